Context: an optimization exercise on an open-source flow, tuned for small area, a short achievable clock period and few clock cycles per item. The choices shown serve that exercise and are no tape-out recipe.
In this exercise RTL edits were held to simulation tests only and were not proved equivalent to the original.
The runs stand in the order in which they began. Some may have run side by side, so a run need not build on the results above it, and the first need not be the original design.
The series may have gaps, and a smaller design here may also do less where the tests do not look.
Power is estimated from default activity; no workload was simulated.

**flow/design.v**
```verilog
module fwi_arith (
    input  wire         clk,
    input  wire         rst,       
    input  wire         start,
    input  wire [2:0]   op,
    input  wire [247:0] a,
    input  wire [247:0] b,
    output wire         ready,
    output reg          done,
    output reg  [247:0] result,
    output reg          eq,
    output reg          lt
);
    localparam OP_ADD = 3'd0;
    localparam OP_SUB = 3'd1;
    localparam OP_MUL = 3'd2;
    localparam OP_DIV = 3'd3;
    localparam OP_CMP = 3'd4;
    localparam W = 248;
    reg           busy;
    reg  [2:0]    op_r;
    reg  [W-1:0]  opa;      
    reg  [W-1:0]  opb;      
    reg  [W-1:0]  acc;      
    reg  [7:0]    cnt;      
    assign ready = ~busy;
    wire [W-1:0]  mul_next = {acc[W-2:0], 1'b0} + (opb[W-1] ? opa : {W{1'b0}});
    wire [W:0]    div_shift = {acc, opa[W-1]};
    wire [W+1:0]  div_trial = {1'b0, div_shift} - {2'b00, opb};
    wire          div_qbit  = ~div_trial[W+1];
    wire [W-1:0]  div_rem   = div_qbit ? div_trial[W-1:0] : div_shift[W-1:0];
    always @(posedge clk) begin
        if (rst) begin
            busy <= 1'b0;
            done <= 1'b0;
        end else begin
            done <= 1'b0;
            if (!busy) begin
                if (start) begin
                    busy <= 1'b1;
                    op_r <= op;
                    opa  <= a;
                    opb  <= b;
                    acc  <= {W{1'b0}};
                    cnt  <= W - 1;
                end
            end else begin
                case (op_r)
                    OP_ADD: begin
                        result <= opa + opb;
                        busy   <= 1'b0;
                        done   <= 1'b1;
                    end
                    OP_SUB: begin
                        result <= opa - opb;
                        busy   <= 1'b0;
                        done   <= 1'b1;
                    end
                    OP_MUL: begin
                        acc <= mul_next;
                        opb <= {opb[W-2:0], 1'b0};
                        cnt <= cnt - 8'd1;
                        if (cnt == 8'd0) begin
                            result <= mul_next;
                            busy   <= 1'b0;
                            done   <= 1'b1;
                        end
                    end
                    OP_DIV: begin
                        acc <= div_rem;
                        opa <= {opa[W-2:0], div_qbit};
                        cnt <= cnt - 8'd1;
                        if (cnt == 8'd0) begin
                            result <= (opb == {W{1'b0}}) ? {W{1'b0}}
                                                         : {opa[W-2:0], div_qbit};
                            busy   <= 1'b0;
                            done   <= 1'b1;
                        end
                    end
                    default: begin   
                        eq   <= (opa == opb);
                        lt   <= (opa < opb);
                        busy <= 1'b0;
                        done <= 1'b1;
                    end
                endcase
            end
        end
    end
endmodule
```
**flow/run.sh**
```bash
#!/bin/bash
# synth_recipe.tcl (not shown) runs the flow's synth.tcl, then flattens the netlist and writes it again
# the make line also repeats each setting of config.mk as NAME=value (left out here)
make -C /OpenROAD-flow-scripts/flow DESIGN_CONFIG=/design/flow/config.mk WORK_HOME=/design/flow/orfs CLKGATE_MAP_FILE= SYNTH_SCRIPT=/design/flow/synth_recipe.tcl finish
```
**flow/config.mk**
```make
export PLATFORM = sky130hd
export DESIGN_NAME = fwi_arith
export DESIGN_NICKNAME = fwi_arith
export VERILOG_FILES = /design/flow/design.v
export SDC_FILE = /design/flow/constraint.sdc
export NUM_CORES = 4
export LEC_CHECK = 0
export CAP_MARGIN = 20
export CORE_MARGIN = 2
export CORE_UTILIZATION = 25
export PLACE_DENSITY = 0.35
export SLEW_MARGIN = 20
```
**flow/constraint.sdc**
```tcl
create_clock -name core_clock -period 10.0 [get_ports {clk}]
set_input_delay 2.0000 -clock core_clock [delete_from_list [all_inputs] [get_ports {clk}]]
set_output_delay 2.0000 -clock core_clock [all_outputs]
set_load 0.01 [all_outputs]
```
==> key figures, run 1 <==
Worst setup path
  – Element type at the critical path end: register
  – Max Fanout on Critical Path: 11
  – Reg-to-reg slack, setup: 0.92 ns
  – Critical path class: reg -> reg
  – CP bufs+invs: 5
  – R2R Path End: result[247]
  – Crit-path slowest cell: edfxtp_1
  – CP Cell Sequence: inv_1 > ha_1 > inv_1 > nand4_1 > nor2_1 > nand2_1 > nor3_1 > o211ai_1 > buf_4 > a2111oi_2 > buf_4 > nor4_2 > buf_4 > a21oi_2 > a21oi_1 > o21ai_1 > nand3_1 > a311o_1 > o32ai_1 > nand3_1
  – CP peak stage delay: 1.05 ns
  – Worst EP arrival: 9.71 ns
  – R2r worst-path depth: 20
  – Crit path launch type: register
  – CP top delay family: simple AND/OR/NAND/NOR gates
  – Crit-path most repeated cell: buf_4
  – Worst EP required: about 11 ns
  – Crit Reg-Reg Startpoint: opb[150]

Drt
  – Detail Route Antenna Nets: 0
  – Max layer used: met5
  – Routed length per instance: 38.8 µm
  – Routed wire length: 877 mm
  – Drt drc: 0
  – Vias per inst: a little over 6
  – Initial DRC count: about 17000
  – DR pass1 iterations: 6
  – Via count: 136000
  – Length of routed met2 wiring: a little under 400 mm
  – Routed length on met3: 63.8 mm
  – Wl on met1: between 300 and 400 mm

Yosys
  – Syn Inst Count: roughly 16000
  – Synth Flop Type: edfxtp_1
  – Netlist Area Pre-Place: roughly 0.12 mm²
  – Yosys warns: 1
  – Unique cell type count in the Yosys netlist: roughly 110
  – Avg Cell Area, Syn: about 7.7 µm²
  – Post-synth EDFFs: ~1000
  – Register bit total from synthesis: 1007
  – Register area share after synthesis: roughly 25%
  – Syn nets: 17200
  – Async set or reset register ratio after synthesis: 0%

Finish
  – Fin nets: 17500
  – Layout cell share with drive strength beyond 1: 7.96%
  – Commonest non-fill, non-tap cell in the layout: a21oi_1
  – Most frequent cells in the layout: a21oi_1, nand2_1, nor2_1, o21ai_0, edfxtp_1
  – Synth-to-Final Area Change: 17.1%

Global routing
  – First-pass GRT wire length: 1160 mm
  – Initial antenna violation count: 80
  – Global Route Usage Sum: ~34%
  – GR Overflow Total: 0
  – Vias in the first global route: 131000
  – Largest net degree at the start of global routing: 119

Clock network
  – CTS buffer count: 154
  – CTS H-tree lvls: 4
  – Buffer depth of the longest clock path: 4
  – Post-CTS setup buffers: 0
  – Clock latency (worst-skew pair): roughly 0.93 ns
  – CTS Hold Buffers Added: 0
  – Clock Tree Root: clkbuf_16
  – Post_cts resized: 0
  – Worst-path clk slew: 0.06 ns
  – Sink Count: 1007
  – CTS tree: done

STA
  – Worst-Margin Slew: 1.34 ns
  – Post-route minimum period: 9.08 ns
  – Final Max Slew Viols: 0
  – Post-route clock period utilization: 90.8%
  – FMAX: 110 MHz
  – Final setup violation count: 0
  – Hold WS: 0.621 ns
  – Rel. slew slack: 10.2%
  – Clock Skew: 0.0650 ns
  – Endpoints failing hold: 0
  – RSZ-0062 raised after global routing: no
  – Worst Setup Slack, final: 0.921 ns
  – Setup TNS: 0 ns

Power and ir drop
  – Net load switching power: 8.59 mW
  – PwrDens: 136 mW/mm²
  – Clock network fraction of total power: 30.2%
  – Peak VDD IR: roughly 0.00011 V
  – Gate power share: a little over two fifths
  – Internal power: 10.7 mW
  – Switching share of total power: approximately 45%
  – Reg power frac: between 20% and 30%
  – Leak: 50.6 nW

Min path
  – Worst hold path type: reg -> reg
  – Hold path start: cnt[0]
  – Hold depth: 1
  – Hold Path Sink: cnt[0]

Floorplanning
  – Core box area: 0.482 mm²
  – Die H: 699 µm
  – Cell Rows: 255
  – # IOs: 754
  – Die Wd: 699 µm
  – Die Area: slightly below 0.5 mm²
  – Initial Utilization: 25.1%

Outcome
  – Status: no timing/DRC/antenna violations

Place
  – DP Wirelength: between 700 and 800 mm
  – Place WS: 0.866 ns
  – Final GP Congestion: roughly 1.0
  – Port buffer count: 753

Run
  – Max-Cap Viols: 0
-- cell type report --
type | count | area (µm²)
clock buffer | 195 | 4070
multi-input combinational | 13000 | 85000
inverter | 778 | 2920
antenna | 39 | 97.6
fill | 53100 | 340000
sequential | 1007 | 30200
tap | 6425 | 8040
clock inverter | 79 | 956
timing repair buffer | 1062 | 10200
-- power groups by stage --
stage | clock network [mW] | logic, mW | registers [mW]
finish | 5.83 | 8.08 | 5.38
global route | 6.08 | 8.41 | 5.38
global placement | 0 | 7.87 | 5.46
CTS | 5.99 | 7.84 | 5.37
detailed placement | 0 | 7.80 | 5.45
floorplan | 0 | 4.38 | 5.25
-- layer usage --
layer,vias up,GRT usage (%)
met5,-,0
met4,18,19.2
met3,1310,6.19
met2,6495,53.8
met1,68600,43.9
li1,59900,-
-- registers in the layout, indices dropped and copies added, names as in the netlist --
register  count
done          1
lt            1
busy          1
eq            1
opb         248
opa         248
acc         248
op_r          3
cnt           8
result      248
-- worst max-delay path by stage --
stage / cells after the start / from / endpoint
floorplan: 2 / start / acc[0]
global placement: 18 / opb[150] / result[247]
detailed placement: 19 / opb[150] / result[247]
CTS: 19 / opb[150] / result[247]
global route: 20 / opb[150] / result[247]
finish: 20 / opb[150] / result[247]
-- cell usage after synthesis, types with 299 or more instances --
| library cell | count | area share, % |
|---|---|---|
| o21bai_1 | 384 | 2.4 |
| nor4_1 | 336 | 1.7 |
| nand2_1 | 1393 | 4.3 |
| nand4_1 | 554 | 2.9 |
| xnor2_1 | 441 | 3.2 |
| edfxtp_1 | 1005 | 25 |
| clkbuf_1 | 786 | 2.4 |
| and2_1 | 299 | 1.5 |
| inv_1 | 771 | 2.4 |
| o21ai_0 | 1296 | 5.4 |
| nor2_1 | 1300 | 4.0 |
| ha_1 | 992 | 10 |
| a21o_1 | 304 | 1.9 |
| a21oi_1 | 2109 | 8.7 |
| mux2_2 | 495 | 4.6 |
-- kinds of logic (layout without fill, tap and decap cells) --
group | Yosys count | after routing | synth area share (%)
AND/OR/NAND/NOR | 4889 | 4889 | 19.4
flip-flops | 1007 | 1007 | 25.0
AO/OA/AOI/OAI | 5953 | 5953 | 30.6
buffers and inverters | 1658 | 2114 | 5.20
multiplexers | 516 | 516 | 4.79
other | 0 | 39 | 0
adder cells (fa/ha/maj) | 996 | 996 | 10.3
XOR/XNOR | 637 | 637 | 4.62
-- metrics by stage --
| stage | cells | total power, mW | util [%] | cell area [µm²] |
|---|---|---|---|---|
| 3_3_place_gp | 22300 | 13.3 | 28.2 | 136000 |
| 6_report | 22600 | 19.3 | 29.4 | 141000 |
| 5_1_grt | 22600 | 19.9 | 29.3 | 141000 |
| 3_5_place_dp | 22300 | 13.3 | 28.3 | 136000 |
| 2_1_floorplan | 15700 | 9.63 | - | 121000 |
| 4_1_cts | 22500 | 19.2 | 29.3 | 141000 |
Testbench counts, summed over its fixed seeds: cycles 190,086, items 1,920.
==> inputs of run 2 (changes only) <==
==> flow/design.v (replaced) <==
module fwi_arith (
    input  wire         clk,
    input  wire         rst,       
    input  wire         start,
    input  wire [2:0]   op,
    input  wire [247:0] a,
    input  wire [247:0] b,
    output wire         ready,
    output reg          done,
    output reg  [247:0] result,
    output reg          eq,
    output reg          lt
);
    localparam W = 248;
    localparam S_FIRST = 3'd0;
    localparam S_MSTEP = 3'd1;
    localparam S_MFIN  = 3'd2;
    localparam S_ALIGN = 3'd3;
    localparam S_DSTEP = 3'd4;
    reg           busy;
    reg  [2:0]    st;
    reg           o_as, o_mul, o_div, o_cmp;    
    reg           cin;                          
    reg  [W-1:0]  X;       
    reg  [W+7:0]  Y;       
    reg  [W-1:0]  C;       
    reg           cprev;   
    reg  [7:0]    cnt;     
    assign ready = ~busy;
    wire [W-1:0]  ap = X ^ Y[W-1:0];
    wire [W-1:0]  ag = X & Y[W-1:0];
    reg  [255:0]  G, P;
    integer       i, l;
    always @* begin
        G = 256'd0;
        P = 256'd0;
        G[W-1:0] = ag;
        P[W-1:0] = ap;
        G[0] = ag[0] | (ap[0] & cin);
        for (l = 1; l < 256; l = l * 2)
            for (i = 0; i < 256; i = i + 1)
                if (((i / l) % 2) == 1) begin
                    G[i] = G[i] | (P[i] & G[(i / l) * l - 1]);
                    P[i] = P[i] & P[(i / l) * l - 1];
                end
    end
    wire [W-1:0]  sum  = ap ^ {G[W-2:0], cin};
    wire          cout = G[W-1];                  
    wire          x_eq = &ap;                     
    wire          x_zero = ~|X;
    wire          b_zero = &Y[W-1:0];             
    wire [31:0]   nzx, nzy;
    genvar gi;
    generate
        for (gi = 0; gi < 32; gi = gi + 1) begin : g_nz
            if (gi < 31) begin : g_x
                assign nzx[gi] = |X[8*gi+7:8*gi];
            end else begin : g_x31
                assign nzx[gi] = 1'b0;
            end
            assign nzy[gi] = ~&Y[8*gi+7:8*gi];
        end
    endgenerate
    reg  [31:0]   sfx;    
    integer       k;
    always @* begin
        sfx[31] = nzx[31];
        for (k = 30; k >= 0; k = k - 1)
            sfx[k] = sfx[k+1] | nzx[k];
    end
    wire          y_fits = ~|(nzy & ~sfx);
    wire          one0 = C[0] ^ cprev;
    wire          two0 = (C[1] & ~C[0] & ~cprev) | (~C[1] & C[0] & cprev);
    wire          neg0 = C[1];
    wire          one1 = C[2] ^ C[1];
    wire          two1 = (C[3] & ~C[2] & ~C[1]) | (~C[3] & C[2] & C[1]);
    wire          neg1 = C[3];
    wire [W-1:0]  m0  = result;
    wire [W-1:0]  m1  = {result[W-2:0], 1'b0};
    wire [W-1:0]  m2  = {result[W-3:0], 2'b0};
    wire [W-1:0]  m3  = {result[W-4:0], 3'b0};
    wire [W-1:0]  pp0 = (({W{one0}} & m0) | ({W{two0}} & m1)) ^ {W{neg0}};
    wire [W-1:0]  pp1 = (({W{one1}} & m2) | ({W{two1}} & m3)) ^ {W{neg1}};
    wire [W-1:0]  s1  = X ^ Y[W-1:0] ^ pp0;
    wire [W-1:0]  c1  = {((X & Y[W-2:0]) | (X & pp0) | (Y[W-1:0] & pp0)), neg0};
    wire [W-1:0]  ms  = s1 ^ c1 ^ pp1;
    wire [W-1:0]  mc  = {((s1 & c1) | (s1 & pp1) | (c1 & pp1)), neg1};
    wire          c_last = ~|C[W-1:3];
    always @(posedge clk) begin
        if (rst) begin
            busy <= 1'b0;
            done <= 1'b0;
        end else begin
            done <= 1'b0;
            if (!busy) begin
                if (start) begin
                    busy  <= 1'b1;
                    st    <= S_FIRST;
                    o_as  <= (op == 3'd0) | (op == 3'd1);
                    o_mul <= (op == 3'd2);
                    o_div <= (op == 3'd3);
                    o_cmp <= (op != 3'd0) & (op != 3'd1) & (op != 3'd2) & (op != 3'd3);
                    cin   <= (op != 3'd0) & (op != 3'd2);
                    X     <= a;
                    Y     <= (op == 3'd0) ? {8'hff, b} : {8'hff, ~b};
                end
            end else begin
                case (st)
                    S_FIRST: begin
                        if (o_as) begin
                            result <= sum;
                            busy   <= 1'b0;
                            done   <= 1'b1;
                        end else if (o_cmp) begin
                            eq   <= x_eq;
                            lt   <= ~cout;
                            busy <= 1'b0;
                            done <= 1'b1;
                        end else if (o_mul) begin
                            result <= y_fits ? X : ~Y[W-1:0];
                            C      <= y_fits ? ~Y[W-1:0] : X;
                            cprev  <= 1'b0;
                            X      <= {W{1'b0}};
                            Y      <= {(W+8){1'b0}};
                            cin    <= 1'b0;
                            if (x_zero | b_zero) st <= S_MFIN;
                            else                 st <= S_MSTEP;
                        end else begin  
                            result <= {W{1'b0}};
                            Y      <= {Y[W-1:0], 8'hff};
                            cnt    <= 8'd8;
                            st     <= S_ALIGN;
                            if (b_zero | ~cout) begin
                                busy <= 1'b0;
                                done <= 1'b1;
                            end
                        end
                    end
                    S_MSTEP: begin
                        X      <= ms;
                        Y      <= {8'd0, mc};
                        result <= {result[W-5:0], 4'd0};
                        C      <= {4'd0, C[W-1:4]};
                        cprev  <= C[3];
                        if (c_last) st <= S_MFIN;
                    end
                    S_MFIN: begin
                        result <= sum;
                        busy   <= 1'b0;
                        done   <= 1'b1;
                    end
                    S_ALIGN: begin
                        if (y_fits) begin
                            Y   <= {Y[W-1:0], 8'hff};
                            cnt <= cnt + 8'd8;
                        end else begin
                            Y   <= {1'b1, Y[W+7:1]};
                            cnt <= cnt - 8'd1;
                            st  <= S_DSTEP;
                        end
                    end
                    default: begin  
                        if (cout & (&Y[W+7:W])) X <= sum;
                        result <= {result[W-2:0], cout & (&Y[W+7:W])};
                        Y      <= {1'b1, Y[W+7:1]};
                        cnt    <= cnt - 8'd1;
                        if (cnt == 8'd0) begin
                            busy <= 1'b0;
                            done <= 1'b1;
                        end
                    end
                endcase
            end
        end
    end
endmodule
--- a/flow/config.mk
+++ b/flow/config.mk
@@ -9,4 +9,5 @@
 export CORE_MARGIN = 2
 export CORE_UTILIZATION = 25
 export PLACE_DENSITY = 0.35
+export SETUP_SLACK_MARGIN = 5
 export SLEW_MARGIN = 20
==> run 2 against run 1 <==
Critical path depth stayed put. Highest routed layer unchanged. Synthesized area is 16% lower. Final cell count is 18% lower. Wire length is 28% lower. Still clean on timing, DRC and antenna. Clock-buffer cell count is 2 lower. Maximum frequency is 84% higher. Critical endpoint is now X[121]. Utilization is 0.55 points higher. Hold slack worse by 0.075 ns.
==> key figures, run 2 <==
Place
  – DP Wirelength: 422 mm (-43%)
  – Port buffer count: 753 (unchanged)
  – Final GP Congestion: 0.907 (-13%)

Floorplanning
  – # IOs: 754 (unchanged)
  – Die Wd: 643 µm (-8.1%)
  – Die Area: 0.413 mm² (-16%)
  – Core box area: 0.406 mm² (-16%)
  – Die H: 643 µm (-8.1%)
  – Initial Utilization: 25.1% (+0.035 points)
  – Cell Rows: 234 (-8.2%)

Clock network
  – CTS buffer count: 163 (+5.8%)
  – Clock latency (worst-skew pair): 0.92 ns (about the same)
  – Buffer depth of the longest clock path: 4 (unchanged)
  – Worst-path clk slew: 0.06 ns (about the same)
  – CTS H-tree lvls: 4 (unchanged)
  – CTS tree: done
  – CTS Hold Buffers Added: 0 (unchanged)
  – Sink Count: 1020 (+1.3%)
  – Clock Tree Root: clkbuf_16

Min path
  – Hold depth: 2 (+1)
  – Worst hold path type: reg -> reg
  – Hold Path Sink: C[154]
  – Hold path start: C[158]

Worst setup path
  – Worst EP arrival: 5.55 ns (-4.16 ns)
  – Crit Reg-Reg Startpoint: X[25]
  – Reg-to-reg slack, setup: 5.06 ns (+4.14 ns)
  – R2R Path End: X[121]
  – Element type at the critical path end: register
  – Max Fanout on Critical Path: 11 (unchanged)
  – Critical path class: reg -> reg
  – Crit path from: X[25]
  – Crit path launch type: register
  – Worst EP required: 10.61 ns (-0.02 ns)
  – R2r worst-path depth: 20 (unchanged)

Drt
  – Via count: 108000 (-21%)
  – Routed wire length: 631 mm (-28%)
  – Initial DRC count: 12300 (-26%)
  – Vias per inst: 5.82 (-3.5%)
  – Drt drc: 0 (unchanged)
  – Routed length per instance: 34.1 µm (-12%)
  – Detail Route Antenna Nets: 0 (unchanged)
  – DR pass1 iterations: 9 (+3)

Yosys
  – Post-synthesis xor/xnor area fraction: 3.93% (-0.68 points)
  – Register area share after synthesis: 30.0% (+5.0 points)
  – Top cells by area, synth: edfxtp_1, fa_1, a21oi_1
  – Top-area cell type share of the netlist area: 30.0% (+5.0 points)
  – Syn Inst Count: 13000 (-17%)
  – Avg Cell Area, Syn: 7.87 µm² (+2.0%)
  – Simple-gate share of the synthesized area: 14.9% (-4.6 points)
  – Async set or reset register ratio after synthesis: 0% (unchanged)
  – Unique cell type count in the Yosys netlist: 111 (+1.8%)
  – Post-synth EDFFs: 1018 (+1.3%)
  – Register bit total from synthesis: 1020 (+1.3%)
  – Synth Flop Type: edfxtp_1
  – Yosys top cell by area: edfxtp_1
  – Compound-Gate Fraction of Synth Area: 30.6% (about the same)
  – Syn nets: 14200 (-17%)
  – Post-synthesis adder-cell area fraction: 13.3% (+3.0 points)
  – Multiplexer share of the synthesized area: 0.254% (-4.5 points)
  – Yosys warns: 1 (unchanged)
  – Commonest cells post-synth: a21oi_1, nand2_1, o21ai_0
  – Netlist Area Pre-Place: 0.102 mm² (-16%)
  – Largest family of logic cells by synthesized area: compound AO/OA/AOI/OAI gates
  – Cell with the most instances after synthesis: a21oi_1

Finish
  – Commonest non-fill, non-tap cell in the layout: a21oi_1
  – Most frequent cells in the layout: a21oi_1, nand2_1, o21ai_0, nor2_1, edfxtp_1
  – Post-Route Utilization: 29.9% (+0.55 points)
  – Max reg flops: 256
  – Layout cell share with drive strength beyond 1: 6.14% (-1.8 points)
  – Synth-to-Final Area Change: 19.1%
  – Top reg by flops: Y
  – Fin nets: 14200 (-19%)

STA
  – Post-route clock period utilization: 49.4% (-41 points)
  – Rel. slew slack: 5.13% (-5.1 points)
  – Post-route minimum period: 4.94 ns (-4.14 ns)
  – Endpoints failing hold: 0 (unchanged)
  – Setup TNS: 0 ns (unchanged)
  – Worst-Margin Slew: 1.42 ns (+0.0855 ns)
  – Final Max Slew Viols: 0 (unchanged)
  – Clock Skew: 0.0629 ns (-0.00207 ns)
  – FMAX: 203 MHz (+84%)
  – Final setup violation count: 0 (unchanged)
  – RSZ-0062 raised after global routing: yes

Power and ir drop
  – Reg power frac: 31.9% (+4.0 points)
  – Peak VDD IR: 0.000117 V (+5.2%)
  – Net load switching power: 7.93 mW (-7.7%)
  – PwrDens: 156 mW/mm² (+14%)
  – Clock network fraction of total power: 30.3% (about the same)
  – Switching share of total power: 41.9% (-2.6 points)
  – Leak: 42.6 nW (-16%)
  – Internal power: 11.0 mW (+2.6%)
  – Gate power share: 37.8% (-4.1 points)

Global routing
  – Global Route Usage Sum: 29.1% (-5.0 points)
  – Vias in the first global route: 105000 (-20%)
  – First-pass GRT wire length: 867 mm (-26%)
  – Initial antenna violation count: 26 (-68%)
  – GR Overflow Total: 0 (unchanged)
  – Largest net degree at the start of global routing: 195 (+64%)

Run
  – Max-Cap Viols: 0 (unchanged)

Outcome
  – Status: no timing/DRC/antenna violations
==> run 2: cell count changes after synthesis, moves of 273 or more <==
cell and delta:
clkbuf_1 +342, and2_1 -273, ha_1 -741, o211ai_1 +543
a21oi_1 -303, o21bai_1 -353, nand4_1 -421, mux2_2 -488
xnor2_1 -309, fa_1 +499, a22oi_1 +355
==> run 2: worst max-delay path by stage <==
stage,cells past startpoint,slack (ns),end
floorplan,2,0.72,result[0]
global placement,13,2.56,result[38]
detailed placement,13,3.10,result[38]
CTS,15,4.83,result[38]
global route,21,4.97,X[121]
finish,20,5.06,X[121]
==> run 2: critical path, stage by stage (launching register included) <==
cell	delay [ns]
edfxtp_1	0.48
ha_1	0.41
a21oi_1	0.20
o21ai_0	0.20
a22oi_1	0.23
o311ai_0	0.18
buf_4	0.19
a21oi_2	0.25
buf_6	0.25
nand2_2	0.12
inv_6	0.16
o2111a_1	0.21
buf_6	0.21
a21oi_4	0.09
a211oi_4	0.36
a21oi_4	0.13
nand3_2	0.12
a31oi_4	0.10
buf_12	0.19
buf_16	0.17
clkbuf_16	0.25
==> run 2: cells by family (layout without fill, tap and decap cells) <==
logic type / after synthesis / in the layout
AO/OA/AOI/OAI: 5189 / 5189
XOR/XNOR: 458 / 458
adder cells (fa/ha/maj): 792 / 792
buffers and inverters: 1885 / 2005
flip-flops: 1020 / 1020
multiplexers: 25 / 25
other: 0 / 11
AND/OR/NAND/NOR: 3590 / 3594
==> run 2: power by group through the flow <==
stage / registers (mW) / clock network [mW] / logic [mW]
floorplan: 5.70 / 0 / 4.26
global placement: 6.11 / 0 / 6.78
detailed placement: 6.13 / 0 / 6.76
CTS: 6.03 / 5.85 / 7.00
global route: 6.07 / 5.95 / 7.72
finish: 6.03 / 5.72 / 7.15
==> run 2: timing repair <==
action,in CTS,in global routing
gates resized for setup,118,55
setup buffers,69,50
setup endpoints to repair,1141,451
pin swaps,27,16
cloned,19,12
==> run 2: cell type report <==
type | instances | area [µm²]
timing repair buffer | 1120 | 11700
inverter | 597 | 2260
antenna | 11 | 27.5
fill | 43200 | 285000
clock buffer | 193 | 4210
multi-input combinational | 10100 | 65200
sequential | 1020 | 30600
tap | 5428 | 6790
clock inverter | 95 | 668
==> run 2: stage by stage <==
step | cells | hold WS [ns] | setup slack [ns] | power, mW | area, µm²
2_1_floorplan | 13000 | 0.522 | 0.724 | 9.95 | 102000
3_3_place_gp | 18100 | 0.543 | 2.56 | 12.9 | 114000
3_5_place_dp | 18100 | 0.545 | 3.10 | 12.9 | 114000
4_1_cts | 18400 | 0.560 | 4.83 | 18.9 | 120000
5_1_grt | 18500 | 0.587 | 4.97 | 19.7 | 121000
6_report | 18500 | 0.546 | 5.06 | 18.9 | 121000
==> run 2: layer usage <==
metal	routed length, µm	up-vias	global-route usage, %
met2	286000	5425	46.8
li1	-	46900	-
met1	270000	54500	39.0
met5	12	-	0
met3	42800	946	3.89
met4	32000	2	12.6
Testbench counts for the RTL of run 2, summed over its fixed seeds: cycles 30,671, items 1,920.
==> inputs of run 3 (changes only) <==
--- a/flow/design.v
+++ b/flow/design.v
@@ -19,7 +19,7 @@
     localparam S_DSTEP = 3'd4;
     reg           busy;
     reg  [2:0]    st;
-    reg           o_as, o_mul, o_div, o_cmp;    
+    reg           o_as, o_div, o_cmp;    
     reg           cin;                          
     reg  [W-1:0]  X;       
     reg  [W+7:0]  Y;       
@@ -47,7 +47,6 @@
     wire [W-1:0]  sum  = ap ^ {G[W-2:0], cin};
     wire          cout = G[W-1];                  
     wire          x_eq = &ap;                     
-    wire          x_zero = ~|X;
     wire          b_zero = &Y[W-1:0];             
     wire [31:0]   nzx, nzy;
     genvar gi;
@@ -69,6 +68,27 @@
             sfx[k] = sfx[k+1] | nzx[k];
     end
     wire          y_fits = ~|(nzy & ~sfx);
+    wire          y_fits4 = ~|(nzy[27:0] & ~sfx[31:4]) & ~|nzy[31:28];
+    wire [7:0]    nwa, nwb;
+    generate
+        for (gi = 0; gi < 8; gi = gi + 1) begin : g_nw
+            if (gi < 7) begin : g_w
+                assign nwa[gi] = |a[32*gi+31:32*gi];
+                assign nwb[gi] = |b[32*gi+31:32*gi];
+            end else begin : g_w7
+                assign nwa[gi] = |a[W-1:224];
+                assign nwb[gi] = |b[W-1:224];
+            end
+        end
+    endgenerate
+    reg  [7:0]    sfa;    
+    integer       kw;
+    always @* begin
+        sfa[7] = nwa[7];
+        for (kw = 6; kw >= 0; kw = kw - 1)
+            sfa[kw] = sfa[kw+1] | nwa[kw];
+    end
+    wire          b_short = ~|(nwb & ~sfa);    
     wire          one0 = C[0] ^ cprev;
     wire          two0 = (C[1] & ~C[0] & ~cprev) | (~C[1] & C[0] & cprev);
     wire          neg0 = C[1];
@@ -97,12 +117,20 @@
                     busy  <= 1'b1;
                     st    <= S_FIRST;
                     o_as  <= (op == 3'd0) | (op == 3'd1);
-                    o_mul <= (op == 3'd2);
                     o_div <= (op == 3'd3);
                     o_cmp <= (op != 3'd0) & (op != 3'd1) & (op != 3'd2) & (op != 3'd3);
                     cin   <= (op != 3'd0) & (op != 3'd2);
-                    X     <= a;
-                    Y     <= (op == 3'd0) ? {8'hff, b} : {8'hff, ~b};
+                    X     <= (op == 3'd2) ? {W{1'b0}} : a;
+                    Y     <= (op == 3'd2) ? {(W+8){1'b0}} :
+                             (op == 3'd0) ? {8'hff, b} : {8'hff, ~b};
+                    if (op == 3'd2) begin
+                        result <= b_short ? a : b;
+                        C      <= b_short ? b : a;
+                        cprev  <= 1'b0;
+                        st     <= S_MSTEP;
+                    end else begin
+                        result <= {W{1'b0}};
+                    end
                 end
             end else begin
                 case (st)
@@ -116,17 +144,7 @@
                             lt   <= ~cout;
                             busy <= 1'b0;
                             done <= 1'b1;
-                        end else if (o_mul) begin
-                            result <= y_fits ? X : ~Y[W-1:0];
-                            C      <= y_fits ? ~Y[W-1:0] : X;
-                            cprev  <= 1'b0;
-                            X      <= {W{1'b0}};
-                            Y      <= {(W+8){1'b0}};
-                            cin    <= 1'b0;
-                            if (x_zero | b_zero) st <= S_MFIN;
-                            else                 st <= S_MSTEP;
                         end else begin  
-                            result <= {W{1'b0}};
                             Y      <= {Y[W-1:0], 8'hff};
                             cnt    <= 8'd8;
                             st     <= S_ALIGN;
@@ -150,7 +168,10 @@
                         done   <= 1'b1;
                     end
                     S_ALIGN: begin
-                        if (y_fits) begin
+                        if (y_fits4) begin
+                            Y   <= {Y[W-25:0], 32'hffffffff};
+                            cnt <= cnt + 8'd32;
+                        end else if (y_fits) begin
                             Y   <= {Y[W-1:0], 8'hff};
                             cnt <= cnt + 8'd8;
                         end else begin
==> run 3 against run 2 <==
Via count increased by 15%. Hold slack got worse by 0.0022 ns. Combinational power increased by 1%. Register-to-register slack got worse by 0.17 ns. Maximum frequency decreased by 15%. Clock-buffer cell count increased by 15. Sequential power decreased by 3%. Synthesized area increased by 15%. Critical endpoint is now result[21]. Largest power group unchanged.
==> key figures, run 3 <==
Outcome
  – Status: no timing/DRC/antenna violations

Finish
  – Synth-to-Final Area Change: 22.8%
  – Commonest non-fill, non-tap cell in the layout: nand2_1
  – Fin nets: 16700 (+18%)
  – Fillers: 50000 (+16%)
  – Multi-input logic area: 0.0796 mm² (+22%)
  – FF/Latch Area: 0.0306 mm² (about the same)
  – Post-Route Utilization: 30.8% (+0.93 points)
  – Most frequent cells in the layout: nand2_1, o21ai_0, nor2_1, a21oi_1, inv_1
  – Final cell count without fillers: 21800 (+18%)
  – Max reg flops: 256 (unchanged)
  – Top reg by flops: Y
  – Layout cell share with drive strength beyond 1: 9.09% (+2.9 points)

Clock network
  – CTS H-tree lvls: 4 (unchanged)
  – Sink Count: 1019 (-0.098%)
  – Clock Tree Root: clkbuf_16
  – CTS tree: done
  – CTS buffer count: 165 (+1.2%)
  – CTS Hold Buffers Added: 0 (unchanged)
  – Worst-path clk slew: 0.06 ns (about the same)
  – Clock latency (worst-skew pair): 0.95 ns (+0.03 ns)
  – Buffer depth of the longest clock path: 4 (unchanged)

STA
  – Post-route minimum period: 5.79 ns (+0.849 ns)
  – RSZ-0062 raised after global routing: yes
  – Setup TNS: 0 ns (unchanged)
  – Endpoints failing hold: 0 (unchanged)
  – Clock Skew: 0.0632 ns (+0.000308 ns)
  – Final setup violation count: 0 (unchanged)
  – Worst-Margin Slew: 1.42 ns (-0.00658 ns)
  – Final Max Slew Viols: 0 (unchanged)
  – Rel. slew slack: 4.70% (-0.43 points)
  – FMAX: 173 MHz (-15%)
  – Post-route clock period utilization: 57.9% (+8.5 points)
  – Hold WS: 0.544 ns (-0.00218 ns)

Drt
  – DR pass1 iterations: 8 (-1)
  – Via count: 124000 (+15%)
  – Vias per inst: 5.67 (-2.7%)
  – Drt drc: 0 (unchanged)
  – Routed length per instance: 32.7 µm (-4.0%)
  – Routed wire length: 714 mm (+13%)
  – Detail Route Antenna Nets: 0 (unchanged)
  – Initial DRC count: 13400 (+9.4%)

Yosys
  – Top cells by area, synth: edfxtp_1, fa_1, o21ai_0
  – Yosys top cell by area: edfxtp_1
  – Syn Inst Count: 15400 (+19%)
  – Register area share after synthesis: 26.0% (-4.0 points)
  – Async set or reset register ratio after synthesis: 0% (unchanged)
  – Post-synth EDFFs: 1017 (-0.098%)
  – Register bit total from synthesis: 1019 (-0.098%)
  – Syn nets: 16600 (+17%)
  – Netlist Area Pre-Place: 0.117 mm² (+15%)
  – Avg Cell Area, Syn: 7.64 µm² (-2.9%)
  – Top-area cell type share of the netlist area: 26.0% (-4.0 points)
  – Cell with the most instances after synthesis: nand2_1
  – Commonest cells post-synth: nand2_1, o21ai_0, clkbuf_1
  – Unique cell type count in the Yosys netlist: 97 (-13%)
  – Synth Flop Type: edfxtp_1
  – Yosys warns: 1 (unchanged)

Place
  – Port buffer count: 753 (unchanged)
  – Cells after DPL: 21200 (+17%)
  – DP Wirelength: 490 mm (+16%)
  – Final GP Congestion: 0.877 (-3.3%)

Global routing
  – Grt peak-use layer: met2
  – Vias in the first global route: 114000 (+9.0%)
  – GR Overflow Total: 0 (unchanged)
  – Met3 Resource Use GR: 3.89% (+0.0062 points)
  – Grt met1 use: 39.8% (+0.83 points)
  – First-pass GRT wire length: 968 mm (+12%)
  – Met2 usage: 44.5% (-2.3 points)
  – Largest net degree at the start of global routing: 210 (+7.7%)
  – Initial antenna violation count: 54 (+110%)
  – Global Route Usage Sum: 28.5% (-0.65 points)

Worst setup path
  – Worst EP required: 10.60 ns (about the same)
  – Critical path class: in -> reg
  – Worst EP arrival: 6.39 ns (+0.84 ns)
  – Crit path launch type: input pin
  – Element type at the critical path end: register
  – Max Fanout on Critical Path: 7 (-4)

Power and ir drop
  – Peak VDD IR: 0.000126 V (+7.4%)
  – PwrDens: 132 mW/mm² (-15%)
  – Leak: 53.5 nW (+26%)

Run
  – Max-Cap Viols: 0 (unchanged)

Floorplanning
  – Cell Rows: 251 (+7.3%)
  – Core box area: 0.468 mm² (+15%)
  – Die H: 689 µm (+7.2%)
  – Die Wd: 689 µm (+7.2%)
  – Die Area: 0.475 mm² (+15%)
  – # IOs: 754 (unchanged)
  – Initial Utilization: 25.1% (about the same)

Min path
  – Worst hold path type: reg -> reg
==> run 3: changes by cell type after synthesis, moves of 237 or more <==
cell      change
o21ai_0     +438
inv_1       +469
o22ai_1     +280
a21oi_1     -638
nand2_1     +748
o221ai_1    +248
maj3_1      +452
xnor2_1     +243
mux2i_1     +348
xor2_1      -237
==> run 3: path summary, 6_finish.rpt <==
check	from	end	slack [ns]	depth (start not counted)
worst max register to register	Y[125]	result[186]	4.89	15
worst min register to register	C[140]	C[136]	0.54	2
worst max-delay path	b[1]	result[21]	4.21	16
worst min-delay path	C[140]	C[136]	0.54	2
==> run 3: final cells by class <==
cell class              count  area share [%]
flip-flops and latches   1019            21.2
diodes                     29          0.0503
inverters                1066            2.80
multi-input cells       11800            55.2
well taps                6198            5.38
clock inverters            86           0.506
repair buffers           1465            11.9
clock buffers             208            3.02
repair inverters            1         0.00607
==> run 3: cells by family after synthesis <==
family          after synthesis  share of synthesized area, %
fa+ha+maj                  1246                          15.5
simple gates               4299                          15.3
compound gates             5376                          28.2
xor+xnor                    464                          3.46
buf+inv                    2592                          8.31
mux                         373                          3.19
flops                      1019                          26.0
==> run 3: critical path, stage by stage <==
cell and delay [ns]:
buf_12 0.12, nor4_4 0.28, nand4_1 0.42, o211ai_1 0.87, a211oi_4 0.22, o31ai_4 0.61
a21oi_4 0.25, o311ai_4 0.36, o21ai_4 0.14, buf_6 0.17, buf_12 0.14, buf_16 0.16
buf_12 0.15, buf_16 0.16, mux2i_2 0.18, o22ai_1 0.09
==> run 3: where the power goes <==
| group | total, mW | leakage, nW | internal [mW] | switching [mW] |
|---|---|---|---|---|
| logic | 7.22 | 41.4 | 2.59 | 4.63 |
| registers | 5.83 | 9.63 | 5.19 | 0.640 |
| clock network | 5.99 | 2.45 | 3.32 | 2.68 |
| total | 19.0 | 53.5 | 11.1 | 7.95 |
==> run 3: per-layer routing <==
layer | up-vias | part of all wire [%] | routed length [µm]
met3 | 803 | 6.5 | 46300
met5 | - | 0.0043 | 31
met1 | 62500 | 45 | 320000
li1 | 55500 | - | -
met4 | 4 | 4.2 | 30200
met2 | 4831 | 44 | 318000
==> run 3: repair_timing <==
item	CTS	global route
setup endpoints to repair	1260	1042
endpoints found under the hold margin	0	0
pin swaps	96	115
setup buffers	147	74
gates resized for setup	585	515
gates cloned	81	46
==> run 3: per-stage QoR <==
step / power, mW / instance area [µm²] / worst slack (ns)
6_report: 19.0 / 144000 / 4.21
5_1_grt: 19.9 / 144000 / 4.33
4_1_cts: 18.9 / 141000 / 4.29
3_5_place_dp: 12.6 / 131000 / 0.980
3_3_place_gp: 12.7 / 131000 / 0.518
2_1_floorplan: 9.54 / 118000 / 0.732
Testbench counts for the RTL of run 3, summed over its fixed seeds: cycles 29,256, items 1,920.
==> inputs of run 4 (changes only) <==
--- a/flow/design.v
+++ b/flow/design.v
@@ -19,23 +19,24 @@
     localparam S_DSTEP = 3'd4;
     reg           busy;
     reg  [2:0]    st;
-    reg           o_as, o_div, o_cmp;    
+    reg           o_as, o_mul, o_div, o_cmp;    
     reg           cin;                          
-    reg  [W-1:0]  X;       
+    reg  [W:0]    X;       
     reg  [W+7:0]  Y;       
     reg  [W-1:0]  C;       
     reg           cprev;   
     reg  [7:0]    cnt;     
     assign ready = ~busy;
-    wire [W-1:0]  ap = X ^ Y[W-1:0];
-    wire [W-1:0]  ag = X & Y[W-1:0];
+    wire [W:0]    yo = Y[W:0] ^ {(W+1){X[W]}};
+    wire [W:0]    ap = X ^ yo;
+    wire [W:0]    ag = X & yo;
     reg  [255:0]  G, P;
     integer       i, l;
     always @* begin
         G = 256'd0;
         P = 256'd0;
-        G[W-1:0] = ag;
-        P[W-1:0] = ap;
+        G[W:0] = ag;
+        P[W:0] = ap;
         G[0] = ag[0] | (ap[0] & cin);
         for (l = 1; l < 256; l = l * 2)
             for (i = 0; i < 256; i = i + 1)
@@ -44,9 +45,10 @@
                     P[i] = P[i] & P[(i / l) * l - 1];
                 end
     end
-    wire [W-1:0]  sum  = ap ^ {G[W-2:0], cin};
-    wire          cout = G[W-1];                  
-    wire          x_eq = &ap;                     
+    wire [W:0]    sum  = ap ^ {G[W-1:0], cin};
+    wire          neg  = sum[W];                  
+    wire          x_eq = &ap[W-1:0];              
+    wire          x_zero = ~|X[W-1:0];
     wire          b_zero = &Y[W-1:0];             
     wire [31:0]   nzx, nzy;
     genvar gi;
@@ -69,26 +71,7 @@
     end
     wire          y_fits = ~|(nzy & ~sfx);
     wire          y_fits4 = ~|(nzy[27:0] & ~sfx[31:4]) & ~|nzy[31:28];
-    wire [7:0]    nwa, nwb;
-    generate
-        for (gi = 0; gi < 8; gi = gi + 1) begin : g_nw
-            if (gi < 7) begin : g_w
-                assign nwa[gi] = |a[32*gi+31:32*gi];
-                assign nwb[gi] = |b[32*gi+31:32*gi];
-            end else begin : g_w7
-                assign nwa[gi] = |a[W-1:224];
-                assign nwb[gi] = |b[W-1:224];
-            end
-        end
-    endgenerate
-    reg  [7:0]    sfa;    
-    integer       kw;
-    always @* begin
-        sfa[7] = nwa[7];
-        for (kw = 6; kw >= 0; kw = kw - 1)
-            sfa[kw] = sfa[kw+1] | nwa[kw];
-    end
-    wire          b_short = ~|(nwb & ~sfa);    
+    wire          d_lo = &Y[W+7:W];
     wire          one0 = C[0] ^ cprev;
     wire          two0 = (C[1] & ~C[0] & ~cprev) | (~C[1] & C[0] & cprev);
     wire          neg0 = C[1];
@@ -101,8 +84,9 @@
     wire [W-1:0]  m3  = {result[W-4:0], 3'b0};
     wire [W-1:0]  pp0 = (({W{one0}} & m0) | ({W{two0}} & m1)) ^ {W{neg0}};
     wire [W-1:0]  pp1 = (({W{one1}} & m2) | ({W{two1}} & m3)) ^ {W{neg1}};
-    wire [W-1:0]  s1  = X ^ Y[W-1:0] ^ pp0;
-    wire [W-1:0]  c1  = {((X & Y[W-2:0]) | (X & pp0) | (Y[W-1:0] & pp0)), neg0};
+    wire [W-1:0]  s1  = X[W-1:0] ^ Y[W-1:0] ^ pp0;
+    wire [W-1:0]  c1  = {((X[W-2:0] & Y[W-2:0]) | (X[W-2:0] & pp0[W-2:0]) |
+                          (Y[W-2:0] & pp0[W-2:0])), neg0};
     wire [W-1:0]  ms  = s1 ^ c1 ^ pp1;
     wire [W-1:0]  mc  = {((s1 & c1) | (s1 & pp1) | (c1 & pp1)), neg1};
     wire          c_last = ~|C[W-1:3];
@@ -117,45 +101,47 @@
                     busy  <= 1'b1;
                     st    <= S_FIRST;
                     o_as  <= (op == 3'd0) | (op == 3'd1);
+                    o_mul <= (op == 3'd2);
                     o_div <= (op == 3'd3);
                     o_cmp <= (op != 3'd0) & (op != 3'd1) & (op != 3'd2) & (op != 3'd3);
                     cin   <= (op != 3'd0) & (op != 3'd2);
-                    X     <= (op == 3'd2) ? {W{1'b0}} : a;
-                    Y     <= (op == 3'd2) ? {(W+8){1'b0}} :
-                             (op == 3'd0) ? {8'hff, b} : {8'hff, ~b};
-                    if (op == 3'd2) begin
-                        result <= b_short ? a : b;
-                        C      <= b_short ? b : a;
-                        cprev  <= 1'b0;
-                        st     <= S_MSTEP;
-                    end else begin
-                        result <= {W{1'b0}};
-                    end
+                    X     <= {1'b0, a};
+                    Y     <= (op == 3'd0) ? {8'h00, b} : {8'hff, ~b};
                 end
             end else begin
                 case (st)
                     S_FIRST: begin
                         if (o_as) begin
-                            result <= sum;
+                            result <= sum[W-1:0];
                             busy   <= 1'b0;
                             done   <= 1'b1;
                         end else if (o_cmp) begin
                             eq   <= x_eq;
-                            lt   <= ~cout;
+                            lt   <= neg;
                             busy <= 1'b0;
                             done <= 1'b1;
+                        end else if (o_mul) begin
+                            result <= y_fits ? X[W-1:0] : ~Y[W-1:0];
+                            C      <= y_fits ? ~Y[W-1:0] : X[W-1:0];
+                            cprev  <= 1'b0;
+                            X      <= {(W+1){1'b0}};
+                            Y      <= {(W+8){1'b0}};
+                            cin    <= 1'b0;
+                            if (x_zero | b_zero) st <= S_MFIN;
+                            else                 st <= S_MSTEP;
                         end else begin  
+                            result <= {W{1'b0}};
                             Y      <= {Y[W-1:0], 8'hff};
                             cnt    <= 8'd8;
                             st     <= S_ALIGN;
-                            if (b_zero | ~cout) begin
+                            if (b_zero | neg) begin
                                 busy <= 1'b0;
                                 done <= 1'b1;
                             end
                         end
                     end
                     S_MSTEP: begin
-                        X      <= ms;
+                        X      <= {1'b0, ms};
                         Y      <= {8'd0, mc};
                         result <= {result[W-5:0], 4'd0};
                         C      <= {4'd0, C[W-1:4]};
@@ -163,7 +149,7 @@
                         if (c_last) st <= S_MFIN;
                     end
                     S_MFIN: begin
-                        result <= sum;
+                        result <= sum[W-1:0];
                         busy   <= 1'b0;
                         done   <= 1'b1;
                     end
@@ -181,8 +167,11 @@
                         end
                     end
                     default: begin  
-                        if (cout & (&Y[W+7:W])) X <= sum;
-                        result <= {result[W-2:0], cout & (&Y[W+7:W])};
+                        if (d_lo) begin
+                            X   <= sum;
+                            cin <= ~neg;
+                        end
+                        result <= {result[W-2:0], d_lo & ~neg};
                         Y      <= {1'b1, Y[W+7:1]};
                         cnt    <= cnt - 8'd1;
                         if (cnt == 8'd0) begin
==> run 4 against run 3 <==
Still clean on timing, DRC and antenna. Clock skew grew 0.011 ns. Global-route usage grew 2.6 points. Design area shrank 9.6%. Non-clock buffer count shrank 38. Critical path depth grew 6. Synthesized area shrank 9.5%. Critical path type is now reg -> reg. Critical endpoint is now X[243]. Highest routed layer unchanged.
==> key figures, run 4 <==
Yosys
  – Async set or reset register ratio after synthesis: 0% (unchanged)
  – Synth Flop Type: edfxtp_1
  – Post-synth EDFFs: 1019 (+0.20%)
  – Syn Inst Count: 13500 (-12%)
  – Yosys top cell by area: edfxtp_1
  – Cell with the most instances after synthesis: nand2_1
  – Unique cell type count in the Yosys netlist: 86 (-11%)
  – Netlist Area Pre-Place: 0.106 mm² (-9.5%)
  – Yosys warns: 1 (unchanged)
  – Commonest cells post-synth: nand2_1, o21ai_0, a21oi_1
  – Top cells by area, synth: edfxtp_1, fa_1, o21ai_0
  – Register area share after synthesis: 28.8% (+2.8 points)
  – Top-area cell type share of the netlist area: 28.8% (+2.8 points)
  – Syn nets: 14800 (-11%)
  – Register bit total from synthesis: 1021 (+0.20%)
  – Avg Cell Area, Syn: 7.87 µm² (+3.0%)

Worst setup path
  – Worst EP arrival: 5.80 ns (-0.59 ns)
  – Crit path launch type: register
  – Max Fanout on Critical Path: 13 (+6)
  – Reg-to-reg slack, setup: 4.82 ns (-0.07 ns)
  – Element type at the critical path end: register
  – Worst EP required: 10.62 ns (+0.02 ns)
  – R2r worst-path depth: 22 (+7)
  – Crit Reg-Reg Startpoint: X[248]
  – Crit path from: X[248]
  – CP peak stage delay: 0.44 ns (-0.43 ns)
  – Crit-path slowest cell: or3_4
  – CP Cell Sequence: buf_6 > buf_16 > buf_16 > buf_16 > xor2_1 > ha_1 > o21ai_0 > o21a_1 > o31ai_1 > a41o_1 > a2bb2oi_2 > buf_4 > or3_4 > a211oi_4 > buf_12 > buf_6 > nor3_4 > buf_12 > buf_12 > o31ai_2 > xnor2_1 > a221o_1
  – R2R Path End: X[243]
  – Critical path class: reg -> reg
  – Critical Path Sink: X[243]

Clock network
  – Worst-path clk slew: 0.06 ns (about the same)
  – Clock latency (worst-skew pair): 0.94 ns (about the same)
  – CTS tree: done
  – Clock Tree Root: clkbuf_16
  – CTS Hold Buffers Added: 0 (unchanged)
  – Sink Count: 1021 (+0.20%)
  – CTS buffer count: 163 (-1.2%)
  – CTS H-tree lvls: 4 (unchanged)
  – Buffer depth of the longest clock path: 4 (unchanged)

Place
  – Port buffer count: 753 (unchanged)
  – DP Wirelength: 481 mm (-1.9%)
  – Final GP Congestion: 0.928 (+5.8%)
  – Cells after DPL: 18800 (-11%)

Finish
  – Synth-to-Final Area Change: 22.7%
  – Final cell count without fillers: 19400 (-11%)
  – Commonest non-fill, non-tap cell in the layout: nand2_1
  – Layout cell share with drive strength beyond 1: 10.2% (+1.1 points)
  – Top reg by flops: Y
  – Most frequent cells in the layout: nand2_1, o21ai_0, a21oi_1, nor2_1, edfxtp_1
  – Fin nets: 14800 (-11%)
  – Max reg flops: 256 (unchanged)
  – Fillers: 45100 (-9.8%)
  – Top Registers: Y: 256 flops, X: 249 flops

Global routing
  – GR Overflow Total: 0 (unchanged)
  – Largest net degree at the start of global routing: 200 (-4.8%)
  – Initial antenna violation count: 46 (-15%)
  – First-pass GRT wire length: 948 mm (-2.1%)
  – Global Route Usage Sum: 31.0% (+2.6 points)
  – Vias in the first global route: 109000 (-4.7%)

Drt
  – Initial DRC count: 14600 (+9.0%)
  – Vias per inst: 5.96 (+5.2%)
  – Via count: 115000 (-6.7%)
  – Drt drc: 0 (unchanged)
  – DR pass1 iterations: 24 (+16)
  – Routed length per instance: 36.6 µm (+12%)
  – Detail Route Antenna Nets: 0 (unchanged)
  – Routed wire length: 709 mm (-0.76%)

Power and ir drop
  – Switching share of total power: 43.9% (+2.1 points)
  – Leak: 45.9 nW (-14%)
  – Net load switching power: 9.95 mW (+25%)
  – PwrDens: 174 mW/mm² (+32%)
  – Reg power frac: 27.1% (-3.5 points)
  – Internal power: 12.7 mW (+15%)
  – Gate power share: 45.7% (+7.8 points)
  – Clock network fraction of total power: 27.2% (-4.3 points)
  – Peak VDD IR: 0.000130 V (+3.3%)

Floorplanning
  – Die Area: 0.430 mm² (-9.4%)
  – # IOs: 754 (unchanged)
  – Initial Utilization: 25.1% (about the same)
  – Die Wd: 656 µm (-4.8%)
  – Die H: 656 µm (-4.8%)
  – Core box area: 0.423 mm² (-9.4%)
  – Cell Rows: 239 (-4.8%)

STA
  – FMAX: 193 MHz (+12%)
  – Worst-Margin Slew: 1.29 ns (-0.127 ns)
  – Post-route minimum period: 5.18 ns (-0.610 ns)
  – Setup TNS: 0 ns (unchanged)
  – Final setup violation count: 0 (unchanged)
  – Endpoints failing hold: 0 (unchanged)
  – Rel. slew slack: 14.0% (+9.3 points)
  – Post-route clock period utilization: 51.8% (-6.1 points)
  – RSZ-0062 raised after global routing: yes
  – Clock Skew: 0.0746 ns (+0.0114 ns)
  – Final Max Slew Viols: 0 (unchanged)

Min path
  – Worst hold path type: reg -> reg

Run
  – Max-Cap Viols: 0 (unchanged)

Outcome
  – Status: no timing/DRC/antenna violations
-- run 4: cell types whose count changed in the layout (fill, tap and decap cells not counted), sizes merged, moves of 354 or more --
cell    previous run  this run
o21ai           1919      1529
mux2i            366        12
nand2           2360      1778
inv             1073       583
o211ai           579       187
maj3             490        31
-- run 4: worst min path at each step --
stage | startpoint | endpoint | slack (ns) | depth (start not counted)
after detailed placement | C[23] | C[19] | 0.54 | 2
final | C[215] | C[211] | 0.54 | 2
after global placement | C[55] | C[51] | 0.54 | 2
after global routing | C[25] | C[21] | 0.58 | 2
after floorplan | C[107] | C[103] | 0.52 | 2
after CTS | C[34] | C[30] | 0.55 | 2
-- run 4: critical path: cells and delay by family, from the launching register on --
family	cells	cell delay, ns
xor+xnor	2	0.26
compound gates	8	1.82
fa+ha+maj	1	0.35
buf+inv	9	1.46
flops	1	0.42
simple gates	2	0.48
-- run 4: metrics by stage --
stage,hold WS [ns],area (µm²),power [mW],utilization (%),setup WS (ns)
finish,0.544,130000,22.7,30.8,4.82
global placement,0.541,119000,15.2,28.0,2.38
global route,0.583,130000,23.5,30.8,4.73
floorplan,0.522,106000,11.3,-,1.13
CTS,0.552,127000,21.9,30.0,4.89
detailed placement,0.542,119000,15.3,28.0,2.46
-- run 4: power by group through the flow --
| stage | Combinational [mW] | Clock [mW] | Sequential [mW] |
|---|---|---|---|
| 2_1_floorplan | 5.62 | 0 | 5.68 |
| 3_3_place_gp | 8.99 | 0 | 6.21 |
| 3_5_place_dp | 9.04 | 0 | 6.21 |
| 4_1_cts | 9.55 | 6.24 | 6.13 |
| 5_1_grt | 11.0 | 6.36 | 6.16 |
| 6_report | 10.4 | 6.17 | 6.13 |
-- run 4: area by class of cell --
class | count | area, µm² | share of cell area (%)
multi-input combinational | 10400 | 70800 | 54.3
antenna | 12 | 30.0 | 0.0230
inverter | 579 | 2210 | 1.70
timing repair buffer | 1427 | 14300 | 11.0
clock buffer | 203 | 4250 | 3.26
clock inverter | 88 | 1050 | 0.803
sequential | 1021 | 30600 | 23.5
tap | 5663 | 7090 | 5.44
-- run 4: timing repair --
| item | 4_1_cts | 5_1_grt |
|---|---|---|
| pin swaps | 95 | 244 |
| resized for setup | 295 | 393 |
| cloned | 22 | 12 |
| setup endpoints to repair | 1373 | 547 |
| setup buffers | 121 | 146 |
-- run 4: metal layers --
| layer | up-vias | global-route usage, % | share of wire, % |
|---|---|---|---|
| li1 | 49000 | - | - |
| met3 | 1242 | 5.10 | 8.2 |
| met2 | 6473 | 46.8 | 43 |
| met5 | - | 0 | 0.0080 |
| met1 | 58700 | 42.2 | 42 |
| met4 | 10 | 16.7 | 6.5 |
-- run 4: cells by family after synthesis --
kind of cell / Yosys count / share of synthesized area (%)
compound gates: 5158 / 30.4
fa+ha+maj: 787 / 12.7
flops: 1021 / 28.8
buf+inv: 2115 / 7.50
mux: 20 / 0.198
xor+xnor: 712 / 5.87
simple gates: 3688 / 14.4
Testbench counts for the RTL of run 4, summed over its fixed seeds: cycles 29,555, items 1,920.
==> inputs of run 5 (changes only) <==
==> flow/design.v (replaced) <==
module fwi_arith (
    input  wire         clk,
    input  wire         rst,       
    input  wire         start,
    input  wire [2:0]   op,
    input  wire [247:0] a,
    input  wire [247:0] b,
    output wire         ready,
    output reg          done,
    output reg  [247:0] result,
    output reg          eq,
    output reg          lt
);
    localparam W = 248;
    localparam S_FIRST = 2'd0;
    localparam S_MSTEP = 2'd1;
    localparam S_ALIGN = 2'd2;
    localparam S_DSTEP = 2'd3;
    reg           busy;
    reg  [1:0]    st;
    reg           o_as, o_mul, o_div, o_cmp;    
    reg           cin;       
    reg  [W:0]    X;         
    reg  [W+7:0]  Y;         
    reg  [7:0]    cnt;       
    assign ready = ~busy;
    wire [31:0]   nzx, nzy;
    genvar gi;
    generate
        for (gi = 0; gi < 32; gi = gi + 1) begin : g_nz
            if (gi < 31) begin : g_x
                assign nzx[gi] = |X[8*gi+7:8*gi];
            end else begin : g_x31
                assign nzx[gi] = 1'b0;
            end
            assign nzy[gi] = |Y[8*gi+7:8*gi];
        end
    endgenerate
    reg  [31:0]   sfx;    
    integer       k;
    always @* begin
        sfx[31] = nzx[31];
        for (k = 30; k >= 0; k = k - 1)
            sfx[k] = sfx[k+1] | nzx[k];
    end
    wire          y_fits  = ~|(nzy & ~sfx);
    wire          y_fits4 = ~|(nzy[27:0] & ~sfx[31:4]) & ~|nzy[31:28];
    wire          d_lo = ~|Y[W+7:W];
    wire          mstep = (st == S_MSTEP);
    reg           s_one, s_two, s_inv;
    wire [W:0]    pp  = (({(W+1){s_one}} & Y[W:0]) | ({(W+1){s_two}} & {Y[W-1:0], 1'b0}))
                        ^ {(W+1){s_inv}};
    wire [W:0]    ap  = X ^ pp;
    wire [W:0]    ag  = X & pp;
    wire          aci = s_inv;
    reg  [255:0]  G, P;
    integer       i, l;
    always @* begin
        G = 256'd0;
        P = 256'd0;
        G[W:0] = ag;
        P[W:0] = ap;
        G[0] = ag[0] | (ap[0] & aci);
        for (l = 1; l < 256; l = l * 2)
            for (i = 0; i < 256; i = i + 1)
                if (((i / l) % 2) == 1) begin
                    G[i] = G[i] | (P[i] & G[(i / l) * l - 1]);
                    P[i] = P[i] & P[(i / l) * l - 1];
                end
    end
    wire [W:0]    sum  = ap ^ {G[W-1:0], aci};
    wire          neg  = sum[W];                  
    wire          x_eq = &ap[W-1:0];              
    wire          b_zero = ~|Y[W-1:0];
    wire          mul_next = ~rst & busy &
                             (((st == S_FIRST) & o_mul) | (mstep & |result[W-1:1]));
    wire [1:0]    nr  = (st == S_FIRST) ? (y_fits ? Y[1:0] : X[1:0]) : result[3:2];
    wire          ncp = (st == S_FIRST) ? 1'b0 : result[1];
    wire          cin_next = rst ? cin :
                             ~busy ? (start ? ((op != 3'd0) & (op != 3'd2)) : cin) :
                             ((st == S_DSTEP) & d_lo) ? ~neg : cin;
    always @(posedge clk) begin
        if (mul_next) begin
            s_one <= nr[0] ^ ncp;
            s_two <= (nr[1] & ~nr[0] & ~ncp) | (~nr[1] & nr[0] & ncp);
            s_inv <= nr[1];
        end else begin
            s_one <= 1'b1;
            s_two <= 1'b0;
            s_inv <= cin_next;
        end
    end
    always @(posedge clk) begin
        if (rst) begin
            busy <= 1'b0;
            done <= 1'b0;
        end else begin
            done <= 1'b0;
            if (!busy) begin
                if (start) begin
                    busy  <= 1'b1;
                    st    <= S_FIRST;
                    o_as  <= (op == 3'd0) | (op == 3'd1);
                    o_mul <= (op == 3'd2);
                    o_div <= (op == 3'd3);
                    o_cmp <= (op != 3'd0) & (op != 3'd1) & (op != 3'd2) & (op != 3'd3);
                    cin   <= (op != 3'd0) & (op != 3'd2);
                    X     <= {1'b0, a};
                    Y     <= {8'h00, b};
                end
            end else begin
                case (st)
                    S_FIRST: begin
                        if (o_as) begin
                            result <= sum[W-1:0];
                            busy   <= 1'b0;
                            done   <= 1'b1;
                        end else if (o_cmp) begin
                            eq   <= x_eq;
                            lt   <= neg;
                            busy <= 1'b0;
                            done <= 1'b1;
                        end else if (o_mul) begin
                            if (y_fits) begin
                                result <= Y[W-1:0];
                                Y      <= {8'h00, X[W-1:0]};
                            end else begin
                                result <= X[W-1:0];
                            end
                            X     <= {(W+1){1'b0}};
                            st    <= S_MSTEP;
                        end else begin  
                            result <= {W{1'b0}};
                            Y      <= {Y[W-1:0], 8'h00};
                            cnt    <= 8'd8;
                            st     <= S_ALIGN;
                            if (b_zero | neg) begin
                                busy <= 1'b0;
                                done <= 1'b1;
                            end
                        end
                    end
                    S_MSTEP: begin
                        Y     <= {Y[W+5:0], 2'd0};
                        if (~|result[W-1:1]) begin
                            result <= sum[W-1:0];
                            busy   <= 1'b0;
                            done   <= 1'b1;
                        end else begin
                            result <= {2'd0, result[W-1:2]};
                            X      <= {1'b0, sum[W-1:0]};
                        end
                    end
                    S_ALIGN: begin
                        if (y_fits4) begin
                            Y   <= {Y[W-25:0], 32'd0};
                            cnt <= cnt + 8'd32;
                        end else if (y_fits) begin
                            Y   <= {Y[W-1:0], 8'd0};
                            cnt <= cnt + 8'd8;
                        end else begin
                            Y   <= {1'b0, Y[W+7:1]};
                            cnt <= cnt - 8'd1;
                            st  <= S_DSTEP;
                        end
                    end
                    default: begin  
                        if (d_lo) begin
                            X   <= sum;
                            cin <= ~neg;
                        end
                        result <= {result[W-2:0], d_lo & ~neg};
                        Y      <= {1'b0, Y[W+7:1]};
                        cnt    <= cnt - 8'd1;
                        if (cnt == 8'd0) begin
                            busy <= 1'b0;
                            done <= 1'b1;
                        end
                    end
                endcase
            end
        end
    end
endmodule
==> run 5 against run 4 <==
Final cell count is 36% lower. Design area down 30%. Critical path depth decreased by 9. Flip-flop and latch count down 247. Hold slack improved by 0.065 ns. Highest routed layer unchanged. Clock-buffer cell count shrank 63. Largest power group unchanged. Critical path type unchanged. First-iteration DRC count is 32% lower. Utilization rose by 1.7 points. Register-to-register slack worse by 0.03 ns.
==> key figures, run 5 <==
Finish
  – Max reg flops: 256 (unchanged)
  – Final instance area: 0.0907 mm² (-30%)
  – Synth-to-Final Area Change: 29.2%
  – Top Registers: Y: 256 flops, X: 249 flops, result: 248 flops
  – Fin nets: 9326 (-37%)
  – Commonest non-fill, non-tap cell in the layout: edfxtp_1
  – Layout cell share with drive strength beyond 1: 13.5% (+3.3 points)
  – Top reg by flops: Y
  – Most frequent cells in the layout: edfxtp_1, clkdlybuf4s50_1, nor2_1, o21ai_0, nand2_1

Clock network
  – CTS H-tree lvls: 3 (-1)
  – Clock latency (worst-skew pair): 0.81 ns (-0.13 ns)
  – Buffer depth of the longest clock path: 3 (-1)
  – Worst-path clk slew: 0.06 ns (about the same)
  – Sink Count: 774 (-24%)
  – Clock Tree Root: clkbuf_16
  – CTS tree: done
  – CTS buffer count: 113 (-31%)

STA
  – Final setup violation count: 0 (unchanged)
  – FMAX: 192 MHz (-0.55%)
  – Clock Skew: 0.0448 ns (-0.0298 ns)
  – Endpoints failing hold: 0 (unchanged)
  – Worst-Margin Slew: 1.28 ns (-0.0107 ns)
  – Setup TNS: 0 ns (unchanged)
  – Rel. slew slack: 14.7% (+0.71 points)
  – Final Max Slew Viols: 0 (unchanged)
  – Post-route minimum period: 5.20 ns (+0.0284 ns)
  – RSZ-0062 raised after global routing: yes
  – Hold WS: 0.609 ns (+0.0646 ns)
  – Post-route clock period utilization: 52.0% (+0.28 points)

Yosys
  – Top cells by area, synth: edfxtp_1, mux2i_1, o21ai_0
  – Register bit total from synthesis: 774 (-24%)
  – Unique cell type count in the Yosys netlist: 93 (+8.1%)
  – Netlist Area Pre-Place: 0.0702 mm² (-34%)
  – Post-synth EDFFs: 769 (-25%)
  – Avg Cell Area, Syn: 8.68 µm² (+10%)
  – Syn nets: 8850 (-40%)
  – Cell with the most instances after synthesis: edfxtp_1
  – Yosys warns: 1 (unchanged)
  – Commonest cells post-synth: edfxtp_1, clkbuf_1, o21ai_0
  – Syn Inst Count: 8088 (-40%)
  – Register area share after synthesis: 33.0% (+4.2 points)
  – Top-area cell type share of the netlist area: 32.9% (+4.1 points)
  – Async set or reset register ratio after synthesis: 0% (unchanged)
  – Synth Flop Type: edfxtp_1
  – Yosys top cell by area: edfxtp_1

Outcome
  – Status: no timing/DRC/antenna violations

Floorplanning
  – Cell Rows: 194 (-19%)
  – Initial Utilization: 25.1% (+0.037 points)
  – Core box area: 0.279 mm² (-34%)
  – Die Area: 0.285 mm² (-34%)
  – Die Wd: 534 µm (-19%)
  – # IOs: 754 (unchanged)
  – Die H: 534 µm (-19%)

Place
  – Port buffer count: 753 (unchanged)
  – Final GP Congestion: 0.901 (-2.9%)
  – DP Wirelength: 311 mm (-35%)
  – Placed cell area: 0.0810 mm² (-32%)

Drt
  – Via count: 76600 (-34%)
  – Wl on met1: 206 mm (-31%)
  – Max layer used: met5
  – Detail Route Antenna Nets: 0 (unchanged)
  – Initial DRC count: 9956 (-32%)
  – Vias per inst: 6.17 (+3.6%)
  – DR pass1 iterations: 6 (-75%)
  – Routed wire length: 475 mm (-33%)
  – Routed length on met3: 38.2 mm (-34%)
  – Routed length per instance: 38.3 µm (+4.7%)
  – Drt drc: 0 (unchanged)
  – Length of routed met2 wiring: 206 mm (-32%)

Run
  – Max-Cap Viols: 0 (unchanged)

Global routing
  – First-pass GRT wire length: 636 mm (-33%)
  – GR Overflow Total: 0 (unchanged)
  – Largest net degree at the start of global routing: 181 (-9.5%)
  – Vias in the first global route: 72000 (-34%)
  – Initial antenna violation count: 31 (-33%)
  – Global Route Usage Sum: 31.5% (+0.52 points)

Worst setup path
  – Worst EP required: 10.54 ns (-0.08 ns)
  – Max Fanout on Critical Path: 158 (+145)
  – Worst EP arrival: 5.74 ns (-0.06 ns)
  – Element type at the critical path end: register
  – Critical path class: reg -> reg
  – Crit path launch type: register

Power and ir drop
  – Peak VDD IR: 0.000167 V (+28%)
  – Reg power frac: 19.5% (-7.6 points)
  – Clock network fraction of total power: 11.8% (-15 points)
  – Internal power: 17.5 mW (+38%)
  – Total power: 36.7 mW (+62%)
  – Switching share of total power: 52.2% (+8.3 points)
  – Gate power share: 68.6% (+23 points)
  – Net load switching power: 19.2 mW (+93%)
  – Leak: 32.2 nW (-30%)
  – PwrDens: 405 mW/mm² (+130%)

Min path
  – Worst hold path type: reg -> reg
[run 5: layout make-up]
cell class | count | area [µm²]
clock inverters | 74 | 704
multi-input cells | 6277 | 45400
diodes | 15 | 37.5
fillers | 28800 | 189000
flip-flops and latches | 774 | 23200
clock buffers | 140 | 3040
repair buffers | 1272 | 13100
well taps | 3724 | 4660
inverters | 126 | 495
[run 5: repair_timing]
item,CTS,global route
pin swaps,79,116
resized for setup,279,274
setup endpoints to repair,1082,656
setup buffers,189,76
gates cloned,26,5
hold buffers,0,0
[run 5: cell families (layout without fill, tap and decap cells)]
kind of cell	count (synthesis)	after routing	synth area share, %
compound gates	3138	3139	31.1
xor+xnor	454	454	5.66
fa+ha+maj	260	260	4.72
buf+inv	1038	1612	5.83
flops	774	774	33.0
mux	468	468	6.90
other cells	0	15	0
simple gates	1956	1956	12.8
[run 5: worst max-delay path, stage by stage, from the launching register on]
cell       delay (ns)
edfxtp_1         0.66
nor4_2           0.63
nand2_1          0.44
a31oi_1          0.26
o21ai_0          0.11
a31o_2           0.26
a211oi_1         0.63
o211a_2          0.51
nor2_4           0.08
buf_12           0.18
buf_16           0.19
o21ai_0          0.26
o22a_1           0.27
o2bb2ai_1        0.10
[run 5: routing by layer]
metal / vias to the layer above / track usage, %
met5: - / 0
met1: 39200 / 43.5
met4: 6 / 14.3
met3: 734 / 5.26
met2: 4328 / 48.0
li1: 32300 / -
[run 5: through the flow]
step | instances | setup WS, ns | utilization (%)
after floorplan | 8088 | 2.20 | -
after detailed placement | 11900 | 3.03 | 29.0
after global placement | 11900 | 3.14 | 29.0
after CTS | 12300 | 4.85 | 31.7
after global routing | 12400 | 4.76 | 32.5
final | 12400 | 4.80 | 32.5
[run 5: final timing paths]
check | startpoint | endpoint | slack, ns | cells past startpoint
worst max register to register | Y[187] | Y[138] | 4.80 | 13
worst max-delay path | Y[187] | Y[138] | 4.80 | 13
worst min register to register | cnt[0] | cnt[0] | 0.61 | 1
worst min-delay path | cnt[0] | cnt[0] | 0.61 | 1
[run 5: power by group through the flow]
stage | registers (mW) | clock network [mW] | logic [mW]
floorplan | 5.84 | 0 | 14.6
global placement | 7.45 | 0 | 20.9
detailed placement | 7.43 | 0 | 21.0
CTS | 7.12 | 4.39 | 23.1
global route | 7.20 | 4.49 | 26.6
finish | 7.18 | 4.34 | 25.2
Testbench counts for the RTL of run 5, summed over its fixed seeds: cycles 36,575, items 1,920.
==> inputs of run 6 (changes only) <==
--- a/flow/config.mk
+++ b/flow/config.mk
@@ -7,7 +7,7 @@
 export LEC_CHECK = 0
 export CAP_MARGIN = 20
 export CORE_MARGIN = 2
-export CORE_UTILIZATION = 25
-export PLACE_DENSITY = 0.35
+export CORE_UTILIZATION = 50
+export PLACE_DENSITY = 0.65
 export SETUP_SLACK_MARGIN = 5
 export SLEW_MARGIN = 20
==> run 6 against run 5 <==
Still clean. Power decreased by 9.2%. Utilization is 29 points higher. Wire length down 18%. First-iteration DRC count increased by 47%. Hold slack got worse by 0.020 ns. Highest routed layer unchanged.
==> key figures, run 6 <==
Outcome
  – Status: no timing/DRC/antenna violations

Clock network
  – CTS buffer count: 98 (-13%)
  – Clock latency (worst-skew pair): 0.76 ns (-0.05 ns)
  – Worst-path clk slew: 0.06 ns (about the same)
  – CTS tree: done
  – Sink Count: 774 (unchanged)
  – Clock Tree Root: clkbuf_16
  – Buffer depth of the longest clock path: 3 (unchanged)
  – CTS H-tree lvls: 3 (unchanged)

Drt
  – Initial DRC count: 14700 (+47%)
  – Wl on met1: 134 mm (-35%)
  – Max layer used: met5
  – Routed length on met3: 66.0 mm (+73%)
  – Routed length per instance: 37.4 µm (-2.5%)
  – Vias per inst: 7.69 (+25%)
  – DR pass1 iterations: 10 (+4)
  – Routed wire length: 388 mm (-18%)
  – Length of routed met2 wiring: 154 mm (-26%)
  – Detail Route Antenna Nets: 0 (unchanged)
  – Via count: 79800 (+4.3%)
  – Drt drc: 0 (unchanged)

Finish
  – Top reg by flops: Y
  – Fin nets: 9169 (-1.7%)
  – Max reg flops: 256 (unchanged)
  – Most frequent cells in the layout: edfxtp_1, clkdlybuf4s50_1, o21ai_0, nor2_1, nand2_1
  – Synth-to-Final Area Change: 21.2%
  – Layout cell share with drive strength beyond 1: 9.98% (-3.5 points)
  – Post-Route Utilization: 61.0% (+29 points)
  – Top Registers: Y: 256 flops, X: 249 flops, result: 248 flops
  – Commonest non-fill, non-tap cell in the layout: edfxtp_1

Yosys
  – Multiplexer share of the synthesized area: 6.90% (unchanged)
  – Netlist Area Pre-Place: 0.0702 mm² (unchanged)
  – Async set or reset register ratio after synthesis: 0% (unchanged)
  – Register bit total from synthesis: 774 (unchanged)
  – Post-synthesis adder-cell area fraction: 4.72% (unchanged)
  – Post-synthesis xor/xnor area fraction: 5.66% (unchanged)
  – Largest family of logic cells by synthesized area: compound AO/OA/AOI/OAI gates
  – Post-synth EDFFs: 769 (unchanged)
  – Yosys warns: 1 (unchanged)
  – Register area share after synthesis: 33.0% (unchanged)
  – Avg Cell Area, Syn: 8.68 µm² (unchanged)
  – Commonest cells post-synth: edfxtp_1, clkbuf_1, o21ai_0
  – Syn nets: 8850 (unchanged)
  – Top cells by area, synth: edfxtp_1, mux2i_1, o21ai_0
  – Simple-gate share of the synthesized area: 12.8% (unchanged)
  – Synth Flop Type: edfxtp_1
  – Compound-Gate Fraction of Synth Area: 31.1% (unchanged)
  – Cell with the most instances after synthesis: edfxtp_1
  – Unique cell type count in the Yosys netlist: 93 (unchanged)
  – Syn Inst Count: 8088 (unchanged)
  – Top-area cell type share of the netlist area: 32.9% (unchanged)
  – Yosys top cell by area: edfxtp_1

Worst setup path
  – CP peak stage delay: 0.72 ns (+0.06 ns)
  – Crit path launch type: register
  – Crit path from: Y[189]
  – R2R Path End: Y[9]
  – R2r worst-path depth: 13 (unchanged)
  – Crit-path slowest cell: nor4_1
  – CP top delay family: compound AO/OA/AOI/OAI gates
  – Crit Reg-Reg Startpoint: Y[189]
  – Stages on worst setup path: 13 (unchanged)
  – CP Cell Sequence: nor4_1 > nand2_1 > a31oi_1 > o21ai_0 > a31o_2 > a211oi_1 > o211a_1 > nor2_4 > buf_4 > buf_16 > o21a_1 > o221ai_1 > o21ai_0
  – Crit-path most repeated cell: o21ai_0
  – Max Fanout on Critical Path: 99 (-37%)
  – Critical Path Sink: Y[9]
  – Element type at the critical path end: register
  – Critical path class: reg -> reg
  – CP bufs+invs: 2 (unchanged)
  – Worst EP required: 10.45 ns (-0.09 ns)
  – Reg-to-reg slack, setup: 4.93 ns (+0.14 ns)
  – Worst EP arrival: 5.52 ns (-0.22 ns)

Floorplanning
  – Initial Utilization: 50.4% (+25 points)
  – Cell Rows: 137 (-29%)
  – Die H: 379 µm (-29%)
  – Die Area: 0.143 mm² (-50%)
  – # IOs: 754 (unchanged)
  – Die Wd: 379 µm (-29%)
  – Core box area: 0.139 mm² (-50%)

STA
  – Final setup violation count: 0 (unchanged)
  – Final Max Slew Viols: 0 (unchanged)
  – RSZ-0062 raised after global routing: yes
  – Post-route clock period utilization: 50.7% (-1.4 points)
  – Setup TNS: 0 ns (unchanged)
  – Post-route minimum period: 5.07 ns (-0.138 ns)
  – Worst-Margin Slew: 1.24 ns (-0.0338 ns)
  – Rel. slew slack: 17.0% (+2.3 points)
  – Clock Skew: 0.0371 ns (-0.00777 ns)
  – FMAX: 197 MHz (+2.7%)
  – Endpoints failing hold: 0 (unchanged)

Global routing
  – Largest net degree at the start of global routing: 199 (+9.9%)
  – First-pass GRT wire length: 530 mm (-17%)
  – Vias in the first global route: 71800 (-0.39%)
  – Initial antenna violation count: 26 (-16%)
  – Global Route Usage Sum: 50.6% (+19 points)
  – GR Overflow Total: 0 (unchanged)

Power and ir drop
  – Peak VDD IR: 0.000261 V (+57%)
  – Total power: 33.3 mW (-9.2%)
  – PwrDens: 392 mW/mm² (-3.2%)
  – Leak: 30.7 nW (-4.8%)

Place
  – Final GP Congestion: 1.02 (+13%)
  – Port buffer count: 753 (unchanged)
  – DP Wirelength: 243 mm (-22%)

Run
  – Max-Cap Viols: 0 (unchanged)

Min path
  – Worst hold path type: reg -> reg
-- run 6: cell counts after synthesis --
No cell type changed its count.
-- run 6: per-layer routing --
layer | up-vias | GRT usage, %
li1 | 32000 | -
met1 | 38100 | 63.4
met2 | 7867 | 70.2
met3 | 1856 | 21.1
met4 | 32 | 34.3
met5 | - | 0
-- run 6: layout make-up --
class,count,area (µm²)
fill,12100,54300
multi-input combinational,6277,44300
sequential,774,23200
timing repair buffer,1130,11600
clock buffer,125,2620
tap,1876,2350
inverter,126,495
clock inverter,47,432
antenna,20,50.0
-- run 6: logic make-up (layout without fill, tap and decap cells) --
logic type	count (synthesis)	count (layout)
AO/OA/AOI/OAI	3138	3139
XOR/XNOR	454	454
adder cells (fa/ha/maj)	260	260
buffers and inverters	1038	1428
flip-flops	774	774
multiplexers	468	468
other	0	20
AND/OR/NAND/NOR	1956	1956
-- run 6: per-stage QoR --
step                hold WS, ns  setup WS (ns)  cell area [µm²]  std cells
finish                    0.588           4.93            85100      10400
global route              0.610           4.88            85000      10400
CTS                       0.589           4.90            82900      10200
detailed placement        0.581           3.25            78100       9960
global placement          0.570           3.27            78100       9960
floorplan                 0.485           2.20            70300       8088
-- run 6: power breakdown --
part	switching [mW]	internal, mW	leakage (nW)
registers	2.21	5.19	7.25
logic	13.5	8.76	22.0
clock network	1.65	2.01	1.47
-- run 6: worst min path at each step --
stage / startpoint / endpoint / slack, ns / cells after the start
floorplan: busy / done / 0.48 / 2
global placement: cnt[0] / cnt[0] / 0.57 / 1
detailed placement: cnt[0] / cnt[0] / 0.58 / 1
CTS: cnt[0] / cnt[0] / 0.59 / 1
global route: cnt[0] / cnt[0] / 0.61 / 1
finish: cnt[0] / cnt[0] / 0.59 / 1
-- run 6: what timing repair did --
action	in CTS	in global routing
setup buffers	62	131
setup endpoints to repair	845	722
gates resized for setup	141	148
endpoints found under the hold margin	0	0
pin swaps	9	79
cloned	15	13
hold buffers	0	0
==> inputs of run 7 (changes only) <==
--- a/flow/design.v
+++ b/flow/design.v
@@ -43,8 +43,21 @@
         for (k = 30; k >= 0; k = k - 1)
             sfx[k] = sfx[k+1] | nzx[k];
     end
-    wire          y_fits  = ~|(nzy & ~sfx);
-    wire          y_fits4 = ~|(nzy[27:0] & ~sfx[31:4]) & ~|nzy[31:28];
+    reg           fits_r, fits4_r;
+    wire [31:0]   nzy_nx = ((st == S_ALIGN) & fits4_r) ? {nzy[27:0], 4'd0}
+                                                       : {nzy[30:0], 1'd0};
+    wire          fits_nx  = ~|(nzy_nx & ~sfx);
+    wire          fits4_nx = ~|(nzy_nx[27:0] & ~sfx[31:4]) & ~|nzy_nx[31:28];
+    wire [30:0]   nza, nzb;
+    wire [30:0]   fit_in;
+    generate
+        for (gi = 0; gi < 31; gi = gi + 1) begin : g_in
+            assign nza[gi] = |a[8*gi+7:8*gi];
+            assign nzb[gi] = |b[8*gi+7:8*gi];
+            assign fit_in[gi] = ~nzb[gi] | (|nza[30:gi]);
+        end
+    endgenerate
+    wire          fits_in = &fit_in;
     wire          d_lo = ~|Y[W+7:W];
     wire          mstep = (st == S_MSTEP);
     reg           s_one, s_two, s_inv;
@@ -74,7 +87,7 @@
     wire          b_zero = ~|Y[W-1:0];
     wire          mul_next = ~rst & busy &
                              (((st == S_FIRST) & o_mul) | (mstep & |result[W-1:1]));
-    wire [1:0]    nr  = (st == S_FIRST) ? (y_fits ? Y[1:0] : X[1:0]) : result[3:2];
+    wire [1:0]    nr  = (st == S_FIRST) ? (fits_r ? Y[1:0] : X[1:0]) : result[3:2];
     wire          ncp = (st == S_FIRST) ? 1'b0 : result[1];
     wire          cin_next = rst ? cin :
                              ~busy ? (start ? ((op != 3'd0) & (op != 3'd2)) : cin) :
@@ -107,6 +120,8 @@
                     cin   <= (op != 3'd0) & (op != 3'd2);
                     X     <= {1'b0, a};
                     Y     <= {8'h00, b};
+                    fits_r  <= fits_in;
+                    fits4_r <= 1'b0;
                 end
             end else begin
                 case (st)
@@ -121,7 +136,7 @@
                             busy <= 1'b0;
                             done <= 1'b1;
                         end else if (o_mul) begin
-                            if (y_fits) begin
+                            if (fits_r) begin
                                 result <= Y[W-1:0];
                                 Y      <= {8'h00, X[W-1:0]};
                             end else begin
@@ -130,8 +145,10 @@
                             X     <= {(W+1){1'b0}};
                             st    <= S_MSTEP;
                         end else begin  
-                            result <= {W{1'b0}};
-                            Y      <= {Y[W-1:0], 8'h00};
+                            result  <= {W{1'b0}};
+                            Y       <= {Y[W-1:0], 8'h00};
+                            fits_r  <= fits_nx;
+                            fits4_r <= fits4_nx;
                             cnt    <= 8'd8;
                             st     <= S_ALIGN;
                             if (b_zero | neg) begin
@@ -152,10 +169,12 @@
                         end
                     end
                     S_ALIGN: begin
-                        if (y_fits4) begin
+                        fits_r  <= fits_nx;
+                        fits4_r <= fits4_nx;
+                        if (fits4_r) begin
                             Y   <= {Y[W-25:0], 32'd0};
                             cnt <= cnt + 8'd32;
-                        end else if (y_fits) begin
+                        end else if (fits_r) begin
                             Y   <= {Y[W-1:0], 8'd0};
                             cnt <= cnt + 8'd8;
                         end else begin
==> run 7 against run 6 <==
Design area is 8.4% lower. Utilization is 0.87 points lower. Largest power group unchanged. Still clean on timing, DRC and antenna. Critical endpoint is now result[152]. Clock skew is 0.00089 ns higher. Clock-buffer cell count is 8 lower. Flip-flop and latch count is 2 higher. Register-to-register slack worse by 0.08 ns. Largest cell class unchanged.
==> key figures, run 7 <==
Drt
  – Routed wire length: 351 mm (-9.4%)
  – Drt drc: 0 (unchanged)
  – Initial DRC count: 14400 (-1.9%)
  – Routed length per instance: 36.9 µm (-1.3%)
  – Detail Route Antenna Nets: 0 (unchanged)
  – DR pass1 iterations: 8 (-2)
  – Via count: 72500 (-9.2%)
  – Vias per inst: 7.61 (-1.1%)

Run
  – Max-Cap Viols: 0 (unchanged)

Power and ir drop
  – Internal power: 9.86 mW (-38%)
  – Clock network fraction of total power: 21.0% (+10 points)
  – Peak VDD IR: 0.000163 V (-38%)
  – Reg power frac: 28.5% (+6.3 points)
  – Gate power share: 50.4% (-16 points)
  – PwrDens: 229 mW/mm² (-41%)
  – Total power: 17.9 mW (-46%)
  – Switching share of total power: 44.8% (-7.2 points)
  – Net load switching power: 8.01 mW (-54%)
  – Leak: 27.4 nW (-11%)

Yosys
  – Largest family of logic cells by synthesized area: compound AO/OA/AOI/OAI gates
  – Yosys top cell by area: edfxtp_1
  – Syn nets: 8181 (-7.6%)
  – Cell with the most instances after synthesis: nand2_1
  – Synth Flop Type: edfxtp_1
  – Syn Inst Count: 7419 (-8.3%)
  – Commonest cells post-synth: nand2_1, edfxtp_1, clkbuf_1
  – Top-area cell type share of the netlist area: 35.5% (+2.6 points)
  – Avg Cell Area, Syn: 8.78 µm² (+1.2%)
  – Post-synthesis adder-cell area fraction: 5.09% (+0.37 points)
  – Multiplexer share of the synthesized area: 4.34% (-2.6 points)
  – Register bit total from synthesis: 776 (+0.26%)
  – Netlist Area Pre-Place: 0.0651 mm² (-7.2%)
  – Yosys warns: 1 (unchanged)
  – Compound-Gate Fraction of Synth Area: 27.7% (-3.4 points)
  – Post-synthesis xor/xnor area fraction: 6.49% (+0.83 points)
  – Post-synth EDFFs: 771 (+0.26%)
  – Async set or reset register ratio after synthesis: 0% (unchanged)
  – Register area share after synthesis: 35.7% (+2.7 points)
  – Top cells by area, synth: edfxtp_1, a22oi_1, nand2_1
  – Unique cell type count in the Yosys netlist: 97 (+4.3%)
  – Simple-gate share of the synthesized area: 15.5% (+2.7 points)

Finish
  – Synth-to-Final Area Change: 19.6%
  – Top reg by flops: Y
  – Top Registers: Y: 256 flops, X: 249 flops, result: 248 flops
  – Multi-input logic area: 0.0393 mm² (-11%)
  – Max reg flops: 256 (unchanged)
  – Commonest non-fill, non-tap cell in the layout: nand2_1
  – Layout cell share with drive strength beyond 1: 8.03% (-1.9 points)
  – Most frequent cells in the layout: nand2_1, edfxtp_1, clkdlybuf4s50_1, a21oi_1, nor2_1
  – FF/Latch Area: 0.0233 mm² (+0.26%)
  – Fillers: 11300 (-6.6%)
  – Fin nets: 8453 (-7.8%)

Global routing
  – Met3 Resource Use GR: 18.0% (-3.1 points)
  – GR Overflow Total: 0 (unchanged)
  – Met2 usage: 71.0% (+0.77 points)
  – Grt peak-use layer: met2
  – Grt met1 use: 62.4% (-0.96 points)
  – Global Route Usage Sum: 49.8% (-0.80 points)
  – Vias in the first global route: 66700 (-7.0%)
  – Largest net degree at the start of global routing: 197 (-1.0%)
  – Initial antenna violation count: 22 (-15%)
  – First-pass GRT wire length: 485 mm (-8.5%)

Floorplanning
  – Die Wd: 365 µm (-3.6%)
  – Initial Utilization: 50.3% (-0.063 points)
  – Cell Rows: 132 (-3.6%)
  – # IOs: 754 (unchanged)
  – Core box area: 0.129 mm² (-7.1%)
  – Die H: 365 µm (-3.6%)
  – Die Area: 0.133 mm² (-7.1%)

Min path
  – Hold Path Sink: cnt[0]
  – Hold depth: 1 (unchanged)
  – Hold path start: cnt[0]
  – Worst hold path type: reg -> reg

STA
  – FMAX: 194 MHz (-1.6%)
  – Endpoints failing hold: 0 (unchanged)
  – Post-route minimum period: 5.15 ns (+0.0830 ns)
  – Setup TNS: 0 ns (unchanged)
  – Post-route clock period utilization: 51.5% (+0.83 points)
  – Worst-Margin Slew: 1.38 ns (+0.136 ns)
  – RSZ-0062 raised after global routing: yes
  – Final setup violation count: 0 (unchanged)
  – Rel. slew slack: 7.90% (-9.1 points)
  – Final Max Slew Viols: 0 (unchanged)
  – Clock Skew: 0.0380 ns (+0.000886 ns)

Worst setup path
  – R2r worst-path depth: 12 (-1)
  – Crit path launch type: register
  – Worst EP arrival: 5.77 ns (+0.25 ns)
  – Element type at the critical path end: register
  – R2R Path End: result[152]
  – Crit Reg-Reg Startpoint: result[151]
  – Critical path class: reg -> reg
  – Worst EP required: 10.62 ns (+0.17 ns)
  – Reg-to-reg slack, setup: 4.85 ns (-0.08 ns)
  – Max Fanout on Critical Path: 36 (-64%)

Clock network
  – Clock latency (worst-skew pair): 0.78 ns (+0.02 ns)
  – Buffer depth of the longest clock path: 3 (unchanged)
  – CTS Hold Buffers Added: 0 (unchanged)
  – CTS tree: done
  – CTS buffer count: 97 (-1.0%)
  – Sink Count: 776 (+0.26%)
  – Clock Tree Root: clkbuf_16
  – CTS H-tree lvls: 3 (unchanged)
  – Worst-path clk slew: 0.06 ns (about the same)

Place
  – Port buffer count: 753 (unchanged)
  – DP Wirelength: 233 mm (-4.2%)
  – Final GP Congestion: 1.03 (+1.0%)

Outcome
  – Status: no timing/DRC/antenna violations
-- run 7: worst max path at each step --
stage,from,end,cells after the start
after floorplan,start,Y[0],3
after global placement,a[7],fits_r,13
after detailed placement,a[7],fits_r,13
after CTS,s_one,result[229],19
after global routing,s_one,X[229],17
final,result[151],result[152],12
-- run 7: repair_timing --
action / 4_1_cts / 5_1_grt
resized for setup: 56 / 83
setup buffers: 15 / 25
gates cloned: 6 / 6
pin swaps: 7 / 19
hold endpoints to repair: 0 / 0
setup endpoints to repair: 848 / 376
-- run 7: kinds of logic after synthesis --
family | after synthesis
AOI/OAI and AO/OA | 2556
adders and majority gates | 260
xor gates and xnor gates | 483
muxes | 266
buffers and inverters | 876
and+or+nand+nor | 2202
DFF | 776
-- run 7: area by class of cell --
| cell class | instances | share of cell area, % |
|---|---|---|
| Inverter | 138 | 0.691 |
| Clock buffer | 117 | 3.27 |
| Timing Repair Buffer | 910 | 12.1 |
| Clock inverter | 63 | 0.832 |
| Tap cell | 1742 | 2.80 |
| Multi-Input combinational cell | 5768 | 50.4 |
| Sequential cell | 776 | 29.9 |
| Antenna cell | 16 | 0.0514 |
-- run 7: metrics by stage --
stage / hold WS [ns] / utilization (%) / std cells / setup slack (ns) / area (µm²)
2_1_floorplan: 0.556 / - / 7419 / 2.77 / 65200
3_3_place_gp: 0.575 / 56.5 / 9279 / 3.77 / 73200
3_5_place_dp: 0.592 / 56.5 / 9279 / 3.77 / 73200
4_1_cts: 0.599 / 59.5 / 9480 / 5.00 / 77000
5_1_grt: 0.635 / 60.1 / 9515 / 4.84 / 77900
6_report: 0.594 / 60.2 / 9530 / 4.85 / 77900
-- run 7: metal layers --
layer / up-vias / part of all wire [%]
met5: - / 0.046
met4: 26 / 8.6
met3: 1693 / 16
met2: 7320 / 41
met1: 34400 / 34
li1: 29100 / -
-- run 7: power by group through the flow --
stage          Combinational [mW]  Sequential (mW)  Clock [mW]
4_1_cts                      8.45             5.02        3.69
3_3_place_gp                 8.19             5.09           0
2_1_floorplan                6.09             4.55           0
5_1_grt                      9.51             5.08        3.81
6_report                     9.01             5.10        3.76
3_5_place_dp                 8.28             5.09           0
-- run 7: critical path, stage by stage, from the launching register on --
cell and delay (ns):
edfxtp_1 0.47, nor4_1 0.68, nand4_1 0.48, nor4_1 0.76, nand4_1 0.16, buf_4 0.31
nor2_1 0.26, inv_1 0.24, nand2_8 0.44, buf_6 0.56, nor2_1 0.10, o21ai_0 0.26
o21a_1 0.16
Testbench counts for the RTL of run 7, summed over its fixed seeds: cycles 36,575, items 1,920.
==> inputs of run 8 (changes only) <==
--- a/flow/design.v
+++ b/flow/design.v
@@ -85,8 +85,11 @@
     wire          neg  = sum[W];                  
     wire          x_eq = &ap[W-1:0];              
     wire          b_zero = ~|Y[W-1:0];
+    reg           mlast;
+    wire          mlast_nx = (st == S_FIRST) ? (fits_r ? ~|Y[W-1:1] : ~|X[W-1:1])
+                                             : ~|result[W-1:3];
     wire          mul_next = ~rst & busy &
-                             (((st == S_FIRST) & o_mul) | (mstep & |result[W-1:1]));
+                             (((st == S_FIRST) & o_mul) | (mstep & ~mlast));
     wire [1:0]    nr  = (st == S_FIRST) ? (fits_r ? Y[1:0] : X[1:0]) : result[3:2];
     wire          ncp = (st == S_FIRST) ? 1'b0 : result[1];
     wire          cin_next = rst ? cin :
@@ -143,6 +146,7 @@
                                 result <= X[W-1:0];
                             end
                             X     <= {(W+1){1'b0}};
+                            mlast <= mlast_nx;
                             st    <= S_MSTEP;
                         end else begin  
                             result  <= {W{1'b0}};
@@ -159,7 +163,8 @@
                     end
                     S_MSTEP: begin
                         Y     <= {Y[W+5:0], 2'd0};
-                        if (~|result[W-1:1]) begin
+                        mlast <= mlast_nx;
+                        if (mlast) begin
                             result <= sum[W-1:0];
                             busy   <= 1'b0;
                             done   <= 1'b1;
==> run 8 against run 7 <==
Flip-flop and latch count is 1 higher. Utilization is 1.5 points higher. Register-to-register slack better by 0.03 ns. Maximum frequency is 0.55% higher. Largest cell class unchanged. Critical endpoint is now result[226]. Via count is 1.6% higher. Die area is 0.37% higher. Clock skew is 0.0018 ns lower. Sequential share of layout area is 0.75 points lower.
==> key figures, run 8 <==
Finish
  – Fillers: 11100 (-2.0%)
  – Most frequent cells in the layout: nand2_1, edfxtp_1, clkdlybuf4s50_1, a22oi_1, nor2_1
  – Synth-to-Final Area Change: 22.4%
  – Max reg flops: 256 (unchanged)
  – Commonest non-fill, non-tap cell in the layout: nand2_1
  – Fin nets: 8680 (+2.7%)
  – Top reg by flops: Y
  – Final instance area: 0.0800 mm² (+2.7%)
  – Top Registers: Y: 256 flops, X: 249 flops, result: 248 flops
  – Layout cell share with drive strength beyond 1: 10.0% (+2.0 points)
  – Post-Route Utilization: 61.7% (+1.5 points)

Drt
  – Detail Route Antenna Nets: 0 (unchanged)
  – Drt drc: 0 (unchanged)
  – Initial DRC count: 14500 (+0.51%)
  – Via count: 73700 (+1.6%)
  – DR pass1 iterations: 10 (+2)
  – Vias per inst: 7.55 (-0.77%)
  – Routed wire length: 354 mm (+0.83%)
  – Routed length per instance: 36.3 µm (-1.5%)

Worst setup path
  – Worst EP required: 10.47 ns (-0.15 ns)
  – Critical path class: reg -> reg
  – Crit-path slowest cell: edfxtp_1
  – CP Cell Sequence: a22oi_1 > xnor2_1 > ha_1 > a21o_1 > a221o_1 > a21oi_2 > o221ai_2 > o311ai_2 > o311a_1 > or3b_4 > a211oi_4 > buf_6 > buf_4 > o21bai_4 > a31oi_4 > xnor2_1 > a22oi_1 > a221o_1
  – Crit path launch type: register
  – Element type at the critical path end: register
  – Worst EP arrival: 5.59 ns (-0.18 ns)
  – CP peak stage delay: 0.77 ns (about the same)
  – Max Fanout on Critical Path: 8 (-78%)
  – CP top delay family: compound AO/OA/AOI/OAI gates
  – CP bufs+invs: 2 (-1)

Global routing
  – First-pass GRT wire length: 488 mm (+0.59%)
  – Vias in the first global route: 67400 (+1.1%)
  – Global Route Usage Sum: 50.1% (+0.30 points)
  – GR Overflow Total: 0 (unchanged)
  – Largest net degree at the start of global routing: 221 (+12%)
  – Initial antenna violation count: 20 (-9.1%)

Yosys
  – Unique cell type count in the Yosys netlist: 89 (-8.2%)
  – Post-synth EDFFs: 772 (+0.13%)
  – Synth Flop Type: edfxtp_1
  – Cell with the most instances after synthesis: nand2_1
  – Syn nets: 8272 (+1.1%)
  – Register bit total from synthesis: 777 (+0.13%)
  – Yosys top cell by area: edfxtp_1
  – Avg Cell Area, Syn: 8.71 µm² (-0.84%)
  – Top cells by area, synth: edfxtp_1, a22oi_1, xnor2_1
  – Commonest cells post-synth: nand2_1, edfxtp_1, clkbuf_1
  – Top-area cell type share of the netlist area: 35.5% (-0.086 points)
  – Register area share after synthesis: 35.6% (-0.087 points)
  – Netlist Area Pre-Place: 0.0654 mm² (+0.37%)
  – Async set or reset register ratio after synthesis: 0% (unchanged)
  – Syn Inst Count: 7510 (+1.2%)
  – Yosys warns: 1 (unchanged)

STA
  – Worst Setup Slack, final: 4.88 ns (+0.0282 ns)
  – Post-route minimum period: 5.12 ns (-0.0282 ns)
  – FMAX: 195 MHz (+0.55%)
  – Setup TNS: 0 ns (unchanged)
  – Post-route clock period utilization: 51.2% (-0.28 points)
  – Worst-Margin Slew: 1.32 ns (-0.0615 ns)
  – Clock Skew: 0.0362 ns (-0.00175 ns)
  – Final setup violation count: 0 (unchanged)
  – Final Max Slew Viols: 0 (unchanged)
  – Endpoints failing hold: 0 (unchanged)
  – RSZ-0062 raised after global routing: yes
  – Rel. slew slack: 12.0% (+4.1 points)

Clock network
  – CTS H-tree lvls: 3 (unchanged)
  – Worst-path clk slew: 0.07 ns (about the same)
  – Sink Count: 777 (+0.13%)
  – CTS tree: done
  – Clock Tree Root: clkbuf_16
  – CTS buffer count: 95 (-2.1%)
  – Buffer depth of the longest clock path: 3 (unchanged)
  – Clock latency (worst-skew pair): 0.74 ns (-0.04 ns)

Place
  – Final GP Congestion: 1.02 (-0.88%)
  – Port buffer count: 753 (unchanged)
  – Place WS: 2.84 ns (-0.931 ns)
  – DP Wirelength: 234 mm (+0.71%)
  – Placed cell area: 0.0735 mm² (+0.51%)

Floorplanning
  – Initial Utilization: 50.4% (+0.12 points)
  – Die Area: 0.134 mm² (+0.37%)
  – # IOs: 754 (unchanged)
  – Die Wd: 366 µm (+0.18%)
  – Cell Rows: 132 (unchanged)
  – Die H: 366 µm (+0.18%)
  – Core box area: 0.130 mm² (+0.13%)

Power and ir drop
  – Peak VDD IR: 0.000149 V (-8.7%)
  – Leak: 28.4 nW (+3.8%)
  – PwrDens: 196 mW/mm² (-14%)

Run
  – Max-Cap Viols: 0 (unchanged)

Outcome
  – Status: no timing/DRC/antenna violations

Min path
  – Worst hold path type: reg -> reg
run 8: changes by cell type after synthesis, moves of 48 or more:
cell      before  now
clkbuf_2      71    9
o21ai_0      374  314
nor2_1       512  578
nand3_1       83  131
nor3_1        62  118
a22oi_1      477  589
buf_2         12   83
run 8: logic make-up (layout without fill, tap and decap cells):
logic type / count (synthesis) / count (layout) / share of synthesized area, %
other cells: 0 / 17 / 0
simple gates: 2297 / 2297 / 16.1
fa+ha+maj: 260 / 260 / 5.07
buf+inv: 917 / 1403 / 5.44
xor+xnor: 469 / 469 / 6.29
flops: 777 / 777 / 35.6
compound gates: 2528 / 2528 / 27.3
mux: 262 / 262 / 4.19
run 8: metal layers:
layer	GRT usage [%]	up-vias	part of all wire (%)
li1	-	29800	-
met1	62.8	35200	34
met2	69.8	7075	40
met3	20.2	1550	17
met4	34.7	28	8.6
met5	0.617	-	0.082
run 8: cell type report:
type	count	area, µm²	area share [%]
Timing Repair Buffer	1055	10800	13.5
Sequential cell	777	23300	29.1
Antenna cell	17	42.5	0.0532
Clock inverter	50	427	0.533
Tap cell	1742	2180	2.72
Inverter	173	658	0.823
Clock buffer	125	2600	3.24
Multi-Input combinational cell	5816	40000	50.0
run 8: metrics by stage:
stage | hold WS, ns | power (mW) | cells
2_1_floorplan | 0.556 | 8.93 | 7510
3_3_place_gp | 0.571 | 11.0 | 9388
3_5_place_dp | 0.587 | 11.1 | 9388
4_1_cts | 0.589 | 14.8 | 9628
5_1_grt | 0.612 | 16.1 | 9741
6_report | 0.588 | 15.7 | 9755
run 8: worst paths after layout:
check	start	end	slack (ns)	depth (start not counted)
worst max register to register	Y[185]	result[226]	4.88	18
worst max-delay path	Y[185]	result[226]	4.88	18
worst min register to register	cnt[0]	cnt[0]	0.59	1
worst min-delay path	cnt[0]	cnt[0]	0.59	1
run 8: repair_timing:
item,CTS,global route
gates cloned,13,6
setup buffers,52,104
endpoints found under the setup margin,390,328
pin swaps,40,129
gates resized for setup,147,230
hold buffers,0,0
run 8: power breakdown:
part           internal [mW]  switching, mW  leakage, nW
clock                   2.00           1.61         1.47
sequential              4.09          0.647         7.23
combinational           2.99           4.39         19.7
Testbench counts for the RTL of run 8, summed over its fixed seeds: cycles 36,575, items 1,920.
==> inputs of run 9 (changes only) <==
--- a/flow/design.v
+++ b/flow/design.v
@@ -21,33 +21,37 @@
     reg           o_as, o_mul, o_div, o_cmp;    
     reg           cin;       
     reg  [W:0]    X;         
-    reg  [W+7:0]  Y;         
+    reg  [W+3:0]  Y;         
     reg  [7:0]    cnt;       
     assign ready = ~busy;
-    wire [31:0]   nzx, nzy;
+    wire [63:0]   nzx, nzy;
     genvar gi;
     generate
-        for (gi = 0; gi < 32; gi = gi + 1) begin : g_nz
-            if (gi < 31) begin : g_x
-                assign nzx[gi] = |X[8*gi+7:8*gi];
-            end else begin : g_x31
+        for (gi = 0; gi < 64; gi = gi + 1) begin : g_nz
+            if (gi < 62) begin : g_x
+                assign nzx[gi] = |X[4*gi+3:4*gi];
+            end else begin : g_x62
                 assign nzx[gi] = 1'b0;
             end
-            assign nzy[gi] = |Y[8*gi+7:8*gi];
+            if (gi < 63) begin : g_y
+                assign nzy[gi] = |Y[4*gi+3:4*gi];
+            end else begin : g_y63
+                assign nzy[gi] = 1'b0;
+            end
         end
     endgenerate
-    reg  [31:0]   sfx;    
+    reg  [63:0]   sfx;    
     integer       k;
     always @* begin
-        sfx[31] = nzx[31];
-        for (k = 30; k >= 0; k = k - 1)
+        sfx[63] = nzx[63];
+        for (k = 62; k >= 0; k = k - 1)
             sfx[k] = sfx[k+1] | nzx[k];
     end
-    reg           fits_r, fits4_r;
-    wire [31:0]   nzy_nx = ((st == S_ALIGN) & fits4_r) ? {nzy[27:0], 4'd0}
-                                                       : {nzy[30:0], 1'd0};
+    reg           fits_r, fits8_r;
+    wire [63:0]   nzy_nx = ((st == S_ALIGN) & fits8_r) ? {nzy[55:0], 8'd0}
+                                                       : {nzy[62:0], 1'd0};
     wire          fits_nx  = ~|(nzy_nx & ~sfx);
-    wire          fits4_nx = ~|(nzy_nx[27:0] & ~sfx[31:4]) & ~|nzy_nx[31:28];
+    wire          fits8_nx = ~|(nzy_nx[55:0] & ~sfx[63:8]) & ~|nzy_nx[63:56];
     wire [30:0]   nza, nzb;
     wire [30:0]   fit_in;
     generate
@@ -58,7 +62,7 @@
         end
     endgenerate
     wire          fits_in = &fit_in;
-    wire          d_lo = ~|Y[W+7:W];
+    wire          d_lo = ~|Y[W+3:W];
     wire          mstep = (st == S_MSTEP);
     reg           s_one, s_two, s_inv;
     wire [W:0]    pp  = (({(W+1){s_one}} & Y[W:0]) | ({(W+1){s_two}} & {Y[W-1:0], 1'b0}))
@@ -85,11 +89,8 @@
     wire          neg  = sum[W];                  
     wire          x_eq = &ap[W-1:0];              
     wire          b_zero = ~|Y[W-1:0];
-    reg           mlast;
-    wire          mlast_nx = (st == S_FIRST) ? (fits_r ? ~|Y[W-1:1] : ~|X[W-1:1])
-                                             : ~|result[W-1:3];
     wire          mul_next = ~rst & busy &
-                             (((st == S_FIRST) & o_mul) | (mstep & ~mlast));
+                             (((st == S_FIRST) & o_mul) | (mstep & |result[W-1:1]));
     wire [1:0]    nr  = (st == S_FIRST) ? (fits_r ? Y[1:0] : X[1:0]) : result[3:2];
     wire          ncp = (st == S_FIRST) ? 1'b0 : result[1];
     wire          cin_next = rst ? cin :
@@ -122,9 +123,9 @@
                     o_cmp <= (op != 3'd0) & (op != 3'd1) & (op != 3'd2) & (op != 3'd3);
                     cin   <= (op != 3'd0) & (op != 3'd2);
                     X     <= {1'b0, a};
-                    Y     <= {8'h00, b};
+                    Y     <= {4'h0, b};
                     fits_r  <= fits_in;
-                    fits4_r <= 1'b0;
+                    fits8_r <= 1'b0;
                 end
             end else begin
                 case (st)
@@ -141,19 +142,18 @@
                         end else if (o_mul) begin
                             if (fits_r) begin
                                 result <= Y[W-1:0];
-                                Y      <= {8'h00, X[W-1:0]};
+                                Y      <= {4'h0, X[W-1:0]};
                             end else begin
                                 result <= X[W-1:0];
                             end
                             X     <= {(W+1){1'b0}};
-                            mlast <= mlast_nx;
                             st    <= S_MSTEP;
                         end else begin  
                             result  <= {W{1'b0}};
-                            Y       <= {Y[W-1:0], 8'h00};
+                            Y       <= {Y[W-1:0], 4'h0};
                             fits_r  <= fits_nx;
-                            fits4_r <= fits4_nx;
-                            cnt    <= 8'd8;
+                            fits8_r <= fits8_nx;
+                            cnt    <= 8'd4;
                             st     <= S_ALIGN;
                             if (b_zero | neg) begin
                                 busy <= 1'b0;
@@ -162,9 +162,8 @@
                         end
                     end
                     S_MSTEP: begin
-                        Y     <= {Y[W+5:0], 2'd0};
-                        mlast <= mlast_nx;
-                        if (mlast) begin
+                        Y     <= {Y[W+1:0], 2'd0};
+                        if (~|result[W-1:1]) begin
                             result <= sum[W-1:0];
                             busy   <= 1'b0;
                             done   <= 1'b1;
@@ -175,15 +174,15 @@
                     end
                     S_ALIGN: begin
                         fits_r  <= fits_nx;
-                        fits4_r <= fits4_nx;
-                        if (fits4_r) begin
-                            Y   <= {Y[W-25:0], 32'd0};
+                        fits8_r <= fits8_nx;
+                        if (fits8_r) begin
+                            Y   <= {Y[W-29:0], 32'd0};
                             cnt <= cnt + 8'd32;
                         end else if (fits_r) begin
-                            Y   <= {Y[W-1:0], 8'd0};
-                            cnt <= cnt + 8'd8;
+                            Y   <= {Y[W-1:0], 4'd0};
+                            cnt <= cnt + 8'd4;
                         end else begin
-                            Y   <= {1'b0, Y[W+7:1]};
+                            Y   <= {1'b0, Y[W+3:1]};
                             cnt <= cnt - 8'd1;
                             st  <= S_DSTEP;
                         end
@@ -194,7 +193,7 @@
                             cin <= ~neg;
                         end
                         result <= {result[W-2:0], d_lo & ~neg};
-                        Y      <= {1'b0, Y[W+7:1]};
+                        Y      <= {1'b0, Y[W+3:1]};
                         cnt    <= cnt - 8'd1;
                         if (cnt == 8'd0) begin
                             busy <= 1'b0;
==> run 9 against run 8 <==
Maximum frequency shrank 4.5%. Still clean. Clock-buffer cell count shrank 3. Design area grew 1.2%. Critical endpoint is now fits_r.
==> key figures, run 9 <==
Outcome
  – Status: no timing/DRC/antenna violations

Floorplanning
  – Initial Utilization: 50.5% (+0.071 points)
  – Die H: 366 µm (+0.13%)
  – Die Area: 0.134 mm² (+0.26%)
  – Die Wd: 366 µm (+0.13%)
  – Core box area: 0.130 mm² (+0.13%)
  – # IOs: 754 (unchanged)
  – Cell Rows: 132 (unchanged)

Yosys
  – Async set or reset register ratio after synthesis: 0% (unchanged)
  – Synth Flop Type: edfxtp_1
  – Unique cell type count in the Yosys netlist: 90 (+1.1%)
  – Syn nets: 8058 (-2.6%)
  – Post-synth EDFFs: 767 (-0.65%)
  – Avg Cell Area, Syn: 8.99 µm² (+3.2%)
  – Commonest cells post-synth: a21oi_1, edfxtp_1, clkbuf_1
  – Top-area cell type share of the netlist area: 35.1% (-0.32 points)
  – Yosys warns: 1 (unchanged)
  – Syn Inst Count: 7296 (-2.8%)
  – Top cells by area, synth: edfxtp_1, a21oi_1, a22oi_1
  – Register area share after synthesis: 35.3% (-0.32 points)
  – Register bit total from synthesis: 772 (-0.64%)
  – Yosys top cell by area: edfxtp_1
  – Cell with the most instances after synthesis: a21oi_1
  – Netlist Area Pre-Place: 0.0656 mm² (+0.27%)

Worst setup path
  – Critical path class: in -> reg
  – CP bufs+invs: 2 (unchanged)
  – Crit path launch type: input pin
  – CP Cell Sequence: clkdlybuf4s50_1 > nor4_4 > a211oi_2 > nand3_2 > nand3_1 > a221oi_2 > o211ai_1 > a221oi_2 > o21ai_1 > buf_6 > a31oi_4 > nor3_4 > o211ai_1
  – Worst EP arrival: 5.82 ns (+0.23 ns)
  – Crit-path slowest cell: nor4_4
  – Worst EP required: 10.45 ns (-0.02 ns)
  – Max Fanout on Critical Path: 2 (-6)
  – CP top delay family: compound AO/OA/AOI/OAI gates
  – Reg-to-reg slack, setup: 4.80 ns (-0.08 ns)
  – CP peak stage delay: 0.57 ns (-0.20 ns)
  – Element type at the critical path end: register

STA
  – RSZ-0062 raised after global routing: yes
  – Post-route clock period utilization: 53.6% (+2.4 points)
  – Post-route minimum period: 5.36 ns (+0.241 ns)
  – FMAX: 186 MHz (-4.5%)
  – Endpoints failing hold: 0 (unchanged)
  – Rel. slew slack: 9.14% (-2.9 points)
  – Final Max Slew Viols: 0 (unchanged)
  – Clock Skew: 0.0394 ns (+0.00319 ns)
  – Worst-Margin Slew: 1.35 ns (+0.0305 ns)
  – Final setup violation count: 0 (unchanged)
  – Setup TNS: 0 ns (unchanged)

Power and ir drop
  – Total power: 23.0 mW (+47%)
  – PwrDens: 284 mW/mm² (+45%)
  – Net load switching power: 11.1 mW (+68%)
  – Clock network fraction of total power: 15.1% (-7.9 points)
  – Gate power share: 59.7% (+13 points)
  – Peak VDD IR: 0.000190 V (+27%)
  – Reg power frac: 25.2% (-4.9 points)
  – Switching share of total power: 48.4% (+6.1 points)
  – Internal power: 11.9 mW (+31%)
  – Leak: 28.5 nW (+0.26%)

Clock network
  – CTS buffer count: 95 (unchanged)
  – CTS Hold Buffers Added: 0 (unchanged)
  – Clock Tree Root: clkbuf_16
  – Worst-path clk slew: 0.06 ns (about the same)
  – CTS tree: done
  – Clock latency (worst-skew pair): 0.75 ns (about the same)
  – Buffer depth of the longest clock path: 3 (unchanged)
  – Sink Count: 772 (-0.64%)
  – CTS H-tree lvls: 3 (unchanged)

Drt
  – Vias per inst: 7.73 (+2.4%)
  – Initial DRC count: 15100 (+4.6%)
  – Detail Route Antenna Nets: 0 (unchanged)
  – Routed length per instance: 37.4 µm (+2.9%)
  – Via count: 74400 (+1.0%)
  – DR pass1 iterations: 9 (-1)
  – Routed wire length: 359 mm (+1.5%)
  – Drt drc: 0 (unchanged)

Place
  – Port buffer count: 753 (unchanged)
  – Final GP Congestion: 1.03 (+1.4%)
  – DP Wirelength: 239 mm (+2.1%)

Finish
  – Top Registers: Y: 252 flops, X: 249 flops, result: 248 flops
  – Synth-to-Final Area Change: 23.5%
  – Layout cell share with drive strength beyond 1: 12.5% (+2.5 points)
  – Fin nets: 8556 (-1.4%)
  – Most frequent cells in the layout: a21oi_1, edfxtp_1, clkdlybuf4s50_1, nor2_1, a22oi_1
  – Max reg flops: 252 (-1.6%)
  – Top reg by flops: Y
  – Commonest non-fill, non-tap cell in the layout: a21oi_1
  – Post-Route Utilization: 62.4% (+0.67 points)

Global routing
  – Vias in the first global route: 68300 (+1.2%)
  – GR Overflow Total: 0 (unchanged)
  – First-pass GRT wire length: 497 mm (+1.8%)
  – Initial antenna violation count: 19 (-5.0%)
  – Grt met1 use: 62.2% (-0.59 points)
  – Met2 usage: 71.4% (+1.6 points)
  – Largest net degree at the start of global routing: 189 (-14%)
  – Global Route Usage Sum: 49.9% (-0.12 points)
  – Met3 Resource Use GR: 17.7% (-2.5 points)
  – Grt peak-use layer: met2

Run
  – Max-Cap Viols: 0 (unchanged)

Min path
  – Worst hold path type: reg -> reg
[run 9: what timing repair did]
item	in CTS	in global routing
setup endpoints to repair	651	392
pin swaps	71	111
resized for setup	258	179
setup buffers	107	97
cloned	11	15
[run 9: power by group through the flow]
stage	registers, mW	clock network (mW)	logic, mW
2_1_floorplan	5.05	0	8.65
3_3_place_gp	5.84	0	11.7
3_5_place_dp	5.83	0	11.8
4_1_cts	5.71	3.42	12.4
5_1_grt	5.78	3.53	14.4
6_report	5.81	3.47	13.8
[run 9: per-stage QoR]
stage               setup WS [ns]  area (µm²)  std cells  hold WS, ns
global route                 4.79       81000       9611        0.589
global placement             1.36       74000       9205        0.550
CTS                          4.99       79000       9497        0.556
floorplan                    2.91       65600       7296        0.531
finish                       4.64       81000       9624        0.559
detailed placement           2.50       74000       9207        0.557
[run 9: metal layers]
metal	up-vias	wire (µm)
met5	-	152
met3	1698	56900
met1	35500	123000
met4	20	32800
met2	7385	147000
li1	29800	-
[run 9: kinds of logic (layout without fill, tap and decap cells)]
| kind of cell | count (synthesis) | after routing | synth area share, % |
|---|---|---|---|
| AO/OA/AOI/OAI | 2854 | 2856 | 30.7 |
| XOR/XNOR | 460 | 460 | 6.15 |
| buffers and inverters | 886 | 1457 | 5.18 |
| adder cells (fa/ha/maj) | 260 | 260 | 5.05 |
| AND/OR/NAND/NOR | 1789 | 1789 | 13.2 |
| flip-flops | 772 | 772 | 35.3 |
| other | 0 | 13 | 0 |
| multiplexers | 275 | 275 | 4.49 |
[run 9: worst paths after layout]
check / startpoint / to / depth (start not counted)
worst max register to register: Y[127] / fits_r / 12
worst min-delay path: cnt[0] / cnt[0] / 1
worst max-delay path: b[4] / fits_r / 13
worst min register to register: cnt[0] / cnt[0] / 1
[run 9: cell type report]
cell class | instances | area [µm²]
fill | 11100 | 48800
inverter | 161 | 629
antenna | 13 | 32.5
clock buffer | 122 | 2520
clock inverter | 50 | 382
multi-input combinational | 5640 | 40700
tap | 1742 | 2180
sequential | 772 | 23100
timing repair buffer | 1124 | 11400
Testbench counts for the RTL of run 9, summed over its fixed seeds: cycles 36,290, items 1,920.
==> inputs of run 10 (changes only) <==
==> flow/design.v (replaced) <==
module fwi_arith (
    input  wire         clk,
    input  wire         rst,       
    input  wire         start,
    input  wire [2:0]   op,
    input  wire [247:0] a,
    input  wire [247:0] b,
    output wire         ready,
    output reg          done,
    output reg  [247:0] result,
    output reg          eq,
    output reg          lt
);
    localparam W = 248;
    localparam S_FIRST = 2'd0;
    localparam S_MSTEP = 2'd1;
    localparam S_ALIGN = 2'd2;
    localparam S_DSTEP = 2'd3;
    reg           busy;
    reg  [1:0]    st;
    reg           o_as, o_mul, o_div, o_cmp;    
    reg           cin;       
    reg  [W:0]    X;         
    reg  [W+7:0]  Y;         
    reg  [7:0]    cnt;       
    assign ready = ~busy;
    wire [31:0]   nzx, nzy;
    genvar gi;
    generate
        for (gi = 0; gi < 32; gi = gi + 1) begin : g_nz
            if (gi < 31) begin : g_x
                assign nzx[gi] = |X[8*gi+7:8*gi];
            end else begin : g_x31
                assign nzx[gi] = 1'b0;
            end
            assign nzy[gi] = |Y[8*gi+7:8*gi];
        end
    endgenerate
    reg  [31:0]   sfx;    
    integer       k;
    always @* begin
        sfx[31] = nzx[31];
        for (k = 30; k >= 0; k = k - 1)
            sfx[k] = sfx[k+1] | nzx[k];
    end
    reg           fits_r, fits4_r;
    wire [31:0]   nzy_nx = ((st == S_ALIGN) & fits4_r) ? {nzy[27:0], 4'd0}
                                                       : {nzy[30:0], 1'd0};
    wire          fits_nx  = ~|(nzy_nx & ~sfx);
    wire          fits4_nx = ~|(nzy_nx[27:0] & ~sfx[31:4]) & ~|nzy_nx[31:28];
    wire [30:0]   nza, nzb;
    wire [30:0]   fit_in;
    generate
        for (gi = 0; gi < 31; gi = gi + 1) begin : g_in
            assign nza[gi] = |a[8*gi+7:8*gi];
            assign nzb[gi] = |b[8*gi+7:8*gi];
            assign fit_in[gi] = ~nzb[gi] | (|nza[30:gi]);
        end
    endgenerate
    wire          fits_in = &fit_in;
    wire          d_lo = ~|Y[W+7:W];
    wire          mstep = (st == S_MSTEP);
    reg           s_one, s_two, s_inv;
    wire [W:0]    pp  = (({(W+1){s_one}} & Y[W:0]) | ({(W+1){s_two}} & {Y[W-1:0], 1'b0}))
                        ^ {(W+1){s_inv}};
    wire [W:0]    ap  = X ^ pp;
    wire [W:0]    ag  = X & pp;
    wire          aci = s_inv;
    reg  [255:0]  G, P;
    integer       i, l;
    always @* begin
        G = 256'd0;
        P = 256'd0;
        G[W:0] = ag;
        P[W:0] = ap;
        G[0] = ag[0] | (ap[0] & aci);
        for (l = 1; l < 256; l = l * 2)
            for (i = 0; i < 256; i = i + 1)
                if (((i / l) % 2) == 1) begin
                    G[i] = G[i] | (P[i] & G[(i / l) * l - 1]);
                    P[i] = P[i] & P[(i / l) * l - 1];
                end
    end
    wire [W:0]    sum  = ap ^ {G[W-1:0], aci};
    wire          neg  = sum[W];                  
    wire          x_eq = &ap[W-1:0];              
    wire          b_zero = ~|Y[W-1:0];
    wire          mul_next = ~rst & busy &
                             (((st == S_FIRST) & o_mul) | (mstep & |result[W-1:1]));
    wire [1:0]    nr  = (st == S_FIRST) ? (fits_r ? Y[1:0] : X[1:0]) : result[3:2];
    wire          ncp = (st == S_FIRST) ? 1'b0 : result[1];
    wire          d_lo_nx = ~|Y[W+7:W+1];
    wire          pass_next = (~busy & start & (op == 3'd3)) |
                              (busy & (st == S_FIRST) & o_div) |
                              (busy & (st == S_ALIGN) & fits_r) |
                              (busy & (((st == S_ALIGN) & ~fits_r) |
                                       ((st == S_DSTEP) & (cnt != 8'd0))) & ~d_lo_nx);
    wire          cin_next = rst ? cin :
                             ~busy ? (start ? ((op != 3'd0) & (op != 3'd2)) : cin) :
                             ((st == S_DSTEP) & d_lo) ? ~neg : cin;
    always @(posedge clk) begin
        if (mul_next) begin
            s_one <= nr[0] ^ ncp;
            s_two <= (nr[1] & ~nr[0] & ~ncp) | (~nr[1] & nr[0] & ncp);
            s_inv <= nr[1];
        end else if (pass_next) begin
            s_one <= 1'b0;
            s_two <= 1'b0;
            s_inv <= 1'b0;
        end else begin
            s_one <= 1'b1;
            s_two <= 1'b0;
            s_inv <= cin_next;
        end
    end
    always @(posedge clk) begin
        if (!busy)
            X <= {1'b0, a};
        else if ((st == S_FIRST) & o_mul)
            X <= {(W+1){1'b0}};
        else
            X <= sum;
    end
    always @(posedge clk) begin
        if (busy & (st == S_FIRST) & o_mul)
            result <= fits_r ? Y[W-1:0] : X[W-1:0];
        else if (busy & (st == S_FIRST) & o_div)
            result <= {W{1'b0}};
        else if (busy & mstep & |result[W-1:1])
            result <= {2'd0, result[W-1:2]};
        else if (busy & ((st == S_ALIGN) | (st == S_DSTEP)))
            result <= {result[W-2:0], (st == S_DSTEP) & d_lo & ~neg};
        else
            result <= sum[W-1:0];
    end
    always @(posedge clk) begin
        if (rst) begin
            busy <= 1'b0;
            done <= 1'b0;
        end else begin
            done <= 1'b0;
            if (!busy) begin
                if (start) begin
                    busy  <= 1'b1;
                    st    <= S_FIRST;
                    o_as  <= (op == 3'd0) | (op == 3'd1);
                    o_mul <= (op == 3'd2);
                    o_div <= (op == 3'd3);
                    o_cmp <= (op != 3'd0) & (op != 3'd1) & (op != 3'd2) & (op != 3'd3);
                    cin   <= (op != 3'd0) & (op != 3'd2);
                    Y     <= {8'h00, b};
                    fits_r  <= fits_in;
                    fits4_r <= 1'b0;
                end
            end else begin
                case (st)
                    S_FIRST: begin
                        if (o_as) begin
                            busy   <= 1'b0;
                            done   <= 1'b1;
                        end else if (o_cmp) begin
                            eq   <= x_eq;
                            lt   <= neg;
                            busy <= 1'b0;
                            done <= 1'b1;
                        end else if (o_mul) begin
                            if (fits_r) Y <= {8'h00, X[W-1:0]};
                            st    <= S_MSTEP;
                        end else begin  
                            Y       <= {Y[W-1:0], 8'h00};
                            fits_r  <= fits_nx;
                            fits4_r <= fits4_nx;
                            cnt    <= 8'd8;
                            st     <= S_ALIGN;
                            if (b_zero | ~fits_r) begin
                                busy <= 1'b0;
                                done <= 1'b1;
                            end
                        end
                    end
                    S_MSTEP: begin
                        Y     <= {Y[W+5:0], 2'd0};
                        if (~|result[W-1:1]) begin
                            busy   <= 1'b0;
                            done   <= 1'b1;
                        end
                    end
                    S_ALIGN: begin
                        fits_r  <= fits_nx;
                        fits4_r <= fits4_nx;
                        if (fits4_r) begin
                            Y   <= {Y[W-25:0], 32'd0};
                            cnt <= cnt + 8'd32;
                        end else if (fits_r) begin
                            Y   <= {Y[W-1:0], 8'd0};
                            cnt <= cnt + 8'd8;
                        end else begin
                            Y   <= {1'b0, Y[W+7:1]};
                            cnt <= cnt - 8'd1;
                            st  <= S_DSTEP;
                        end
                    end
                    default: begin  
                        if (d_lo) cin <= ~neg;
                        Y      <= {1'b0, Y[W+7:1]};
                        cnt    <= cnt - 8'd1;
                        if (cnt == 8'd0) begin
                            busy <= 1'b0;
                            done <= 1'b1;
                        end
                    end
                endcase
            end
        end
    end
endmodule
==> run 10 against run 9 <==
Highest routed layer unchanged. Critical path depth shrank 2. Final cell count shrank 6.8%. First-iteration DRC count shrank 8.6%. Critical path type is now reg -> reg. Sequential power grew about 10%. Hold slack gained 0.0051 ns. Critical endpoint is now result[245]. Largest power group unchanged. Utilization shrank 0.87 points. Flip-flop and latch count grew 5. Maximum frequency grew 2.2%.
==> key figures, run 10 <==
Clock network
  – Clock latency (worst-skew pair): 0.75 ns (about the same)
  – Worst-path clk slew: 0.06 ns (about the same)
  – CTS H-tree lvls: 3 (unchanged)
  – CTS tree: done
  – Buffer depth of the longest clock path: 3 (unchanged)
  – Sink Count: 777 (+0.65%)
  – CTS buffer count: 93 (-2.1%)
  – Clock Tree Root: clkbuf_16

Finish
  – Most frequent cells in the layout: clkdlybuf4s50_1, nand2_1, dfxtp_1, a21oi_1, xnor2_1
  – Layout cell share with drive strength beyond 1: 7.85% (-4.6 points)
  – Top Registers: Y: 256 flops, X: 249 flops, result: 248 flops
  – Synth-to-Final Area Change: 22.1%
  – Max reg flops: 256 (+1.6%)
  – Final instance area: 0.0725 mm² (-10%)
  – Top reg by flops: Y
  – Fin nets: 8101 (-5.3%)
  – Commonest non-fill, non-tap cell in the layout: clkdlybuf4s50_1
  – Fillers: 10400 (-6.4%)
  – Final cell count without fillers: 8967 (-6.8%)
  – Post-Route Utilization: 61.5% (-0.87 points)

Place
  – Cells after DPL: 8701 (-5.5%)
  – DP Wirelength: 226 mm (-5.8%)
  – Port buffer count: 753 (unchanged)
  – Placed cell area: 0.0675 mm² (-8.9%)
  – Final GP Congestion: 1.05 (+1.8%)

Outcome
  – Status: no timing/DRC/antenna violations

Drt
  – Routed length on met3: 50.8 mm (-11%)
  – Via count: 69100 (-7.1%)
  – Vias per inst: 7.71 (-0.30%)
  – Initial DRC count: 13800 (-8.6%)
  – Length of routed met2 wiring: 134 mm (-8.6%)
  – Detail Route Antenna Nets: 0 (unchanged)
  – Drt drc: 0 (unchanged)
  – Routed length per instance: 37.0 µm (-0.86%)
  – DR pass1 iterations: 14 (+5)
  – Wl on met1: 112 mm (-8.6%)
  – Routed wire length: 332 mm (-7.6%)
  – Max layer used: met5

Floorplanning
  – Die Wd: 349 µm (-4.7%)
  – Cell Rows: 126 (-4.5%)
  – # IOs: 754 (unchanged)
  – Initial Utilization: 50.4% (-0.11 points)
  – Core box area: 0.118 mm² (-9.2%)
  – Die Area: 0.122 mm² (-9.3%)
  – Die H: 349 µm (-4.7%)

Yosys
  – Register area share after synthesis: 30.8% (-4.5 points)
  – Syn nets: 7766 (-3.6%)
  – Unique cell type count in the Yosys netlist: 87 (-3.3%)
  – Commonest cells post-synth: nand2_1, clkbuf_1, a21oi_1, dfxtp_1, xnor2_1
  – Netlist Area Pre-Place: 0.0594 mm² (-9.4%)
  – Top cells by area, synth: dfxtp_1, edfxtp_1, xnor2_1
  – Syn Inst Count: 7003 (-4.0%)
  – Yosys top cell by area: dfxtp_1
  – Yosys warns: 1 (unchanged)
  – Cell with the most instances after synthesis: nand2_1
  – Top-area cell type share of the netlist area: 16.9% (-18 points)
  – Register bit total from synthesis: 777 (+0.65%)
  – Async set or reset register ratio after synthesis: 0% (unchanged)
  – Post-synth EDFFs: 275 (-64%)
  – Avg Cell Area, Syn: 8.49 µm² (-5.6%)
  – Synth Flop Type: dfxtp_1

Global routing
  – Global Route Usage Sum: 51.2% (+1.2 points)
  – Initial antenna violation count: 17 (-2)
  – Largest net degree at the start of global routing: 170 (-10%)
  – GR Overflow Total: 0 (unchanged)
  – First-pass GRT wire length: 460 mm (-7.4%)
  – Vias in the first global route: 63900 (-6.3%)

Power and ir drop
  – Total power: 22.1 mW (-4.3%)
  – Peak VDD IR: 0.000190 V (+0.46%)
  – PwrDens: 304 mW/mm² (+6.9%)
  – Leak: 27.8 nW (-2.2%)

Worst setup path
  – R2r worst-path depth: 11 (-1)
  – Crit path from: result[205]
  – R2R Path End: result[245]
  – Crit-path slowest cell: buf_4
  – Critical path class: reg -> reg
  – Crit path launch type: register
  – Element type at the critical path end: register
  – CP Cell Sequence: nor4_4 > nand4_1 > nor4_4 > buf_4 > nand4_1 > and2_1 > nand2_4 > buf_4 > o21ai_0 > o32ai_1 > o22ai_1
  – Max Fanout on Critical Path: 80 (+78)
  – Stages on worst setup path: 11 (-2)
  – Worst EP arrival: 5.84 ns (+0.02 ns)
  – Worst EP required: 10.59 ns (+0.14 ns)
  – CP top delay family: simple AND/OR/NAND/NOR gates
  – Reg-to-reg slack, setup: 4.75 ns (-0.05 ns)
  – CP bufs+invs: 2 (unchanged)
  – CP peak stage delay: 0.86 ns (+0.29 ns)
  – Crit Reg-Reg Startpoint: result[205]

STA
  – Post-route clock period utilization: 52.5% (-1.2 points)
  – Worst-Margin Slew: 1.32 ns (-0.0303 ns)
  – Rel. slew slack: 11.2% (+2.0 points)
  – Final setup violation count: 0 (unchanged)
  – FMAX: 191 MHz (+2.2%)
  – Setup TNS: 0 ns (unchanged)
  – Endpoints failing hold: 0 (unchanged)
  – Final Max Slew Viols: 0 (unchanged)
  – RSZ-0062 raised after global routing: yes
  – Post-route minimum period: 5.25 ns (-0.117 ns)
  – Clock Skew: 0.0403 ns (+0.000924 ns)

Min path
  – Hold Path Sink: result[242]
  – Hold path start: result[241]
  – Hold depth: 2 (+1)
  – Worst hold path type: reg -> reg

Run
  – Max-Cap Viols: 0 (unchanged)
## run 10: worst max-delay path by stage
stage,end,slack (ns)
2_1_floorplan,Y[0],2.95
4_1_cts,result[245],5.00
3_5_place_dp,s_inv,2.81
6_report,result[245],4.75
3_3_place_gp,fits_r,2.79
5_1_grt,result[245],4.95
## run 10: area by class of cell
class / instances / area (µm²) / area share [%]
antenna: 13 / 32.5 / 0.0448
clock buffer: 141 / 2850 / 3.93
clock inverter: 34 / 343 / 0.473
inverter: 118 / 450 / 0.621
multi-input combinational: 5401 / 38900 / 53.7
sequential: 777 / 18300 / 25.3
tap: 1536 / 1920 / 2.65
timing repair buffer: 947 / 9700 / 13.4
## run 10: logic make-up after synthesis
| group | Yosys count | synth area share [%] |
|---|---|---|
| compound gates | 2545 | 31.1 |
| xor+xnor | 470 | 6.93 |
| fa+ha+maj | 261 | 5.60 |
| buf+inv | 825 | 5.22 |
| flops | 777 | 30.8 |
| mux | 272 | 4.69 |
| simple gates | 1853 | 15.7 |
## run 10: layer usage
metal	global-route usage, %	up-vias
met5	0	-
met4	43.1	14
met3	19.0	1646
met2	72.8	6576
met1	61.0	32700
li1	-	28200
## run 10: power by group
| part | switching [mW] | total (mW) | internal (mW) |
|---|---|---|---|
| Combinational | 6.70 | 12.0 | 5.25 |
| Sequential | 2.05 | 6.41 | 4.36 |
| Clock | 1.59 | 3.69 | 2.10 |
## run 10: worst reg2reg max path: cells and delay by family (launching register included)
kind,cells,cell delay (ns)
AND/OR/NAND/NOR,6,2.81
buffers and inverters,2,1.11
AO/OA/AOI/OAI,3,0.80
flip-flops,1,0.38
## run 10: through the flow
stage	worst slack, ns	hold WS, ns
final	4.75	0.564
after global routing	4.95	0.603
after CTS	5.00	0.562
after detailed placement	2.81	0.552
after global placement	2.79	0.537
after floorplan	2.95	0.523
## run 10: repair_timing
item                                    4_1_cts  5_1_grt
pin swaps                                    20       29
gates cloned                                  4        8
setup buffers                                29       36
endpoints found under the setup margin      373      204
resized for setup                            94       85
hold buffers                                  0        0
Testbench counts for the RTL of run 10, summed over its fixed seeds: cycles 36,665, items 1,920.
==> inputs of run 11 (changes only) <==
--- a/flow/config.mk
+++ b/flow/config.mk
@@ -7,7 +7,7 @@
 export LEC_CHECK = 0
 export CAP_MARGIN = 20
 export CORE_MARGIN = 2
-export CORE_UTILIZATION = 50
-export PLACE_DENSITY = 0.65
+export CORE_UTILIZATION = 57
+export PLACE_DENSITY = 0.72
 export SETUP_SLACK_MARGIN = 5
 export SLEW_MARGIN = 20
==> run 11 against run 10 <==
Critical path depth shrank 2. Non-clock buffer count grew 21. Wire length decreased by 2.7%. Critical endpoint is now fits_r. Highest routed layer unchanged. Flip-flop and latch count unchanged. Utilization increased by 8.3 points.
==> key figures, run 11 <==
Floorplanning
  – Initial Utilization: 57.4% (+7.0 points)
  – Die H: 327 µm (-6.3%)
  – Cell Rows: 118 (-6.3%)
  – # IOs: 754 (unchanged)
  – Core box area: 0.103 mm² (-12%)
  – Die Area: 0.107 mm² (-12%)
  – Die Wd: 327 µm (-6.3%)

Finish
  – Fin nets: 8120 (+0.23%)
  – Synth-to-Final Area Change: 21.5%
  – Fillers: 8187 (-22%)
  – Max reg flops: 256 (unchanged)
  – Most frequent cells in the layout: clkdlybuf4s50_1, nand2_1, dfxtp_1, a21oi_1, xnor2_1
  – Layout cell share with drive strength beyond 1: 8.12% (+0.28 points)
  – Top Registers: Y: 256 flops, X: 249 flops, result: 248 flops
  – Top reg by flops: Y
  – Commonest non-fill, non-tap cell in the layout: clkdlybuf4s50_1

Global routing
  – Vias in the first global route: 65100 (+1.8%)
  – Global Route Usage Sum: 56.7% (+5.5 points)
  – GR Overflow Total: 0 (unchanged)
  – Initial antenna violation count: 25 (+8)
  – First-pass GRT wire length: 453 mm (-1.6%)
  – Largest net degree at the start of global routing: 177 (+4.1%)

Power and ir drop
  – Internal power: 11.6 mW (-0.93%)
  – PwrDens: 302 mW/mm² (-0.61%)
  – Peak VDD IR: 0.000202 V (+6.3%)
  – Reg power frac: 29.1% (about the same)
  – Switching share of total power: 46.8% (-0.059 points)
  – Total power: 21.8 mW (-1.0%)
  – Clock network fraction of total power: 16.1% (-0.6 points)
  – Net load switching power: 10.2 mW (-1.2%)
  – Gate power share: 54.8% (+0.6 points)
  – Leak: 27.8 nW (-0.32%)

Outcome
  – Status: no timing/DRC/antenna violations

STA
  – Rel. slew slack: 16.2% (+5.1 points)
  – Final Max Slew Viols: 0 (unchanged)
  – FMAX: 191 MHz (+0.20%)
  – Worst-Margin Slew: 1.26 ns (-0.0636 ns)
  – Setup TNS: 0 ns (unchanged)
  – Clock Skew: 0.0279 ns (-0.0124 ns)
  – Post-route clock period utilization: 52.4% (-0.11 points)
  – Post-route minimum period: 5.24 ns (-0.0105 ns)
  – Hold WS: 0.550 ns (-0.0132 ns)
  – Final setup violation count: 0 (unchanged)
  – Endpoints failing hold: 0 (unchanged)
  – RSZ-0062 raised after global routing: yes

Yosys
  – Unique cell type count in the Yosys netlist: 87 (unchanged)
  – Yosys warns: 1 (unchanged)
  – Async set or reset register ratio after synthesis: 0% (unchanged)
  – Commonest cells post-synth: nand2_1, clkbuf_1, a21oi_1, dfxtp_1, xnor2_1
  – Avg Cell Area, Syn: 8.49 µm² (unchanged)
  – Top cells by area, synth: dfxtp_1, edfxtp_1, xnor2_1
  – Syn Inst Count: 7003 (unchanged)
  – Syn nets: 7766 (unchanged)
  – Cell with the most instances after synthesis: nand2_1
  – Register area share after synthesis: 30.8% (unchanged)
  – Yosys top cell by area: dfxtp_1
  – Synth Flop Type: dfxtp_1
  – Register bit total from synthesis: 777 (unchanged)
  – Top-area cell type share of the netlist area: 16.9% (unchanged)
  – Netlist Area Pre-Place: 0.0594 mm² (unchanged)
  – Post-synth EDFFs: 275 (unchanged)

Min path
  – Worst hold path type: reg -> reg
  – Hold Path Sink: result[247]
  – Hold path start: result[246]
  – Hold depth: 2 (unchanged)

Worst setup path
  – Reg-to-reg slack, setup: 4.90 ns (+0.15 ns)
  – Critical path class: in -> reg
  – Crit Reg-Reg Startpoint: X[199]
  – Crit-path slowest cell: nor4_1
  – Worst EP arrival: 5.65 ns (-0.19 ns)
  – Crit path launch type: input pin
  – Element type at the critical path end: register
  – CP peak stage delay: 0.81 ns (-0.05 ns)
  – Crit path from: a[143]
  – CP Cell Sequence: clkdlybuf4s50_1 > nor4_1 > nand3_1 > nor4_4 > o21ai_1 > nand4_1 > a211o_1 > o21a_1 > o32ai_4
  – Max Fanout on Critical Path: 2 (-98%)
  – Worst EP required: 10.42 ns (-0.17 ns)
  – R2R Path End: fits_r
  – R2r worst-path depth: 10 (-1)

Place
  – Final GP Congestion: 1.06 (+0.95%)
  – DP Wirelength: 218 mm (-3.5%)
  – Port buffer count: 753 (unchanged)

Drt
  – Routed wire length: 323 mm (-2.7%)
  – Via count: 71400 (+3.3%)
  – Initial DRC count: 16700 (+21%)
  – DR pass1 iterations: 17 (+3)
  – Vias per inst: 8.07 (+4.8%)
  – Routed length per instance: 36.5 µm (-1.4%)
  – Detail Route Antenna Nets: 0 (unchanged)
  – Drt drc: 0 (unchanged)

Clock network
  – CTS H-tree lvls: 3 (unchanged)
  – Sink Count: 777 (unchanged)
  – CTS tree: done
  – Clock Tree Root: clkbuf_16
  – Buffer depth of the longest clock path: 3 (unchanged)
  – CTS buffer count: 91 (-2.2%)
  – Worst-path clk slew: 0.06 ns (about the same)
  – Clock latency (worst-skew pair): 0.73 ns (-0.02 ns)

Run
  – Max-Cap Viols: 0 (unchanged)
## run 11: cell counts after synthesis
Identical to the previous run, type by type.
## run 11: power groups by stage
stage | Clock, mW | Sequential, mW | Combinational, mW
after floorplan | 0 | 5.43 | 7.14
final | 3.51 | 6.35 | 12.0
after CTS | 3.44 | 6.12 | 11.1
after global placement | 0 | 6.21 | 10.6
after detailed placement | 0 | 6.20 | 10.8
after global routing | 3.57 | 6.26 | 12.6
## run 11: worst max-delay path by stage
stage | endpoint | slack (ns)
2_1_floorplan | Y[0] | 2.95
3_3_place_gp | cin | 2.66
3_5_place_dp | s_inv | 2.55
4_1_cts | fits_r | 5.00
5_1_grt | result[188] | 4.91
6_report | fits_r | 4.76
## run 11: cells by family after synthesis
logic type,count (synthesis),synth area share (%)
XOR/XNOR,470,6.93
flip-flops,777,30.8
AO/OA/AOI/OAI,2545,31.1
buffers and inverters,825,5.22
AND/OR/NAND/NOR,1853,15.7
adder cells (fa/ha/maj),261,5.60
multiplexers,272,4.69
## run 11: final cells by class
cell class                      count  area, µm²  area share, %
Clock inverter                     38        373          0.516
Sequential cell                   777      18300           25.4
Clock buffer                      132       2630           3.63
Tap cell                         1380       1730           2.39
Antenna cell                       28       70.1         0.0970
Inverter                          118        450          0.624
Timing Repair Buffer              968       9720           13.5
Multi-Input combinational cell   5401      38900           53.9
## run 11: layer usage
| metal | up-vias | global-route usage, % | part of all wire, % |
|---|---|---|---|
| met1 | 33000 | 66.0 | 32 |
| met4 | 28 | 47.0 | 11 |
| met3 | 2225 | 26.5 | 18 |
| met5 | - | 1.38 | 0.12 |
| li1 | 28300 | - | - |
| met2 | 7892 | 78.9 | 39 |
## run 11: through the flow
| step | utilization [%] | setup WS (ns) | instances | area [µm²] |
|---|---|---|---|---|
| after floorplan | - | 2.95 | 7003 | 59400 |
| after global placement | 64.9 | 2.66 | 8540 | 67200 |
| after detailed placement | 64.9 | 2.55 | 8542 | 67200 |
| after CTS | 68.7 | 5.00 | 8750 | 71100 |
| after global routing | 69.7 | 4.91 | 8816 | 72200 |
| final | 69.8 | 4.76 | 8842 | 72200 |
## run 11: timing repair
item | 4_1_cts | 5_1_grt
gates cloned | 5 | 3
hold buffers | 0 | 0
setup buffers | 33 | 59
gates resized for setup | 84 | 98
setup endpoints to repair | 439 | 221
pin swaps | 14 | 42
## run 11: critical path: cells and delay by family
kind                   cells  cell delay [ns]
and+or+nand+nor            4             2.13
AOI/OAI and AO/OA          4             0.89
buffers and inverters      1             0.62

## port drivers added, routing unchanged
In the flow no input, the clock included, has a driving cell. The finished layouts below were timed again as built, in two steps.
Step 1 sets driving cells, clkbuf_16 on the clock port and buf_2 on the other inputs (assumed; they add their load-dependent delay and slew).
Step 2, shift: input delay + t, output delay - t, t = (earliest + latest rising clock arrival at the registers) / 2. This alone moves slack from input paths to output paths.
Three values: no drivers, after step 1, after step 2; two values: the first two.
run	shift t [ns]	slack for setup (ns)	clock arrival spread, ns
run 1	1.022	0.921 / 0.921 / 0.921	0.066 / 0.065
run 2	0.994	5.062 / 5.062 / 4.316	0.063 / 0.063
run 3	1.043	4.214 / 4.252 / 3.209	0.064 / 0.064
run 4	1.020	4.824 / 4.824 / 4.387	0.075 / 0.074
run 5	0.878	4.795 / 4.795 / 4.646	0.045 / 0.044
run 6	0.828	4.933 / 4.933 / 4.610	0.037 / 0.037
run 7	0.850	4.850 / 4.850 / 4.201	0.038 / 0.038
run 8	0.812	4.879 / 4.879 / 4.163	0.036 / 0.037
run 9	0.821	4.637 / 4.707 / 3.886	0.040 / 0.039
run 10	0.821	4.754 / 4.754 / 4.188	0.041 / 0.041
run 11	0.805	4.764 / 4.821 / 4.016	0.028 / 0.028
After both steps every run listed still meets setup and hold. For run 3, which loses most, drivers alone change the setup slack by +0.038 ns; drivers and shift together by -1.005 ns.
